What follows belongs to an exercise in optimizing a design on an open flow for a short achievable clock period and few clock cycles; a production flow would make more cautious choices. Function was checked by simulation only, so behaviour that the tests miss may differ from the original. Order is by start time. A run may have started before the one above it ended, and the first run may already hold edits. The series may have gaps, and a smaller design here may also do less where the tests do not look.

==> design/flow/design.v <==
module e900_core (
    input  wire        clk,
    input  wire        rst,
    input  wire [27:0] limit,
    output reg         mem_req,
    output reg         mem_we,
    output reg  [13:0] mem_addr,
    output reg  [17:0] mem_wdata,
    input  wire        mem_gnt,
    input  wire [17:0] mem_rdata,
    output reg         rdr_req,
    input  wire        rdr_ack,
    input  wire [1:0]  rdr_resp,
    input  wire [7:0]  rdr_byte,
    output reg         out_req,
    output reg         out_tty,
    output reg  [7:0]  out_data,
    input  wire        out_ack,
    input  wire        out_err,
    output reg         tr_valid,
    output reg  [17:0] tr_addr,
    output reg  [17:0] tr_inst,
    output reg  [17:0] tr_a,
    output reg  [17:0] tr_q,
    output reg  [17:0] tr_b,
    output wire        halted,
    output reg  [3:0]  outcome,
    output reg  [17:0] info,
    output wire [17:0] acc,
    output wire [17:0] ext,
    output wire        level4
);
    localparam [3:0] OC_STOP     = 4'd0,
                     OC_ADDR     = 4'd1,
                     OC_TAPECODE = 4'd2,
                     OC_TAPEEND  = 4'd3,
                     OC_SHIFT    = 4'd4,
                     OC_IO       = 4'd5,
                     OC_LIMIT    = 4'd6,
                     OC_OPEN     = 4'd7,
                     OC_DIVZERO  = 4'd8;
    localparam [1:0] RD_BYTE = 2'd0, RD_EOF = 2'd1, RD_OPENFAIL = 2'd2;
    localparam [4:0] S_SCR_RD   = 5'd0,
                     S_SCR_WAIT = 5'd1,
                     S_SCR_WR   = 5'd2,
                     S_FETCH    = 5'd3,
                     S_FETCH_WT = 5'd4,
                     S_B_RD     = 5'd5,
                     S_B_WAIT   = 5'd6,
                     S_DECODE   = 5'd7,
                     S_EXEC     = 5'd8,
                     S_OP_WAIT  = 5'd9,
                     S_OP       = 5'd10,
                     S_WRITE    = 5'd11,
                     S_MUL      = 5'd12,
                     S_DIV      = 5'd13,
                     S_DIV_END  = 5'd14,
                     S_READ     = 5'd15,
                     S_OUT      = 5'd16,
                     S_CHK_RD   = 5'd17,
                     S_CHK_WAIT = 5'd18,
                     S_HALT     = 5'd19;
    reg [4:0]  state;
    reg [17:0] a_reg, q_reg;
    reg        lvl4;
    reg [27:0] budget;
    reg [17:0] last_s;
    reg [17:0] ir;
    reg [17:0] b_val;
    reg [15:0] m;
    reg [17:0] opnd;
    reg [13:0] wr_addr;
    reg [17:0] wr_data;
    reg [5:0]  iter;
    reg [35:0] prod;
    reg [35:0] mcand;
    reg [17:0] mplier;
    reg        res_neg;
    reg        x_neg;
    reg [35:0] dvd;
    reg [18:0] rem;
    reg [17:0] dvsr;
    assign halted = (state == S_HALT);
    assign acc    = a_reg;
    assign ext    = q_reg;
    assign level4 = lvl4;
    wire [13:0] scr_loc = lvl4 ? 14'd6 : 14'd0;
    wire [13:0] b_loc   = lvl4 ? 14'd7 : 14'd1;
    wire [3:0]  f    = ir[16:13];
    wire [12:0] n    = m[12:0];
    wire        m_ok = (m[15:14] == 2'b00);    
    wire [15:0] a_mod = {2'b00, last_s[13], ir[12:0]};
    wire [15:0] m_calc = ir[17] ? (a_mod + b_val[15:0]) : a_mod;
    wire        shl      = (n <= 13'd2047);
    wire        shr      = (n >= 13'd6144);
    wire [12:0] shr_cnt  = 13'd0 - n;                
    wire [12:0] sh_cnt   = shl ? n : shr_cnt;
    wire [5:0]  sh_amt   = (sh_cnt > 13'd36) ? 6'd36 : sh_cnt[5:0];
    wire [35:0] aq       = {a_reg, q_reg};
    wire [35:0] aq_left  = aq << sh_amt;
    wire [35:0] aq_right = $signed(aq) >>> sh_amt;
    wire [6:0]  tty_c  = a_reg[6:0];
    wire        tty_ok = (tty_c == 7'd10) || (tty_c >= 7'd32 && tty_c <= 7'd122);
    wire        protect = !lvl4 && (m >= 16'd8180) && (m <= 16'd8191);
    wire        op_neg  = opnd[17];
    wire [17:0] op_mag  = op_neg ? (18'd0 - opnd) : opnd;
    wire        a_neg   = a_reg[17];
    wire [17:0] a_mag   = a_neg ? (18'd0 - a_reg) : a_reg;
    wire [35:0] d_mag   = a_neg ? (36'd0 - aq) : aq;
    wire [18:0] rem_sh  = {rem[17:0], dvd[35]};
    wire        rem_ge  = (rem_sh >= {1'b0, dvsr});
    wire [17:0] quo_mag = dvd[17:0];
    wire [17:0] quo     = res_neg ? ((18'd0 - quo_mag) - ((rem != 19'd0) ? 18'd1 : 18'd0))
                                  : quo_mag;
    wire [35:0] p_sgn   = res_neg ? (36'd0 - prod) : prod;
    task halt_with(input [3:0] code, input [17:0] why);
        begin
            outcome <= code;
            info    <= why;
            state   <= S_HALT;
        end
    endtask
    always @(posedge clk) begin
        if (rst) begin
            state    <= S_SCR_RD;
            lvl4     <= 1'b0;
            a_reg    <= 18'd0;
            q_reg    <= 18'd0;
            budget   <= limit;
            outcome  <= 4'd0;
            info     <= 18'd0;
            mem_req  <= 1'b0;
            mem_we   <= 1'b0;
            rdr_req  <= 1'b0;
            out_req  <= 1'b0;
            tr_valid <= 1'b0;
        end else begin
            tr_valid <= 1'b0;
            case (state)
            S_SCR_RD: begin
                mem_req  <= 1'b1;
                mem_we   <= 1'b0;
                mem_addr <= scr_loc;
                if (mem_req && mem_gnt) begin
                    mem_req <= 1'b0;
                    state   <= S_SCR_WAIT;
                end
            end
            S_SCR_WAIT: begin
                last_s <= mem_rdata;
                state  <= S_SCR_WR;
            end
            S_SCR_WR: begin
                mem_req   <= 1'b1;
                mem_we    <= 1'b1;
                mem_addr  <= scr_loc;
                mem_wdata <= last_s + 18'd1;
                if (mem_req && mem_gnt) begin
                    mem_req <= 1'b0;
                    mem_we  <= 1'b0;
                    if (last_s[17:14] != 4'd0)
                        halt_with(OC_ADDR, last_s);
                    else
                        state <= S_FETCH;
                end
            end
            S_FETCH: begin
                mem_req  <= 1'b1;
                mem_we   <= 1'b0;
                mem_addr <= last_s[13:0];
                if (mem_req && mem_gnt) begin
                    mem_req <= 1'b0;
                    state   <= S_FETCH_WT;
                end
            end
            S_FETCH_WT: begin
                ir    <= mem_rdata;
                state <= S_B_RD;
            end
            S_B_RD: begin
                mem_req  <= 1'b1;
                mem_we   <= 1'b0;
                mem_addr <= b_loc;
                if (mem_req && mem_gnt) begin
                    mem_req <= 1'b0;
                    state   <= S_B_WAIT;
                end
            end
            S_B_WAIT: begin
                b_val <= mem_rdata;
                state <= S_DECODE;
            end
            S_DECODE: begin
                m        <= m_calc;
                tr_valid <= 1'b1;
                tr_addr  <= last_s;
                tr_inst  <= ir;
                tr_a     <= a_reg;
                tr_q     <= q_reg;
                tr_b     <= b_val;
                state    <= S_EXEC;
            end
            S_EXEC: begin
                case (f)
                4'd0, 4'd1, 4'd2, 4'd4, 4'd6, 4'd10, 4'd12, 4'd13: begin
                    if (!m_ok) begin
                        halt_with(OC_ADDR, {2'b00, m});
                    end else begin
                        mem_req  <= 1'b1;
                        mem_we   <= 1'b0;
                        mem_addr <= m[13:0];
                        if (mem_req && mem_gnt) begin
                            mem_req <= 1'b0;
                            state   <= S_OP_WAIT;
                        end
                    end
                end
                4'd3: begin                          
                    if (!m_ok) halt_with(OC_ADDR, {2'b00, m});
                    else begin
                        wr_addr <= m[13:0];
                        wr_data <= {1'b0, q_reg[17:1]};
                        state   <= S_WRITE;
                    end
                end
                4'd5: begin                          
                    if (protect) state <= S_CHK_RD;
                    else if (!m_ok) halt_with(OC_ADDR, {2'b00, m});
                    else begin
                        wr_addr <= m[13:0];
                        wr_data <= a_reg;
                        state   <= S_WRITE;
                    end
                end
                4'd7, 4'd8, 4'd9: begin              
                    if ((f == 4'd8) || (f == 4'd7 && a_reg == 18'd0) ||
                        (f == 4'd9 && a_reg[17])) begin
                        wr_addr <= scr_loc;
                        wr_data <= {2'b00, m};
                        state   <= S_WRITE;
                    end else begin
                        state <= S_CHK_RD;
                    end
                end
                4'd11: begin                         
                    q_reg <= {last_s[17:13] + {4'd0, &last_s[12:0]}, 13'd0};
                    if (!m_ok) halt_with(OC_ADDR, {2'b00, m});
                    else begin
                        wr_addr <= m[13:0];
                        wr_data <= {5'd0, last_s[12:0] + 13'd1};
                        state   <= S_WRITE;
                    end
                end
                4'd14: begin                         
                    if (shl) begin
                        a_reg <= aq_left[35:18];
                        q_reg <= aq_left[17:0];
                        state <= S_CHK_RD;
                    end else if (shr) begin
                        a_reg <= aq_right[35:18];
                        q_reg <= aq_right[17:0];
                        state <= S_CHK_RD;
                    end else begin
                        halt_with(OC_SHIFT, {5'd0, n});
                    end
                end
                default: begin                       
                    if (n == 13'd7168) begin
                        lvl4  <= 1'b1;
                        state <= S_CHK_RD;
                    end else if (n == 13'd2048) begin
                        rdr_req <= 1'b1;
                        state   <= S_READ;
                    end else if (n == 13'd6144) begin
                        out_req  <= 1'b1;
                        out_tty  <= 1'b0;
                        out_data <= a_reg[7:0];
                        state    <= S_OUT;
                    end else if (n == 13'd6148) begin
                        if (tty_ok) begin
                            out_req  <= 1'b1;
                            out_tty  <= 1'b1;
                            out_data <= {1'b0, tty_c};
                            state    <= S_OUT;
                        end else begin
                            state <= S_CHK_RD;
                        end
                    end else begin
                        halt_with(OC_IO, {5'd0, n});
                    end
                end
                endcase
            end
            S_OP_WAIT: begin
                opnd  <= mem_rdata;
                state <= S_OP;
            end
            S_OP: begin
                case (f)
                4'd0: begin                          
                    q_reg   <= opnd;
                    wr_addr <= b_loc;
                    wr_data <= opnd;
                    state   <= S_WRITE;
                end
                4'd1: begin                          
                    a_reg <= a_reg + opnd;
                    state <= S_CHK_RD;
                end
                4'd2: begin                          
                    a_reg <= opnd - a_reg;
                    q_reg <= {2'b00, m};
                    state <= S_CHK_RD;
                end
                4'd4: begin                          
                    a_reg <= opnd;
                    state <= S_CHK_RD;
                end
                4'd6: begin                          
                    a_reg <= a_reg & opnd;
                    state <= S_CHK_RD;
                end
                4'd10: begin                         
                    wr_addr <= m[13:0];
                    wr_data <= opnd + 18'd1;
                    state   <= S_WRITE;
                end
                4'd12: begin                         
                    mcand   <= {18'd0, op_mag};
                    mplier  <= a_mag;
                    x_neg   <= a_neg;
                    res_neg <= a_neg ^ op_neg;
                    prod    <= 36'd0;
                    iter    <= 6'd18;
                    state   <= S_MUL;
                end
                default: begin                       
                    if (opnd == 18'd0) begin
                        halt_with(OC_DIVZERO, {2'b00, m});
                    end else begin
                        dvd     <= d_mag;
                        dvsr    <= op_mag;
                        rem     <= 19'd0;
                        res_neg <= a_neg ^ op_neg;
                        iter    <= 6'd36;
                        state   <= S_DIV;
                    end
                end
                endcase
            end
            S_WRITE: begin
                mem_req   <= 1'b1;
                mem_we    <= 1'b1;
                mem_addr  <= wr_addr;
                mem_wdata <= wr_data;
                if (mem_req && mem_gnt) begin
                    mem_req <= 1'b0;
                    mem_we  <= 1'b0;
                    state   <= S_CHK_RD;
                end
            end
            S_MUL: begin
                if (iter == 6'd0) begin
                    a_reg <= p_sgn[34:17];
                    q_reg <= {p_sgn[16:0], x_neg};
                    state <= S_CHK_RD;
                end else begin
                    if (mplier[0])
                        prod <= prod + mcand;
                    mcand  <= mcand << 1;
                    mplier <= mplier >> 1;
                    iter   <= iter - 6'd1;
                end
            end
            S_DIV: begin
                if (iter == 6'd0) begin
                    state <= S_DIV_END;
                end else begin
                    rem  <= rem_ge ? (rem_sh - {1'b0, dvsr}) : rem_sh;
                    dvd  <= {dvd[34:0], rem_ge};
                    iter <= iter - 6'd1;
                end
            end
            S_DIV_END: begin
                a_reg <= quo | 18'd1;
                q_reg <= quo & 18'o777776;
                state <= S_CHK_RD;
            end
            S_READ: begin
                if (rdr_req && rdr_ack) begin
                    rdr_req <= 1'b0;
                    if (rdr_resp == RD_OPENFAIL)
                        halt_with(OC_OPEN, 18'd0);
                    else if (rdr_resp == RD_EOF)
                        halt_with(OC_TAPEEND, 18'd0);
                    else if (rdr_byte[7])
                        halt_with(OC_TAPECODE, {10'd0, rdr_byte});
                    else begin
                        a_reg <= {a_reg[10:0], rdr_byte[6:0]};
                        state <= S_CHK_RD;
                    end
                end
            end
            S_OUT: begin
                if (out_req && out_ack) begin
                    out_req <= 1'b0;
                    if (out_err && !out_tty)
                        halt_with(OC_OPEN, 18'd1);
                    else
                        state <= S_CHK_RD;
                end
            end
            S_CHK_RD: begin
                mem_req  <= 1'b1;
                mem_we   <= 1'b0;
                mem_addr <= scr_loc;
                if (mem_req && mem_gnt) begin
                    mem_req <= 1'b0;
                    state   <= S_CHK_WAIT;
                end
            end
            S_CHK_WAIT: begin
                if (mem_rdata == last_s) begin
                    halt_with(OC_STOP, last_s);
                end else if (budget == 28'd1) begin
                    budget <= 28'd0;
                    halt_with(OC_LIMIT, 18'd0);
                end else begin
                    budget <= budget - 28'd1;
                    state  <= S_SCR_RD;
                end
            end
            default: begin                           
                mem_req <= 1'b0;
                rdr_req <= 1'b0;
                out_req <= 1'b0;
            end
            endcase
        end
    end
endmodule
==> design/flow/run.sh <==
#!/bin/bash
# synth_recipe.tcl (not shown) runs the flow's synth.tcl, then flattens the netlist and writes it again
# the make line also repeats each setting of config.mk as NAME=value (left out here)
make -C /OpenROAD-flow-scripts/flow DESIGN_CONFIG=/design/flow/config.mk WORK_HOME=/design/flow/orfs CLKGATE_MAP_FILE= SYNTH_SCRIPT=/design/flow/synth_recipe.tcl finish
==> design/flow/config.mk <==
export PLATFORM = sky130hd
export DESIGN_NAME = e900_core
export DESIGN_NICKNAME = e900_core
export VERILOG_FILES = /design/flow/design.v
export SDC_FILE = /design/flow/constraint.sdc
export NUM_CORES = 4
export LEC_CHECK = 0
export CAP_MARGIN = 20
export CORE_MARGIN = 2
export CORE_UTILIZATION = 30
export PLACE_DENSITY = 0.45
export SLEW_MARGIN = 20
==> design/flow/constraint.sdc <==
create_clock -name core_clock -period 8.0 [get_ports {clk}]
set_input_delay 1.6000 -clock core_clock [delete_from_list [all_inputs] [get_ports {clk}]]
set_output_delay 1.6000 -clock core_clock [all_outputs]
set_load 0.01 [all_outputs]
==> summary.txt, run 1 <==
result of the run: no timing/DRC/antenna violations
total number of vias: 34470
area occupied by registers: 14840 µm²
worst slack, placed: 2021 ps
half-perimeter wire length after placement: 131300 µm
H-Tree Level Count: 3
area of the die: 122900 µm²
routed wirelength normalized by instance count: 30.40 µm
part of the cycle the worst path needs: 0.7843
slew at the pin with the worst max-slew slack: 1234 ps
total wire length after detailed routing: 177800 µm
IO Count: 258
max-slew violation total from the final report: 0
Met1 Routed Length: 75100 µm
worst endpoint data arrival time: 6790 ps
count of distinct cell types in the synthesized netlist: 100
highest clock rate: 159.4 MHz
simple-gate portion of the synthesized area: 0.1799
maximum capacitance violations: 0
Syn Inst Count: 3997
share of async-settable or async-resettable flops after synthesis: 0
post-layout min period: 6274 ps
highest net fanout along the worst path: 19
final hold violation count: 0
met2 wirelength from detailed routing: 76840 µm
final worst-path setup slack: 1726 ps
overall die height: 350.6 µm
Clock Sinks: 517
CP Class: reg2reg
routability cong.: 1.036
proportion of synthesized area in mux cells: 0.03774
Worst EP required: 8520 ps
routed via count divided by cell count: 5.893
Total Neg Setup Slack: 0 ps
type of element capturing the critical path: flip-flop
number of standard-cell rows in the floorplan: 127
average instance area after synthesis: 9.017 µm²
clock root cell: sky130_fd_sc_hd__clkbuf_16
path class of the lowest-slack min-delay path: reg2reg
worst reg2reg path startpoint: m[8]
Worst-path clk slew: 80 ps
core area: 119500 µm²
Max Clock Skew: 87.92 ps
post-detailed-route DRC marker count: 0
number of nets in the final layout: 4369
start point of the worst hold path: b_val[16]
metal3 WL: 16900 µm
RSZ-0062 raised after global routing: false
setup violation total in the final timing report: 0
buffers inserted during post-CTS setup optimization: 0
pin count of the biggest net entering global routing: 76
largest register by flop count: dvd
number of fillers in the final layout: 12260
synth warn: 1
most frequent standard cell in the layout excluding fill and tap cells: sky130_fd_sc_hd__edfxtp_1
insertion delay of the later-clocked pin in the worst-skew pair: 690 ps
portion of the post-synthesis area used by sequential elements: 0.4116
TritonCTS clock tree: done
parity-gate share of the synthesized area counting xor and xnor cells: 0.06513
number of buffers created by CTS: 66
GRT Util Overall: 0.2826
Die X-Extent: 350.6 µm
maximum count of clock buffers along a single path: 3
startpoint types: flip-flop
max FFs per register: 36
most frequently used flop master after synthesis: sky130_fd_sc_hd__edfxtp_1
share of post-route cells with drive strength above 1: 0.08455
dominant combinational cell family by area after synthesis: compound AO/OA/AOI/OAI gates
biggest regs: dvd (36), mcand (35), prod (35)
worst max-slew margin expressed relative to the limit: 0.1697
wire length of the first global-routing pass: 250800 µm
Multi-input gate area: 19610 µm²
number of global-route vias before repair: 32820
highest metal layer with signal wires: met5
Starting DRT DRC Count: 4487
adder and majority gate portion of the synthesized area: 0.04388
commonest non-fill, non-tap cells in the layout: sky130_fd_sc_hd__edfxtp_1, sky130_fd_sc_hd__nand2_1, sky130_fd_sc_hd__nor2_1
Yosys reg bits: 517
hold bufs inserted after CTS: 0
Starting Density: 0.3016
Compound-Gate Fraction of Synth Area: 0.2134
critical path startpoint: m[8]
area delta synth->final: 19.65%
number of antenna violations at the first check in global routing: 8
global route overflow: 0
count of flip-flops with a built-in enable after synthesis: 448
post_cts resized: 0
Post-DRT Antenna Nets: 0
first-pass iteration count of the detailed router: 9
number of port buffers: 257
synthesized area: 36040 µm²
-- synth_stat cells, drive strengths merged (20+ instances only) --
| library cell | count | area, µm² |
|---|---|---|
| edfxtp | 448 | 13450 |
| nand2 | 433 | 1625 |
| nor2 | 397 | 1490 |
| o21ai | 280 | 1401 |
| a21oi | 232 | 1161 |
| clkbuf | 210 | 789.5 |
| xnor2 | 155 | 1358 |
| ha | 120 | 1501 |
| inv | 119 | 446.7 |
| xor2 | 113 | 989.7 |
| mux2i | 110 | 1101 |
| nor3 | 103 | 531.8 |
| nand3 | 102 | 510.5 |
| buf | 91 | 469.2 |
| dfxtp | 69 | 1381 |
| a211oi | 67 | 508.0 |
| and3 | 60 | 375.4 |
| nor4 | 56 | 426.7 |
| o31ai | 56 | 425.4 |
| a31oi | 53 | 331.6 |
| o211ai | 48 | 360.4 |
| or3 | 48 | 300.3 |
| nor2b | 44 | 275.3 |
| nand2b | 40 | 250.2 |
| a21o | 37 | 277.8 |
| o22ai | 31 | 207.7 |
| a221oi | 29 | 254.0 |
| nand4 | 25 | 171.4 |
| a22oi | 24 | 180.2 |
| mux2 | 23 | 259.0 |
| o21a | 21 | 157.7 |
| a222oi | 20 | 200.2 |
-- per-stage QoR --
step | util | cell area [µm²] | hold WS [ps] | instances
finish | 0.3609 | 43120 | 419.0 | 5849
global route | 0.3608 | 43120 | 427.8 | 5846
CTS | 0.3608 | 43120 | 420.4 | 5846
detailed placement | 0.3411 | 40770 | 404.5 | 5727
global placement | 0.3411 | 40760 | 404.8 | 5727
floorplan | - | 36040 | 400.3 | 3997
-- kinds of logic after synthesis --
logic type / Yosys count
adder cells (fa/ha/maj): 124
multiplexers: 133
buffers and inverters: 430
AO/OA/AOI/OAI: 1144
AND/OR/NAND/NOR: 1381
XOR/XNOR: 268
flip-flops: 517
-- per-layer routing --
layer	vias up	global-route usage
met2	1795	0.4266
met3	384	0.06696
li1	15280	-
met5	-	0
met4	8	0.1294
met1	17000	0.3812
-- path summary, 6_finish.rpt --
kind / slack (ps) / depth (start not counted) / to
min: 420 / 0 / tr_b[16]
max: 1730 / 12 / a_reg[2]
max reg2reg: 1730 / 12 / a_reg[2]
min reg2reg: 420 / 0 / tr_b[16]
-- critical path, stage by stage (launching register included) --
cell	delay [ps]
sky130_fd_sc_hd__edfxtp_1	830
sky130_fd_sc_hd__nand4_1	380
sky130_fd_sc_hd__nor4_2	510
sky130_fd_sc_hd__nand2b_1	230
sky130_fd_sc_hd__a31o_2	480
sky130_fd_sc_hd__a31oi_1	460
sky130_fd_sc_hd__nor4_4	1060
sky130_fd_sc_hd__buf_4	420
sky130_fd_sc_hd__a32oi_1	350
sky130_fd_sc_hd__nand2b_1	270
sky130_fd_sc_hd__o31ai_1	190
sky130_fd_sc_hd__a32oi_1	230
sky130_fd_sc_hd__a311oi_1	670
-- area by class of cell --
class / count / area share
Clock inverter: 36 / 0.01355
Inverter: 129 / 0.01123
Multi-Input combinational cell: 3050 / 0.4546
Timing Repair Buffer: 419 / 0.08867
Antenna cell: 3 / 0.0001741
Clock buffer: 83 / 0.04094
Tap cell: 1612 / 0.04677
Sequential cell: 517 / 0.3440
Testbench counts, summed over its fixed seeds: cycles 367,152.
Power of run 1 is not shown: the default activity estimate is doubtful for this run.
==> run 2: changes to the inputs <==
==> design/flow/design.v (replaced) <==
module e900_core (
    input  wire        clk,
    input  wire        rst,
    input  wire [27:0] limit,
    output reg         mem_req,
    output reg         mem_we,
    output reg  [13:0] mem_addr,
    output reg  [17:0] mem_wdata,
    input  wire        mem_gnt,
    input  wire [17:0] mem_rdata,
    output reg         rdr_req,
    input  wire        rdr_ack,
    input  wire [1:0]  rdr_resp,
    input  wire [7:0]  rdr_byte,
    output reg         out_req,
    output reg         out_tty,
    output reg  [7:0]  out_data,
    input  wire        out_ack,
    input  wire        out_err,
    output reg         tr_valid,
    output reg  [17:0] tr_addr,
    output reg  [17:0] tr_inst,
    output reg  [17:0] tr_a,
    output reg  [17:0] tr_q,
    output reg  [17:0] tr_b,
    output wire        halted,
    output reg  [3:0]  outcome,
    output reg  [17:0] info,
    output wire [17:0] acc,
    output wire [17:0] ext,
    output wire        level4
);
    localparam [3:0] OC_STOP     = 4'd0,
                     OC_ADDR     = 4'd1,
                     OC_TAPECODE = 4'd2,
                     OC_TAPEEND  = 4'd3,
                     OC_SHIFT    = 4'd4,
                     OC_IO       = 4'd5,
                     OC_LIMIT    = 4'd6,
                     OC_OPEN     = 4'd7,
                     OC_DIVZERO  = 4'd8;
    localparam [1:0] RD_BYTE = 2'd0, RD_EOF = 2'd1, RD_OPENFAIL = 2'd2;
    localparam [3:0] S_INIT = 4'd0,     
                     S_RUN  = 4'd1,     
                     S_WB   = 4'd2,     
                     S_CW   = 4'd3,     
                     S_M1   = 4'd4,     
                     S_M2   = 4'd5,     
                     S_D0   = 4'd6,     
                     S_DIV  = 4'd7,     
                     S_DEND = 4'd8,     
                     S_HWB  = 4'd9,     
                     S_HALT = 4'd10;
    reg [3:0]  state;
    reg [17:0] a_reg, q_reg;
    reg        lvl4;
    reg [27:0] budget;
    reg        limit_pend;
    reg [17:0] cw0, cw1, cw6, cw7;
    reg [3:0]  dirty;
    reg [3:0]  qv;
    reg [3:0]  qs;                   
    reg [3:0]  qc;                   
    reg [13:0] qa [0:3];
    reg [17:0] qi [0:3];
    reg [15:0] qm [0:3];
    reg [17:0] fpc;
    reg        infl;                 
    reg        infl_c;               
    reg [13:0] infl_a;
    reg [17:0] infl_d;
    reg [2:0]  init_n;
    reg        init_rv;
    reg [1:0]  init_ri;
    reg        have0;
    reg [3:0]  wb_f;
    reg [15:0] wb_m;
    reg [13:0] cnt_a;
    reg [17:0] cnt_d;
    reg [17:0] mx, my;
    reg        mxneg;
    reg [24:0] pa, pb;
    reg [23:0] pc;
    reg [35:0] dvd;
    reg [17:0] dvs;
    reg [19:0] dvs3;
    reg [17:0] rem;
    reg [3:0]  dcnt;
    reg        dneg;
    assign halted = (state == S_HALT);
    assign acc    = a_reg;
    assign ext    = q_reg;
    assign level4 = lvl4;
    function [17:0] cget(input [1:0] i);
        case (i)
            2'd0: cget = cw0;
            2'd1: cget = cw1;
            2'd2: cget = cw6;
            default: cget = cw7;
        endcase
    endfunction
    function is_cw(input [13:0] ad);
        is_cw = (ad[13:3] == 11'd0) && (ad[2] == ad[1]);
    endfunction
    wire [1:0]  scr_i = {lvl4, 1'b0};
    wire [1:0]  b_i   = {lvl4, 1'b1};
    wire [13:0] scr_loc = lvl4 ? 14'd6 : 14'd0;
    wire [13:0] b_loc   = lvl4 ? 14'd7 : 14'd1;
    wire [17:0] scr_v = lvl4 ? cw6 : cw0;
    wire [17:0] b_v   = lvl4 ? cw7 : cw1;
    wire        hv      = qv[0];
    wire [13:0] h_a     = qa[0];
    wire [17:0] h_i     = qi[0];
    wire [15:0] h_m     = qm[0];
    wire        h_stale = qs[0] & h_i[17];
    wire [3:0]  f       = h_i[16:13];
    wire [12:0] n       = h_m[12:0];
    wire        m_ok    = (h_m[15:14] == 2'b00);
    wire        m_c     = m_ok && is_cw(h_m[13:0]);
    wire [1:0]  m_ci    = {h_m[2], h_m[0]};
    wire [17:0] last_s  = {4'd0, h_a};
    wire [17:0] s_inc   = last_s + 18'd1;
    wire [17:0] cv      = (m_ci == scr_i) ? s_inc : cget(m_ci);
    wire id_act = (state == S_RUN) && !limit_pend && hv && !h_stale;
    wire is_rd = (f == 4'd0) || (f == 4'd1) || (f == 4'd2) || (f == 4'd4) ||
                 (f == 4'd6) || (f == 4'd10) || (f == 4'd12) || (f == 4'd13);
    wire is_st = (f == 4'd3) || (f == 4'd5) || (f == 4'd11);
    wire is_j  = (f == 4'd7) || (f == 4'd8) || (f == 4'd9);
    wire jtake = (f == 4'd8) || (f == 4'd7 && a_reg == 18'd0) || (f == 4'd9 && a_reg[17]);
    wire protect = !lvl4 && (h_m >= 16'd8180) && (h_m <= 16'd8191);
    wire st_skip = (f == 4'd5) && protect;
    wire st_do   = is_st && !st_skip;
    wire rd_port = is_rd && m_ok && !m_c;
    wire st_port = st_do && m_ok && !m_c;
    wire st_cw   = st_do && m_c;
    wire cnt_cw  = (f == 4'd10) && m_c;
    wire [17:0] st_val = (f == 4'd3) ? {1'b0, q_reg[17:1]} :
                         (f == 4'd5) ? a_reg : {5'd0, s_inc[12:0]};
    wire id_port = id_act && (rd_port || st_port);
    wire       io     = (f == 4'd15);
    wire       io_sw  = io && (n == 13'd7168);
    wire       io_rd  = io && (n == 13'd2048);
    wire       io_pu  = io && (n == 13'd6144);
    wire       io_tt  = io && (n == 13'd6148);
    wire [6:0] tty_c  = a_reg[6:0];
    wire       tty_ok = (tty_c == 7'd10) || (tty_c >= 7'd32 && tty_c <= 7'd122);
    wire       rdr_need = id_act && io_rd;
    wire       out_need = id_act && (io_pu || (io_tt && tty_ok));
    wire go = id_act && (!id_port || mem_gnt) && (!rdr_need || rdr_ack) &&
              (!out_need || out_ack);
    wire        lsw    = io_sw && !lvl4;
    wire        jmp    = is_j && jtake;
    wire        scr_wr = (st_cw || cnt_cw) && (m_ci == scr_i);
    wire [17:0] cw_val = cnt_cw ? (cv + 18'd1) : st_val;
    wire        redir  = jmp || scr_wr || lsw;
    wire [17:0] new_scr = jmp ? {2'b00, h_m} : lsw ? cw6 : scr_wr ? cw_val : s_inc;
    wire        stop   = redir && (new_scr == last_s);
    wire        shl  = (n[12:11] == 2'b00);
    wire        shr  = (n[12:11] == 2'b11);
    wire [5:0]  sh_l = ((n[12:6] != 7'd0) || (n[5:0] >= 6'd36)) ? 6'd36 : n[5:0];
    wire [5:0]  sh_r = (n <= 13'd8156) ? 6'd36 : (6'd0 - n[5:0]);
    wire [35:0] aq   = {a_reg, q_reg};
    wire [35:0] aq_l = aq << sh_l;
    wire [35:0] aq_r = $signed(aq) >>> sh_r;
    wire id_err = ((is_rd || st_do) && !m_ok) ||
                  ((f == 4'd14) && !shl && !shr) ||
                  (io && !io_sw && !io_rd && !io_pu && !io_tt) ||
                  (io_rd && (rdr_resp != RD_BYTE || rdr_byte[7])) ||
                  (io_pu && out_err) ||
                  ((f == 4'd13) && m_c && (cv == 18'd0));
    function qhit(input [13:0] ad);
        integer k;
        begin
            qhit = infl && (infl_a == ad);
            for (k = 0; k < 4; k = k + 1)
                if (qv[k] && qa[k] == ad) qhit = 1'b1;
        end
    endfunction
    wire any_qc = |(qv & qc) || (infl && is_cw(infl_a));
    wire id_hit = qhit(scr_loc) ||
                  ((st_do || cnt_cw) && m_ok && qhit(h_m[13:0])) ||
                  ((f == 4'd0) && m_c && qhit(b_loc));
    wire id_flush = go && (redir || id_hit);
    wire wb_flush = (state == S_WB) && (wb_f == 4'd0) && qhit(b_loc);
    wire cw_flush = (state == S_CW) && mem_gnt && qhit(cnt_a);
    wire flush    = id_flush || wb_flush || cw_flush;
    wire fl_pre = (id_act && (redir || st_do || ((f == 4'd10 || f == 4'd0) && m_c) || any_qc)) ||
                  ((state == S_WB) && (wb_f == 4'd0) && any_qc) ||
                  (state == S_CW);
    wire [2:0] qcnt = {2'b00, qv[0]} + {2'b00, qv[1]} + {2'b00, qv[2]} + {2'b00, qv[3]};
    wire       room = (qcnt + {2'b00, infl}) < 3'd4;
    wire       f_ok = (fpc[17:14] == 4'd0);
    wire       f_cw = is_cw(fpc[13:0]);
    wire       f_st = (state == S_RUN) || (state == S_WB) || (state == S_M1) ||
                      (state == S_M2) || (state == S_D0) || (state == S_DIV) ||
                      (state == S_DEND) || (state == S_INIT && init_n == 3'd4 && have0);
    wire exec_port = (state == S_INIT && init_n != 3'd4) || (state == S_CW) ||
                     (state == S_HWB) || id_port;
    wire [15:0] rf_t = jmp ? h_m : cw6[15:0];
    wire rf = id_act && (jmp || lsw) && (jmp ? m_ok : (cw6[17:14] == 4'd0)) &&
              !is_cw(rf_t[13:0]);
    wire sf = f_st && !fl_pre && !exec_port && f_ok && !f_cw && room;
    wire cf = f_st && (state != S_INIT) && !id_act && !fl_pre &&
              !((state == S_WB) && (wb_f == 4'd0)) && f_ok && f_cw && room;
    wire [17:0] in_i = infl_c ? infl_d : mem_rdata;
    wire [15:0] in_a = {2'b00, infl_a[13], in_i[12:0]};
    wire [15:0] in_m = in_i[17] ? (in_a + b_v[15:0]) : in_a;
    wire        enq  = infl && !flush;
    wire b_chg = (go && ((f == 4'd0 && m_c) || ((st_cw || cnt_cw) && m_ci[0]) || lsw)) ||
                 ((state == S_WB) && (wb_f == 4'd0));
    wire [1:0] hsel = !dirty[0] ? (!dirty[1] ? (!dirty[2] ? 2'd3 : 2'd2) : 2'd1) : 2'd0;
    wire [3:0] hone = 4'b0001 << hsel;
    always @(*) begin
        mem_req   = 1'b0;
        mem_we    = 1'b0;
        mem_addr  = fpc[13:0];
        mem_wdata = st_val;
        if (state == S_INIT && init_n != 3'd4) begin
            mem_req  = 1'b1;
            mem_addr = {11'd0, init_n[1], init_n[1], init_n[0]};
        end else if (state == S_HWB) begin
            mem_req   = |dirty;
            mem_we    = 1'b1;
            mem_addr  = {11'd0, hsel[1], hsel[1], hsel[0]};
            mem_wdata = cget(hsel);
        end else if (state == S_CW) begin
            mem_req   = 1'b1;
            mem_we    = 1'b1;
            mem_addr  = cnt_a;
            mem_wdata = cnt_d;
        end else if (id_port) begin
            mem_req  = 1'b1;
            mem_we   = st_port;
            mem_addr = h_m[13:0];
        end else if (rf) begin
            mem_req  = 1'b1;
            mem_addr = rf_t[13:0];
        end else if (sf) begin
            mem_req  = 1'b1;
        end
    end
    always @(*) begin
        rdr_req  = rdr_need;
        out_req  = out_need;
        out_tty  = io_tt;
        out_data = io_tt ? {1'b0, tty_c} : a_reg[7:0];
    end
    function [19:0] r4(input [17:0] r, input [1:0] b, input [17:0] d, input [19:0] d3);
        reg [19:0] x, d1, d2, y;
        reg [1:0]  q;
        begin
            x  = {r, b};
            d1 = {2'b00, d};
            d2 = {1'b0, d, 1'b0};
            if (x >= d3)      begin q = 2'd3; y = x - d3; end
            else if (x >= d2) begin q = 2'd2; y = x - d2; end
            else if (x >= d1) begin q = 2'd1; y = x - d1; end
            else              begin q = 2'd0; y = x;      end
            r4 = {q, y[17:0]};
        end
    endfunction
    wire [19:0] st1 = r4(rem, dvd[35:34], dvs, dvs3);
    wire [19:0] st2 = r4(st1[17:0], dvd[33:32], dvs, dvs3);
    reg [3:0] skip;
    integer sk;
    always @(*) begin
        skip = 4'd0;
        for (sk = 1; sk <= 9; sk = sk + 1)
            if ((dvd >> (36 - 4 * sk)) < {18'd0, dvs}) skip = sk[3:0];
    end
    wire [35:0] dvd_top = dvd >> (36 - 4 * skip);
    wire [17:0] quo_mag = dvd[17:0];
    wire [17:0] quo     = dneg ? ((18'd0 - quo_mag) - ((rem != 18'd0) ? 18'd1 : 18'd0))
                               : quo_mag;
    wire [35:0] p_sum = {{11{pa[24]}}, pa} + {{5{pb[24]}}, pb, 6'd0} + {pc, 12'd0};
    task halt_with(input [3:0] code, input [17:0] why);
        begin
            outcome <= code;
            info    <= why;
            state   <= S_HWB;
        end
    endtask
    task cset(input [1:0] i, input [17:0] v);
        begin
            case (i)
                2'd0: cw0 <= v;
                2'd1: cw1 <= v;
                2'd2: cw6 <= v;
                default: cw7 <= v;
            endcase
            dirty[i] <= 1'b1;
        end
    endtask
    task div_start(input [17:0] d);
        begin
            dvd  <= a_reg[17] ? (36'd0 - aq) : aq;
            dvs  <= d[17] ? (18'd0 - d) : d;
            dneg <= a_reg[17] ^ d[17];
            state <= S_D0;
        end
    endtask
    integer i;
    reg [2:0] pos;
    always @(posedge clk) begin
        if (rst) begin
            state      <= S_INIT;
            lvl4       <= 1'b0;
            a_reg      <= 18'd0;
            q_reg      <= 18'd0;
            budget     <= limit;
            limit_pend <= 1'b0;
            outcome    <= 4'd0;
            info       <= 18'd0;
            dirty      <= 4'd0;
            qv         <= 4'd0;
            infl       <= 1'b0;
            init_n     <= 3'd0;
            init_rv    <= 1'b0;
            have0      <= 1'b0;
            tr_valid   <= 1'b0;
        end else begin
            tr_valid <= 1'b0;
            pos = qcnt - {2'b00, go};
            for (i = 0; i < 4; i = i + 1) begin
                if (flush) begin
                    qv[i] <= 1'b0;
                end else if (go ? (i < 3 && qv[i + 1]) : qv[i]) begin
                    qv[i] <= 1'b1;
                    qa[i] <= go ? qa[i + 1] : qa[i];
                    qi[i] <= go ? qi[i + 1] : qi[i];
                    qm[i] <= go ? qm[i + 1] : qm[i];
                    qc[i] <= go ? qc[i + 1] : qc[i];
                    qs[i] <= (go ? qs[i + 1] : qs[i]) | b_chg;
                end else if (enq && pos == i) begin
                    qv[i] <= 1'b1;
                    qa[i] <= infl_a;
                    qi[i] <= in_i;
                    qm[i] <= in_m;
                    qc[i] <= is_cw(infl_a);
                    qs[i] <= b_chg;
                end else begin
                    qv[i] <= 1'b0;
                end
            end
            if (state == S_RUN && !limit_pend && hv && h_stale && !flush) begin
                qm[0] <= {2'b00, h_a[13], h_i[12:0]} + b_v[15:0];
                qs[0] <= 1'b0;
            end
            if (flush) begin
                infl   <= rf && mem_gnt;
                infl_c <= 1'b0;
                infl_a <= rf_t[13:0];
                fpc    <= (rf && mem_gnt) ? ({2'b00, rf_t} + 18'd1) :
                          id_flush ? new_scr : scr_v;
            end else begin
                infl   <= (sf && mem_gnt) || cf;
                infl_c <= cf;
                infl_a <= fpc[13:0];
                infl_d <= cget({fpc[2], fpc[0]});
                if ((sf && mem_gnt) || cf) fpc <= fpc + 18'd1;
            end
            case (state)
            S_INIT: begin
                if (init_n != 3'd4 && mem_gnt) init_n <= init_n + 3'd1;
                init_rv <= (init_n != 3'd4) && mem_gnt;
                init_ri <= init_n[1:0];
                if (init_rv) begin
                    case (init_ri)
                        2'd0: cw0 <= mem_rdata;
                        2'd1: cw1 <= mem_rdata;
                        2'd2: cw6 <= mem_rdata;
                        default: cw7 <= mem_rdata;
                    endcase
                    if (init_ri == 2'd0) begin
                        fpc   <= mem_rdata;
                        have0 <= 1'b1;
                    end
                    if (init_ri == 2'd3) state <= S_RUN;
                end
            end
            S_RUN: begin
                if (limit_pend) begin
                    halt_with(OC_LIMIT, 18'd0);
                end else if (!hv && !infl && scr_v[17:14] != 4'd0) begin
                    cset(scr_i, scr_v + 18'd1);
                    halt_with(OC_ADDR, scr_v);
                end else if (go) begin
                    tr_valid <= 1'b1;
                    tr_addr  <= last_s;
                    tr_inst  <= h_i;
                    tr_a     <= a_reg;
                    tr_q     <= q_reg;
                    tr_b     <= b_v;
                    cset(scr_i, s_inc);
                    case (f)
                    4'd0, 4'd1, 4'd2, 4'd4, 4'd6, 4'd10, 4'd12, 4'd13: begin
                        if (!m_ok) begin
                            halt_with(OC_ADDR, {2'b00, h_m});
                        end else if (!m_c) begin
                            wb_f  <= f;
                            wb_m  <= h_m;
                            state <= S_WB;
                        end else begin
                            case (f)
                            4'd0: begin q_reg <= cv; cset(b_i, cv); end
                            4'd1: a_reg <= a_reg + cv;
                            4'd2: begin a_reg <= cv - a_reg; q_reg <= {2'b00, h_m}; end
                            4'd4: a_reg <= cv;
                            4'd6: a_reg <= a_reg & cv;
                            4'd10: cset(m_ci, cv + 18'd1);
                            4'd12: begin mx <= a_reg; my <= cv; state <= S_M1; end
                            default: begin
                                if (cv == 18'd0) halt_with(OC_DIVZERO, {2'b00, h_m});
                                else div_start(cv);
                            end
                            endcase
                        end
                    end
                    4'd3, 4'd5, 4'd11: begin
                        if (f == 4'd11) q_reg <= {s_inc[17:13], 13'd0};
                        if (st_do) begin
                            if (!m_ok) halt_with(OC_ADDR, {2'b00, h_m});
                            else if (m_c) cset(m_ci, st_val);
                        end
                    end
                    4'd7, 4'd8, 4'd9: begin
                        if (jtake) cset(scr_i, {2'b00, h_m});
                    end
                    4'd14: begin
                        if (shl) begin
                            a_reg <= aq_l[35:18];
                            q_reg <= aq_l[17:0];
                        end else if (shr) begin
                            a_reg <= aq_r[35:18];
                            q_reg <= aq_r[17:0];
                        end else begin
                            halt_with(OC_SHIFT, {5'd0, n});
                        end
                    end
                    default: begin
                        if (io_sw) begin
                            lvl4 <= 1'b1;
                        end else if (io_rd) begin
                            if (rdr_resp == RD_OPENFAIL)
                                halt_with(OC_OPEN, 18'd0);
                            else if (rdr_resp != RD_BYTE)
                                halt_with(OC_TAPEEND, 18'd0);
                            else if (rdr_byte[7])
                                halt_with(OC_TAPECODE, {10'd0, rdr_byte});
                            else
                                a_reg <= {a_reg[10:0], rdr_byte[6:0]};
                        end else if (io_pu) begin
                            if (out_err) halt_with(OC_OPEN, 18'd1);
                        end else if (!io_tt) begin
                            halt_with(OC_IO, {5'd0, n});
                        end
                    end
                    endcase
                    if (!id_err) begin
                        if (stop) begin
                            halt_with(OC_STOP, last_s);
                        end else begin
                            budget <= budget - 28'd1;
                            if (budget == 28'd1) limit_pend <= 1'b1;
                        end
                    end
                end
            end
            S_WB: begin
                case (wb_f)
                4'd0: begin q_reg <= mem_rdata; cset(b_i, mem_rdata); state <= S_RUN; end
                4'd1: begin a_reg <= a_reg + mem_rdata; state <= S_RUN; end
                4'd2: begin a_reg <= mem_rdata - a_reg; q_reg <= {2'b00, wb_m}; state <= S_RUN; end
                4'd4: begin a_reg <= mem_rdata; state <= S_RUN; end
                4'd6: begin a_reg <= a_reg & mem_rdata; state <= S_RUN; end
                4'd10: begin
                    cnt_a <= wb_m[13:0];
                    cnt_d <= mem_rdata + 18'd1;
                    state <= S_CW;
                end
                4'd12: begin mx <= a_reg; my <= mem_rdata; state <= S_M1; end
                default: begin
                    if (mem_rdata == 18'd0) halt_with(OC_DIVZERO, {2'b00, wb_m});
                    else div_start(mem_rdata);
                end
                endcase
            end
            S_CW: begin
                if (mem_gnt) state <= S_RUN;
            end
            S_M1: begin
                mxneg <= mx[17];
                pa <= $signed(mx) * $signed({1'b0, my[5:0]});
                pb <= $signed(mx) * $signed({1'b0, my[11:6]});
                pc <= $signed(mx) * $signed(my[17:12]);
                state <= S_M2;
            end
            S_M2: begin
                a_reg <= p_sum[34:17];
                q_reg <= {p_sum[16:0], mxneg};
                state <= S_RUN;
            end
            S_D0: begin
                dvs3 <= {2'b00, dvs} + {1'b0, dvs, 1'b0};
                rem  <= dvd_top[17:0];
                dvd  <= dvd << (4 * skip);
                dcnt <= 4'd9 - skip;
                state <= (skip == 4'd9) ? S_DEND : S_DIV;
            end
            S_DIV: begin
                rem  <= st2[17:0];
                dvd  <= {dvd[31:0], st1[19:18], st2[19:18]};
                dcnt <= dcnt - 4'd1;
                if (dcnt == 4'd1) state <= S_DEND;
            end
            S_DEND: begin
                a_reg <= quo | 18'd1;
                q_reg <= quo & 18'o777776;
                state <= S_RUN;
            end
            S_HWB: begin
                if (dirty == 4'd0) begin
                    state <= S_HALT;
                end else if (mem_gnt) begin
                    dirty[hsel] <= 1'b0;
                    if ((dirty & ~hone) == 4'd0) state <= S_HALT;
                end
            end
            default: ;
            endcase
        end
    end
endmodule
==> summary.txt, run 2 <==
result of the run: no timing/DRC/antenna violations
Total Neg Setup Slack: 0 ps (unchanged)
IO Count: 258 (unchanged)
highest net fanout along the worst path: 30 (+11)
global route overflow: 0 (unchanged)
share of post-route cells with drive strength above 1: 0.09912 (+0.01457)
max FFs per register: 72 (+100%)
synth warn: 7 (+6)
Post-DRT Antenna Nets: 0 (unchanged)
number of port buffers: 253 (-1.6%)
half-perimeter wire length after placement: 322700 µm (+150%)
CP Class: reg2out
area occupied by registers: 22550 µm² (+52%)
share of async-settable or async-resettable flops after synthesis: 0 (unchanged)
synth top area cells: sky130_fd_sc_hd__edfxtp_1, sky130_fd_sc_hd__ha_1, sky130_fd_sc_hd__fa_1
Starting DRT DRC Count: 10270 (+130%)
Starting Density: 0.3012 (-0.0004005)
count of distinct cell types in the synthesized netlist: 121 (+21%)
Die X-Extent: 516.9 µm (+47%)
max-slew violation total from the final report: 0 (unchanged)
leading cell types by count after synthesis: sky130_fd_sc_hd__nand2_1, sky130_fd_sc_hd__edfxtp_1, sky130_fd_sc_hd__nor2_1
first-pass iteration count of the detailed router: 9 (unchanged)
startpoint types: flip-flop
total number of vias: 77080 (+120%)
H-Tree Level Count: 3 (unchanged)
post_cts resized: 0 (unchanged)
highest clock rate: 131.1 MHz (-18%)
area of the die: 267200 µm² (+120%)
most frequently used flop master after synthesis: sky130_fd_sc_hd__edfxtp_1
post-detailed-route DRC marker count: 0 (unchanged)
maximum capacitance violations: 0 (unchanged)
largest register by flop count: qi
Syn Inst Count: 8972 (+120%)
TritonCTS clock tree: done
routed via count divided by cell count: 6.042 (+2.5%)
Yosys reg bits: 777 (+50%)
slew at the pin with the worst max-slew slack: 1346 ps (+112.2 ps)
worst endpoint data arrival time: 6030 ps (-760 ps)
pin count of the biggest net entering global routing: 89 (+17%)
RSZ-0062 raised after global routing: false
final hold violation count: 0 (unchanged)
routability cong.: 1.052 (+1.5%)
type of element capturing the critical path: primary output
total wire length after detailed routing: 423000 µm (+140%)
hold bufs inserted after CTS: 0 (unchanged)
portion of the post-synthesis area used by sequential elements: 0.2856 (-0.1260)
area share of the leading cell type in the synthesized netlist: 0.2656 (-0.1077)
GRT Util Overall: 0.3073 (+0.02468)
depth of the worst register-to-register path: 25 (+13)
Clock Sinks: 777 (+50%)
post-layout min period: 7627 ps (+1353 ps)
routed wirelength normalized by instance count: 33.15 µm (+9.1%)
number of fillers in the final layout: 27050 (+120%)
average instance area after synthesis: 8.797 µm² (-2.4%)
worst reg2reg path startpoint: dvd[34]
count of flip-flops with a built-in enable after synthesis: 698 (+56%)
number of global-route vias before repair: 73260 (+120%)
Worst R2R End: rem[7]
path class of the lowest-slack min-delay path: reg2reg
biggest regs: qi (72), qm (64), qa (56)
insertion delay of the later-clocked pin in the worst-skew pair: 840 ps (+150 ps)
register-to-register setup slack: 620 ps (-1110 ps)
core area: 262000 µm² (+120%)
number of antenna violations at the first check in global routing: 47 (+39)
most frequent standard cell in the layout excluding fill and tap cells: sky130_fd_sc_hd__nand2_1
part of the cycle the worst path needs: 0.9534 (+0.1691)
wire length of the first global-routing pass: 584200 µm (+130%)
Worst-path clk slew: 70 ps (about the same)
post-synthesis cell type with the largest combined area: sky130_fd_sc_hd__edfxtp_1
clock root cell: sky130_fd_sc_hd__clkbuf_16
number of buffers created by CTS: 103 (+56%)
worst max-slew margin expressed relative to the limit: 0.09713 (-0.07261)
Worst Setup EP: mem_addr[1]
most instantiated library cell after synthesis: sky130_fd_sc_hd__nand2_1
setup violation total in the final timing report: 0 (unchanged)
area delta synth->final: 14.72%
number of nets in the final layout: 10000 (+130%)
maximum count of clock buffers along a single path: 3 (unchanged)
start point of the worst hold path: qi[0][4]
Max Clock Skew: 95.11 ps (+7.194 ps)
Multi-input gate area: 52680 µm² (+170%)
overall die height: 516.9 µm (+47%)
commonest non-fill, non-tap cells in the layout: sky130_fd_sc_hd__nand2_1, sky130_fd_sc_hd__edfxtp_1, sky130_fd_sc_hd__nor2_1
Worst EP required: 6400 ps (-2120 ps)
number of standard-cell rows in the floorplan: 188 (+48%)
synthesized area: 78930 µm² (+120%)
buffers inserted during post-CTS setup optimization: 0 (unchanged)
critical path startpoint: qi[0][15]
==> run 2: critical path, cell delays in order, from the launching register on <==
cell and delay (ps):
sky130_fd_sc_hd__edfxtp_1 430, sky130_fd_sc_hd__buf_4 370, sky130_fd_sc_hd__nand3b_1 250, sky130_fd_sc_hd__nor4_1 610, sky130_fd_sc_hd__a31o_2 360, sky130_fd_sc_hd__nand2_1 110, sky130_fd_sc_hd__o21ai_0 220, sky130_fd_sc_hd__buf_4 240
sky130_fd_sc_hd__ha_1 230, sky130_fd_sc_hd__nand4b_1 230, sky130_fd_sc_hd__a2111oi_4 310, sky130_fd_sc_hd__a41oi_4 140, sky130_fd_sc_hd__buf_4 270, sky130_fd_sc_hd__mux2i_1 150, sky130_fd_sc_hd__o211ai_1 170, sky130_fd_sc_hd__o21a_1 140
sky130_fd_sc_hd__a21oi_1 60, sky130_fd_sc_hd__a21oi_1 300, sky130_fd_sc_hd__clkdlybuf4s50_1 600
==> run 2: worst min-delay path by stage <==
stage,end,cells after the start
after floorplan,tr_addr[11],0
after global placement,info[16],2
after detailed placement,tr_inst[4],0
after CTS,tr_inst[3],0
after global routing,tr_inst[3],0
final,tr_inst[4],0
==> run 2: layout make-up <==
type / instances / share of cell area
Multi-Input combinational cell: 7167 / 0.5818
Sequential cell: 777 / 0.2490
Timing Repair Buffer: 653 / 0.06310
Tap cell: 3515 / 0.04857
Clock buffer: 120 / 0.02963
Inverter: 445 / 0.01849
Clock inverter: 69 / 0.009079
Antenna cell: 11 / 0.0003040
==> run 2: logic make-up after synthesis <==
family,after synthesis,share of synthesized area
and+or+nand+nor,2789,0.1705
muxes,451,0.06967
other,1,0.00004751
AOI/OAI and AO/OA,2515,0.2053
xor gates and xnor gates,614,0.06856
buffers and inverters,1031,0.05204
DFF,777,0.2856
adders and majority gates,794,0.1483
==> run 2: layer usage <==
metal  wire, µm  vias up  GRT usage  share of wire
li1           -    33360          -              -
met1     177000    38400     0.4118           0.42
met2     179300     4252     0.4596           0.42
met3      38790     1030    0.06286          0.092
met4      27640       34     0.1708          0.065
met5        232        -          0        0.00055
==> run 2: metrics by stage <==
| stage | hold WS (ps) | utilization | instance area [µm²] | worst slack (ps) | cells |
|---|---|---|---|---|---|
| 2_1_floorplan | 420.6 | - | 78940 | 71.35 | 8975 |
| 3_3_place_gp | 456.9 | 0.3317 | 86920 | 844.4 | 12550 |
| 3_5_place_dp | 451.4 | 0.3318 | 86930 | 722.4 | 12550 |
| 4_1_cts | 463.3 | 0.3451 | 90440 | 412.0 | 12740 |
| 5_1_grt | 484.4 | 0.3455 | 90530 | 187.4 | 12750 |
| 6_report | 462.2 | 0.3455 | 90540 | 372.7 | 12760 |
Testbench counts for the RTL of run 2, summed over its fixed seeds: cycles 36,910.
Power of run 2 is not shown: the default activity estimate is doubtful for this run.
==> run 3: changes to the inputs <==
--- a/design/flow/design.v
+++ b/design/flow/design.v
@@ -62,7 +62,27 @@
     reg [3:0]  qs;                   
     reg [3:0]  qc;                   
+    reg [3:0]  qpt;                  
+    reg [3:0]  qdh;                  
+    reg [CB-1:0] qdi [0:3];            
+    reg [5:0]  qk  [0:3];            
     reg [13:0] qa [0:3];
     reg [17:0] qi [0:3];
     reg [15:0] qm [0:3];
+    localparam integer IB = 5;               
+    localparam integer IN = 1 << IB;
+    localparam integer TW = 14 - IB;         
+    reg [TW*IN-1:0] ictag;
+    reg [18*IN-1:0] icdat;
+    reg [IN-1:0]    icv;
+    reg [IN-1:0]    icpj;            
+    localparam integer CB = 2;
+    localparam integer CN = 1 << CB;
+    reg [14*CN-1:0] dtag;
+    reg [18*CN-1:0] ddat;
+    reg [CN-1:0]    dv;
+    reg [18*CN-1:0] dinc;            
+    reg [CB*CN-1:0] dage;            
+    reg             tp_v;            
+    reg [CB-1:0]    tp_slot;         
     reg [17:0] fpc;
     reg        infl;                 
@@ -70,4 +90,7 @@
     reg [13:0] infl_a;
     reg [17:0] infl_d;
+    reg        infl_pj;              
+    reg        infl_pt;              
+    reg        f_pt;                 
     reg [2:0]  init_n;
     reg        init_rv;
@@ -78,8 +101,6 @@
     reg [13:0] cnt_a;
     reg [17:0] cnt_d;
-    reg [17:0] mx, my;
     reg        mxneg;
-    reg [24:0] pa, pb;
-    reg [23:0] pc;
+    reg [35:0] ms_r, mc_r;           
     reg [35:0] dvd;
     reg [17:0] dvs;
@@ -92,4 +113,55 @@
     assign ext    = q_reg;
     assign level4 = lvl4;
+    function [36:0] kadd(input [35:0] a, input [35:0] b, input ci);
+        reg [35:0] g, p, t;
+        begin
+            p = a ^ b;
+            g = (a & b) | {35'd0, p[0] & ci};
+            t = p;
+            g = g | (t & (g << 1));  t = t & (t << 1);
+            g = g | (t & (g << 2));  t = t & (t << 2);
+            g = g | (t & (g << 4));  t = t & (t << 4);
+            g = g | (t & (g << 8));  t = t & (t << 8);
+            g = g | (t & (g << 16)); t = t & (t << 16);
+            g = g | (t & (g << 32));
+            kadd = {g[35], p ^ {g[34:0], ci}};
+        end
+    endfunction
+    function [17:0] add18(input [17:0] a, input [17:0] b);
+        reg [36:0] r;
+        begin r = kadd({18'd0, a}, {18'd0, b}, 1'b0); add18 = r[17:0]; end
+    endfunction
+    function [17:0] sub18(input [17:0] a, input [17:0] b);
+        reg [36:0] r;
+        begin r = kadd({18'd0, a}, {18'd0, ~b}, 1'b1); sub18 = r[17:0]; end
+    endfunction
+    function [17:0] inc18(input [17:0] a);
+        reg [36:0] r;
+        begin r = kadd({18'd0, a}, 36'd0, 1'b1); inc18 = r[17:0]; end
+    endfunction
+    function [15:0] add16(input [15:0] a, input [15:0] b);
+        reg [36:0] r;
+        begin r = kadd({20'd0, a}, {20'd0, b}, 1'b0); add16 = r[15:0]; end
+    endfunction
+    function lt14(input [13:0] a, input [13:0] b);
+        reg [36:0] r;
+        begin r = kadd({22'd0, a}, {22'h3fffff, ~b}, 1'b1); lt14 = !r[36]; end
+    endfunction
+    function [20:0] sub20(input [19:0] a, input [19:0] b);
+        reg [36:0] r;
+        begin r = kadd({16'd0, a}, {16'hffff, ~b}, 1'b1); sub20 = {r[36], r[19:0]}; end
+    endfunction
+    function lt36(input [35:0] a, input [35:0] b);
+        reg [36:0] r;
+        begin r = kadd(a, ~b, 1'b1); lt36 = !r[36]; end
+    endfunction
+    function [35:0] neg36(input [35:0] a);
+        reg [36:0] r;
+        begin r = kadd(~a, 36'd0, 1'b1); neg36 = r[35:0]; end
+    endfunction
+    function [27:0] dec28(input [27:0] a);
+        reg [36:0] r;
+        begin r = kadd({8'd0, a}, {8'd0, 28'hfffffff}, 1'b0); dec28 = r[27:0]; end
+    endfunction
     function [17:0] cget(input [1:0] i);
         case (i)
@@ -103,4 +175,68 @@
         is_cw = (ad[13:3] == 11'd0) && (ad[2] == ad[1]);
     endfunction
+    function [CN-1:0] dmatch(input [13:0] ad);
+        integer j;
+        for (j = 0; j < CN; j = j + 1)
+            dmatch[j] = dv[j] && (dtag[14 * j +: 14] == ad);
+    endfunction
+    function [17:0] seli18(input [18*IN-1:0] v, input [IN-1:0] oh);
+        integer j, k;
+        reg [IN-1:0] col;
+        for (k = 0; k < 18; k = k + 1) begin
+            for (j = 0; j < IN; j = j + 1) col[j] = v[18 * j + k];
+            seli18[k] = |(oh & col);
+        end
+    endfunction
+    function [TW-1:0] selitag(input [TW*IN-1:0] v, input [IN-1:0] oh);
+        integer j, k;
+        reg [IN-1:0] col;
+        for (k = 0; k < TW; k = k + 1) begin
+            for (j = 0; j < IN; j = j + 1) col[j] = v[TW * j + k];
+            selitag[k] = |(oh & col);
+        end
+    endfunction
+    function [17:0] seld18(input [18*CN-1:0] v, input [CN-1:0] oh);
+        integer j, k;
+        reg [CN-1:0] col;
+        for (k = 0; k < 18; k = k + 1) begin
+            for (j = 0; j < CN; j = j + 1) col[j] = v[18 * j + k];
+            seld18[k] = |(oh & col);
+        end
+    endfunction
+    function [CB-1:0] denc(input [CN-1:0] mv);
+        integer j;
+        begin
+            denc = {CB{1'b0}};
+            for (j = 0; j < CN; j = j + 1)
+                if (mv[j]) denc = denc | j[CB-1:0];
+        end
+    endfunction
+    function pjf(input [13:0] ad, input [17:0] d);
+        reg [3:0]  fj;
+        reg [13:0] t;
+        begin
+            fj  = d[16:13];
+            t   = {ad[13], d[12:0]};
+            pjf = !d[17] && !is_cw(t) &&
+                  ((fj == 4'd8) || ((fj == 4'd7 || fj == 4'd9) && lt14(t, ad)));
+        end
+    endfunction
+    function [5:0] kdec(input [17:0] ir, input [15:0] m, input l4);
+        reg [3:0] fk;
+        reg       ok, rd, st, j;
+        begin
+            fk = ir[16:13];
+            ok = (m[15:14] == 2'b00) && !is_cw(m[13:0]);
+            rd = (fk == 4'd0) || (fk == 4'd1) || (fk == 4'd2) || (fk == 4'd4) ||
+                 (fk == 4'd6) || (fk == 4'd10) || (fk == 4'd12) || (fk == 4'd13);
+            st = (fk == 4'd3) || (fk == 4'd11) ||
+                 ((fk == 4'd5) && !(!l4 && (m[15:4] == 12'h1ff) && (m[3] || m[2])));
+            j  = (fk == 4'd7) || (fk == 4'd8) || (fk == 4'd9);
+            kdec = {rd && ok, st && ok, j && ok,
+                    (fk == 4'd15) && (m[12:0] == 13'd2048),
+                    (fk == 4'd15) && (m[12:0] == 13'd6144),
+                    (fk == 4'd15) && (m[12:0] == 13'd6148)};
+        end
+    endfunction
     wire [1:0]  scr_i = {lvl4, 1'b0};
     wire [1:0]  b_i   = {lvl4, 1'b1};
@@ -113,5 +249,6 @@
     wire [17:0] h_i     = qi[0];
     wire [15:0] h_m     = qm[0];
-    wire        h_stale = qs[0] & h_i[17];
+    wire        h_stale = qs[0];
+    wire [5:0]  h_k     = qk[0];
     wire [3:0]  f       = h_i[16:13];
     wire [12:0] n       = h_m[12:0];
@@ -120,7 +257,12 @@
     wire [1:0]  m_ci    = {h_m[2], h_m[0]};
     wire [17:0] last_s  = {4'd0, h_a};
-    wire [17:0] s_inc   = last_s + 18'd1;
+    wire [17:0] s_inc   = inc18(last_s);
     wire [17:0] cv      = (m_ci == scr_i) ? s_inc : cget(m_ci);
-    wire id_act = (state == S_RUN) && !limit_pend && hv && !h_stale;
+    wire        h_dh    = qdh[0];
+    wire [CB-1:0] h_di  = qdi[0];
+    wire [CN-1:0] h_doh = {{(CN - 1){1'b0}}, 1'b1} << h_di;
+    wire [17:0] v_c     = seld18(ddat, h_doh);
+    wire        loc     = m_c || h_dh;
+    wire [17:0] v_loc   = m_c ? cv : v_c;
     wire is_rd = (f == 4'd0) || (f == 4'd1) || (f == 4'd2) || (f == 4'd4) ||
                  (f == 4'd6) || (f == 4'd10) || (f == 4'd12) || (f == 4'd13);
@@ -128,19 +270,23 @@
     wire is_j  = (f == 4'd7) || (f == 4'd8) || (f == 4'd9);
     wire jtake = (f == 4'd8) || (f == 4'd7 && a_reg == 18'd0) || (f == 4'd9 && a_reg[17]);
-    wire protect = !lvl4 && (h_m >= 16'd8180) && (h_m <= 16'd8191);
+    wire protect = !lvl4 && (h_m[15:4] == 12'h1ff) && (h_m[3] || h_m[2]);
     wire st_skip = (f == 4'd5) && protect;
     wire st_do   = is_st && !st_skip;
-    wire rd_port = is_rd && m_ok && !m_c;
-    wire st_port = st_do && m_ok && !m_c;
+    wire rd_port = h_k[5] && !h_dh;
+    wire st_port = h_k[4];
+    wire cnt_hit = (f == 4'd10) && h_k[5] && h_dh;
     wire st_cw   = st_do && m_c;
     wire cnt_cw  = (f == 4'd10) && m_c;
     wire [17:0] st_val = (f == 4'd3) ? {1'b0, q_reg[17:1]} :
                          (f == 4'd5) ? a_reg : {5'd0, s_inc[12:0]};
-    wire id_port = id_act && (rd_port || st_port);
+    wire ovl_st = ((state == S_WB) && (wb_f == 4'd1 || wb_f == 4'd2 || wb_f == 4'd4 || wb_f == 4'd6)) ||
+                  (state == S_M2) || (state == S_DEND);
+    wire id_act = ((state == S_RUN) || (ovl_st && rd_port)) && !limit_pend && hv && !h_stale;
+    wire id_port = id_act && (rd_port || st_port || cnt_hit);
     wire       io     = (f == 4'd15);
     wire       io_sw  = io && (n == 13'd7168);
-    wire       io_rd  = io && (n == 13'd2048);
-    wire       io_pu  = io && (n == 13'd6144);
-    wire       io_tt  = io && (n == 13'd6148);
+    wire       io_rd  = h_k[2];
+    wire       io_pu  = h_k[1];
+    wire       io_tt  = h_k[0];
     wire [6:0] tty_c  = a_reg[6:0];
     wire       tty_ok = (tty_c == 7'd10) || (tty_c >= 7'd32 && tty_c <= 7'd122);
@@ -152,8 +298,13 @@
     wire        jmp    = is_j && jtake;
     wire        scr_wr = (st_cw || cnt_cw) && (m_ci == scr_i);
-    wire [17:0] cw_val = cnt_cw ? (cv + 18'd1) : st_val;
+    wire [17:0] cw_val = cnt_cw ? inc18(cv) : st_val;
     wire        redir  = jmp || scr_wr || lsw;
     wire [17:0] new_scr = jmp ? {2'b00, h_m} : lsw ? cw6 : scr_wr ? cw_val : s_inc;
     wire        stop   = redir && (new_scr == last_s);
+    wire [17:0] next_a = qv[1] ? {4'd0, qa[1]} : infl ? {4'd0, infl_a} : fpc;
+    wire        nx_v   = qv[1] || infl;
+    wire        nx_pt  = qv[1] ? qpt[1] : infl ? infl_pt : f_pt;
+    wire        rmiss  = lsw || scr_wr ||
+                         (is_j && (h_i[17] ? (next_a != new_scr) : (jtake ? !nx_pt : nx_pt)));
     wire        shl  = (n[12:11] == 2'b00);
     wire        shr  = (n[12:11] == 2'b11);
@@ -168,5 +319,5 @@
                   (io_rd && (rdr_resp != RD_BYTE || rdr_byte[7])) ||
                   (io_pu && out_err) ||
-                  ((f == 4'd13) && m_c && (cv == 18'd0));
+                  ((f == 4'd13) && loc && (v_loc == 18'd0));
     function qhit(input [13:0] ad);
         integer k;
@@ -179,15 +330,15 @@
     wire any_qc = |(qv & qc) || (infl && is_cw(infl_a));
     wire id_hit = qhit(scr_loc) ||
-                  ((st_do || cnt_cw) && m_ok && qhit(h_m[13:0])) ||
-                  ((f == 4'd0) && m_c && qhit(b_loc));
-    wire id_flush = go && (redir || id_hit);
+                  ((st_do || cnt_cw || cnt_hit) && m_ok && qhit(h_m[13:0])) ||
+                  ((f == 4'd0) && loc && qhit(b_loc));
+    wire id_flush = go && (rmiss || id_hit);
     wire wb_flush = (state == S_WB) && (wb_f == 4'd0) && qhit(b_loc);
     wire cw_flush = (state == S_CW) && mem_gnt && qhit(cnt_a);
     wire flush    = id_flush || wb_flush || cw_flush;
-    wire fl_pre = (id_act && (redir || st_do || ((f == 4'd10 || f == 4'd0) && m_c) || any_qc)) ||
+    wire fl_pre = (id_act && (redir || is_j || st_do || ((f == 4'd10) && m_c) || ((f == 4'd0) && loc) || any_qc)) ||
                   ((state == S_WB) && (wb_f == 4'd0) && any_qc) ||
                   (state == S_CW);
     wire [2:0] qcnt = {2'b00, qv[0]} + {2'b00, qv[1]} + {2'b00, qv[2]} + {2'b00, qv[3]};
-    wire       room = (qcnt + {2'b00, infl}) < 3'd4;
+    wire       room = !qv[3] && !(qv[2] && infl);
     wire       f_ok = (fpc[17:14] == 4'd0);
     wire       f_cw = is_cw(fpc[13:0]);
@@ -197,18 +348,98 @@
     wire exec_port = (state == S_INIT && init_n != 3'd4) || (state == S_CW) ||
                      (state == S_HWB) || id_port;
-    wire [15:0] rf_t = jmp ? h_m : cw6[15:0];
-    wire rf = id_act && (jmp || lsw) && (jmp ? m_ok : (cw6[17:14] == 4'd0)) &&
-              !is_cw(rf_t[13:0]);
-    wire sf = f_st && !fl_pre && !exec_port && f_ok && !f_cw && room;
+    wire [15:0] rf_t = h_m;
+    wire rf = id_act && h_k[3] && jtake;
+    wire sf = f_st && !exec_port && f_ok && !f_cw && room;
     wire cf = f_st && (state != S_INIT) && !id_act && !fl_pre &&
               !((state == S_WB) && (wb_f == 4'd0)) && f_ok && f_cw && room;
     wire [17:0] in_i = infl_c ? infl_d : mem_rdata;
     wire [15:0] in_a = {2'b00, infl_a[13], in_i[12:0]};
-    wire [15:0] in_m = in_i[17] ? (in_a + b_v[15:0]) : in_a;
-    wire        enq  = infl && !flush;
-    wire b_chg = (go && ((f == 4'd0 && m_c) || ((st_cw || cnt_cw) && m_ci[0]) || lsw)) ||
-                 ((state == S_WB) && (wb_f == 4'd0));
+    wire        ldb_wb = (state == S_WB) && (wb_f == 4'd0);
+    wire        ldb_id = id_act && (f == 4'd0) && loc;
+    wire        b_rec  = ldb_wb || ldb_id;
+    wire [17:0] b_eff = ldb_wb ? mem_rdata : ldb_id ? v_loc : b_v;
+    wire [15:0] in_m = in_i[17] ? add16(in_a, b_eff[15:0]) : in_a;
+    wire        enq  = infl && !flush && !bjr;
+    wire b_chg = go && ((((st_cw || cnt_cw) && m_ci[0])) || lsw);
+    wire [3:0]  in_f = in_i[16:13];
+    wire        in_j = (in_f == 4'd8) ||
+                       ((in_f == 4'd7 || in_f == 4'd9) && lt14(in_m[13:0], infl_a));
+    wire        pred = enq && in_j && !infl_pj && !b_chg && (in_m[15:14] == 2'b00) && !is_cw(in_m[13:0]);
+    reg        bjr;
+    reg [2:0]  bj_at;
+    reg [15:0] bj_t;
+    integer    bk;
+    always @(*) begin
+        bjr   = 1'b0;
+        bj_at = 3'd4;
+        bj_t  = 16'd0;
+        for (bk = 3; bk >= 0; bk = bk - 1)
+            if ((go ? (bk < 3 && qv[bk + 1]) : qv[bk]) &&
+                (go ? qi[bk + 1][17:13] : qi[bk][17:13]) == 5'b11000) begin
+                bj_at = bk[2:0];
+                bj_t  = add16({2'b00, (go ? qa[bk + 1][13] : qa[bk][13]),
+                               (go ? qi[bk + 1][12:0] : qi[bk][12:0])}, b_eff[15:0]);
+            end
+        bjr = b_rec && !flush && (bj_at != 3'd4) && (bj_t[15:14] == 2'b00) &&
+              !is_cw(bj_t[13:0]);
+    end
+    wire          id_wr_pre = id_act && (st_port || cnt_hit);
+    wire          id_wr   = id_wr_pre;
+    wire [13:0]   w_addr  = (state == S_CW) ? cnt_a : h_m[13:0];
+    wire [17:0]   d_cnt   = seld18(dinc, h_doh);
+    wire [17:0]   w_data  = (state == S_CW) ? cnt_d : (f == 4'd10) ? d_cnt : st_val;
+    wire          wr_now  = ((state == S_CW) || id_wr) && mem_gnt;
+    wire [CN-1:0] wm      = dmatch(w_addr);
+    wire          alloc_w = wr_now && !(|wm);
+    wire          alloc_r = (state == S_WB) && !(|dmatch(wb_m[13:0]));
+    wire          d_alloc = alloc_w || alloc_r;
+    reg  [CB-1:0] d_vic, d_old, d_old2, tp_age;
+    integer vj;
+    always @(*) begin
+        d_old  = {CB{1'b0}};
+        d_old2 = {CB{1'b0}};
+        tp_age = {CB{1'b0}};
+        for (vj = 0; vj < CN; vj = vj + 1) begin
+            if (dage[CB * vj +: CB] == {CB{1'b1}}) d_old = d_old | vj[CB-1:0];
+            if (dage[CB * vj +: CB] == {{(CB - 1){1'b1}}, 1'b0}) d_old2 = d_old2 | vj[CB-1:0];
+            if (tp_slot == vj) tp_age = tp_age | dage[CB * vj +: CB];
+        end
+        d_vic = (tp_v && tp_age == {CB{1'b1}}) ? d_old2 : d_old;
+        for (vj = CN - 1; vj >= 0; vj = vj - 1)
+            if (!dv[vj]) d_vic = vj[CB-1:0];
+    end
+    wire          d_use_id = go && h_dh && !m_c && is_rd;
+    wire          d_touch  = d_use_id || (wr_now && |wm) || d_alloc;
+    wire [CB-1:0] d_tslot  = d_use_id ? h_di : (|wm) ? denc(wm) : d_vic;
+    wire          fill_i  = infl && !infl_c &&
+                            !((id_wr_pre || (state == S_CW)) && (w_addr == infl_a));
+    wire [IB-1:0] wi      = w_addr[IB-1:0];
+    wire [IN-1:0] wi_oh   = {{(IN - 1){1'b0}}, 1'b1} << wi;
+    wire          iwh     = wr_now && |(icv & wi_oh) && (selitag(ictag, wi_oh) == w_addr[13:IB]);
+    wire          w_pj    = pjf(w_addr, w_data);
+    wire [17:0]   w_inc   = inc18(w_data);
+    wire [17:0]   fpc_inc = inc18(fpc);
+    wire [27:0]   budget_dec = dec28(budget);
+    wire          i_pj    = pjf(infl_a, mem_rdata);
+    wire [13:0]   fa      = fpc[13:0];
+    wire [IB-1:0] fi      = fa[IB-1:0];
+    wire [IN-1:0] fi_oh   = {{(IN - 1){1'b0}}, 1'b1} << fi;
+    wire          fh      = |(icv & fi_oh) && (selitag(ictag, fi_oh) == fa[13:IB]);
+    wire [17:0]   fdat    = seli18(icdat, fi_oh);
+    wire          fpj     = |(icpj & fi_oh);
+    wire [17:0]   fjt     = {4'd0, fa[13], fdat[12:0]};
+    wire          fwr     = (id_act && (st_port || cnt_hit) && (h_m[13:0] == fpc[13:0])) ||
+                            ((state == S_CW) && (cnt_a == fpc[13:0]));
+    wire          ch      = f_st && (state != S_INIT) && f_ok && !f_cw && room && fh && !fwr;
+    wire [15:0]   a_cs    = {2'b00, infl_a[13], infl_d[12:0]};
+    wire [15:0]   m_cs    = infl_d[17] ? add16(a_cs, b_v[15:0]) : a_cs;
+    wire [CN-1:0] dmv     = dmatch(m_cs[13:0]);
+    wire [CB-1:0] di_new  = denc(dmv);
+    wire          dh_new  = infl_c && (|dmv) && (m_cs[15:14] == 2'b00) &&
+                            !(infl_d[17] && (b_rec || b_chg)) &&
+                            !(d_alloc && di_new == d_vic);
     wire [1:0] hsel = !dirty[0] ? (!dirty[1] ? (!dirty[2] ? 2'd3 : 2'd2) : 2'd1) : 2'd0;
     wire [3:0] hone = 4'b0001 << hsel;
+    wire port_h = id_port || rf;
     always @(*) begin
         mem_req   = 1'b0;
@@ -229,11 +460,9 @@
             mem_addr  = cnt_a;
             mem_wdata = cnt_d;
-        end else if (id_port) begin
+        end else if (port_h) begin
             mem_req  = 1'b1;
-            mem_we   = st_port;
+            mem_we   = id_act && (st_port || cnt_hit);
             mem_addr = h_m[13:0];
-        end else if (rf) begin
-            mem_req  = 1'b1;
-            mem_addr = rf_t[13:0];
+            if (f == 4'd10) mem_wdata = d_cnt;
         end else if (sf) begin
             mem_req  = 1'b1;
@@ -248,4 +477,5 @@
     function [19:0] r4(input [17:0] r, input [1:0] b, input [17:0] d, input [19:0] d3);
         reg [19:0] x, d1, d2, y;
+        reg [20:0] s1, s2, s3;
         reg [1:0]  q;
         begin
@@ -253,8 +483,11 @@
             d1 = {2'b00, d};
             d2 = {1'b0, d, 1'b0};
-            if (x >= d3)      begin q = 2'd3; y = x - d3; end
-            else if (x >= d2) begin q = 2'd2; y = x - d2; end
-            else if (x >= d1) begin q = 2'd1; y = x - d1; end
-            else              begin q = 2'd0; y = x;      end
+            s3 = sub20(x, d3);
+            s2 = sub20(x, d2);
+            s1 = sub20(x, d1);
+            if (s3[20])      begin q = 2'd3; y = s3[19:0]; end
+            else if (s2[20]) begin q = 2'd2; y = s2[19:0]; end
+            else if (s1[20]) begin q = 2'd1; y = s1[19:0]; end
+            else             begin q = 2'd0; y = x;        end
             r4 = {q, y[17:0]};
         end
@@ -267,11 +500,82 @@
         skip = 4'd0;
         for (sk = 1; sk <= 9; sk = sk + 1)
-            if ((dvd >> (36 - 4 * sk)) < {18'd0, dvs}) skip = sk[3:0];
+            if (lt36(dvd >> (36 - 4 * sk), {18'd0, dvs})) skip = sk[3:0];
     end
     wire [35:0] dvd_top = dvd >> (36 - 4 * skip);
+    wire [36:0] d3_sum  = kadd({18'd0, dvs}, {17'd0, dvs, 1'b0}, 1'b0);
     wire [17:0] quo_mag = dvd[17:0];
-    wire [17:0] quo     = dneg ? ((18'd0 - quo_mag) - ((rem != 18'd0) ? 18'd1 : 18'd0))
-                               : quo_mag;
-    wire [35:0] p_sum = {{11{pa[24]}}, pa} + {{5{pb[24]}}, pb, 6'd0} + {pc, 12'd0};
+    wire [17:0] quo_neg = (rem != 18'd0) ? ~quo_mag : sub18(18'd0, quo_mag);
+    wire [17:0] quo     = dneg ? quo_neg : quo_mag;
+    wire [17:0] mx   = a_reg;
+    wire [17:0] my   = (state == S_WB) ? mem_rdata : v_loc;
+    wire [35:0] mx36 = {{18{mx[17]}}, mx};
+    wire [35:0] pp0 = my[0] ? (mx36 << 0) : 36'd0;
+    wire [35:0] pp1 = my[1] ? (mx36 << 1) : 36'd0;
+    wire [35:0] pp2 = my[2] ? (mx36 << 2) : 36'd0;
+    wire [35:0] pp3 = my[3] ? (mx36 << 3) : 36'd0;
+    wire [35:0] pp4 = my[4] ? (mx36 << 4) : 36'd0;
+    wire [35:0] pp5 = my[5] ? (mx36 << 5) : 36'd0;
+    wire [35:0] pp6 = my[6] ? (mx36 << 6) : 36'd0;
+    wire [35:0] pp7 = my[7] ? (mx36 << 7) : 36'd0;
+    wire [35:0] pp8 = my[8] ? (mx36 << 8) : 36'd0;
+    wire [35:0] pp9 = my[9] ? (mx36 << 9) : 36'd0;
+    wire [35:0] pp10 = my[10] ? (mx36 << 10) : 36'd0;
+    wire [35:0] pp11 = my[11] ? (mx36 << 11) : 36'd0;
+    wire [35:0] pp12 = my[12] ? (mx36 << 12) : 36'd0;
+    wire [35:0] pp13 = my[13] ? (mx36 << 13) : 36'd0;
+    wire [35:0] pp14 = my[14] ? (mx36 << 14) : 36'd0;
+    wire [35:0] pp15 = my[15] ? (mx36 << 15) : 36'd0;
+    wire [35:0] pp16 = my[16] ? (mx36 << 16) : 36'd0;
+    wire [35:0] pp17 = my[17] ? (mx36 << 17) : 36'd0;
+    wire [35:0] pp18 = my[17] ? {~mx, 18'h3ffff} : 36'd0;
+    wire [35:0] pp19 = {35'd0, my[17]};
+    wire [35:0] cs0_0s = pp0 ^ pp1 ^ pp2;
+    wire [35:0] cs0_0c = ((pp0 & pp1) | (pp0 & pp2) | (pp1 & pp2)) << 1;
+    wire [35:0] cs0_1s = pp3 ^ pp4 ^ pp5;
+    wire [35:0] cs0_1c = ((pp3 & pp4) | (pp3 & pp5) | (pp4 & pp5)) << 1;
+    wire [35:0] cs0_2s = pp6 ^ pp7 ^ pp8;
+    wire [35:0] cs0_2c = ((pp6 & pp7) | (pp6 & pp8) | (pp7 & pp8)) << 1;
+    wire [35:0] cs0_3s = pp9 ^ pp10 ^ pp11;
+    wire [35:0] cs0_3c = ((pp9 & pp10) | (pp9 & pp11) | (pp10 & pp11)) << 1;
+    wire [35:0] cs0_4s = pp12 ^ pp13 ^ pp14;
+    wire [35:0] cs0_4c = ((pp12 & pp13) | (pp12 & pp14) | (pp13 & pp14)) << 1;
+    wire [35:0] cs0_5s = pp15 ^ pp16 ^ pp17;
+    wire [35:0] cs0_5c = ((pp15 & pp16) | (pp15 & pp17) | (pp16 & pp17)) << 1;
+    wire [35:0] cs1_0s = cs0_0s ^ cs0_0c ^ cs0_1s;
+    wire [35:0] cs1_0c = ((cs0_0s & cs0_0c) | (cs0_0s & cs0_1s) | (cs0_0c & cs0_1s)) << 1;
+    wire [35:0] cs1_1s = cs0_1c ^ cs0_2s ^ cs0_2c;
+    wire [35:0] cs1_1c = ((cs0_1c & cs0_2s) | (cs0_1c & cs0_2c) | (cs0_2s & cs0_2c)) << 1;
+    wire [35:0] cs1_2s = cs0_3s ^ cs0_3c ^ cs0_4s;
+    wire [35:0] cs1_2c = ((cs0_3s & cs0_3c) | (cs0_3s & cs0_4s) | (cs0_3c & cs0_4s)) << 1;
+    wire [35:0] cs1_3s = cs0_4c ^ cs0_5s ^ cs0_5c;
+    wire [35:0] cs1_3c = ((cs0_4c & cs0_5s) | (cs0_4c & cs0_5c) | (cs0_5s & cs0_5c)) << 1;
+    wire [35:0] cs2_0s = cs1_0s ^ cs1_0c ^ cs1_1s;
+    wire [35:0] cs2_0c = ((cs1_0s & cs1_0c) | (cs1_0s & cs1_1s) | (cs1_0c & cs1_1s)) << 1;
+    wire [35:0] cs2_1s = cs1_1c ^ cs1_2s ^ cs1_2c;
+    wire [35:0] cs2_1c = ((cs1_1c & cs1_2s) | (cs1_1c & cs1_2c) | (cs1_2s & cs1_2c)) << 1;
+    wire [35:0] cs2_2s = cs1_3s ^ cs1_3c ^ pp18;
+    wire [35:0] cs2_2c = ((cs1_3s & cs1_3c) | (cs1_3s & pp18) | (cs1_3c & pp18)) << 1;
+    wire [35:0] cs3_0s = cs2_0s ^ cs2_0c ^ cs2_1s;
+    wire [35:0] cs3_0c = ((cs2_0s & cs2_0c) | (cs2_0s & cs2_1s) | (cs2_0c & cs2_1s)) << 1;
+    wire [35:0] cs3_1s = cs2_1c ^ cs2_2s ^ cs2_2c;
+    wire [35:0] cs3_1c = ((cs2_1c & cs2_2s) | (cs2_1c & cs2_2c) | (cs2_2s & cs2_2c)) << 1;
+    wire [35:0] cs4_0s = cs3_0s ^ cs3_0c ^ cs3_1s;
+    wire [35:0] cs4_0c = ((cs3_0s & cs3_0c) | (cs3_0s & cs3_1s) | (cs3_0c & cs3_1s)) << 1;
+    wire [35:0] cs5_0s = cs4_0s ^ cs4_0c ^ cs3_1c;
+    wire [35:0] cs5_0c = ((cs4_0s & cs4_0c) | (cs4_0s & cs3_1c) | (cs4_0c & cs3_1c)) << 1;
+    wire [35:0] cs6_0s = cs5_0s ^ cs5_0c ^ pp19;
+    wire [35:0] cs6_0c = ((cs5_0s & cs5_0c) | (cs5_0s & pp19) | (cs5_0c & pp19)) << 1;
+    wire [35:0] mul_s = cs6_0s;
+    wire [35:0] mul_c = cs6_0c;
+    wire [36:0] p_all = kadd(ms_r, mc_r, 1'b0);
+    wire [35:0] p_sum = p_all[35:0];
+    wire [17:0] alu_wb = (wb_f == 4'd1) ? add18(a_reg, mem_rdata) :
+                         (wb_f == 4'd2) ? sub18(mem_rdata, a_reg) :
+                         (wb_f == 4'd4) ? mem_rdata : (a_reg & mem_rdata);
+    wire [17:0] alu_q  = (wb_f == 4'd2) ? {2'b00, wb_m} : q_reg;
+    wire [17:0] ov_a   = (state == S_WB) ? alu_wb :
+                         (state == S_M2) ? p_sum[34:17] : (quo | 18'd1);
+    wire [17:0] ov_q   = (state == S_WB) ? alu_q :
+                         (state == S_M2) ? {p_sum[16:0], mxneg} : (quo & 18'o777776);
     task halt_with(input [3:0] code, input [17:0] why);
         begin
@@ -294,6 +598,6 @@
     task div_start(input [17:0] d);
         begin
-            dvd  <= a_reg[17] ? (36'd0 - aq) : aq;
-            dvs  <= d[17] ? (18'd0 - d) : d;
+            dvd  <= a_reg[17] ? neg36(aq) : aq;
+            dvs  <= d[17] ? sub18(18'd0, d) : d;
             dneg <= a_reg[17] ^ d[17];
             state <= S_D0;
@@ -302,4 +606,8 @@
     integer i;
     reg [2:0] pos;
+    reg [13:0] e_a;
+    reg [17:0] e_i;
+    reg [CB-1:0] e_di;
+    reg [15:0] e_m;
     always @(posedge clk) begin
         if (rst) begin
@@ -318,4 +626,9 @@
             init_rv    <= 1'b0;
             have0      <= 1'b0;
+            dv         <= {CN{1'b0}};
+            tp_v       <= 1'b0;
+            f_pt       <= 1'b0;
+            for (i = 0; i < CN; i = i + 1) dage[CB * i +: CB] <= i[CB-1:0];
+            icv        <= {IN{1'b0}};
             tr_valid   <= 1'b0;
         end else begin
@@ -326,10 +639,25 @@
                     qv[i] <= 1'b0;
                 end else if (go ? (i < 3 && qv[i + 1]) : qv[i]) begin
-                    qv[i] <= 1'b1;
-                    qa[i] <= go ? qa[i + 1] : qa[i];
-                    qi[i] <= go ? qi[i + 1] : qi[i];
-                    qm[i] <= go ? qm[i + 1] : qm[i];
-                    qc[i] <= go ? qc[i + 1] : qc[i];
-                    qs[i] <= (go ? qs[i + 1] : qs[i]) | b_chg;
+                    e_a  = go ? qa[i + 1] : qa[i];
+                    e_i  = go ? qi[i + 1] : qi[i];
+                    e_di = go ? qdi[i + 1] : qdi[i];
+                    qv[i]  <= 1'b1;
+                    qa[i]  <= e_a;
+                    qi[i]  <= e_i;
+                    qdi[i] <= e_di;
+                    qc[i]  <= go ? qc[i + 1] : qc[i];
+                    qpt[i] <= go ? qpt[i + 1] : qpt[i];
+                    qm[i]  <= go ? qm[i + 1] : qm[i];
+                    qs[i]  <= (go ? qs[i + 1] : qs[i]) | (b_chg && e_i[17]);
+                    qk[i]  <= go ? qk[i + 1] : qk[i];
+                    qdh[i] <= (go ? qdh[i + 1] : qdh[i]) &&
+                              !(d_alloc && e_di == d_vic);
+                    if (b_rec && e_i[17]) begin
+                        e_m     = add16({2'b00, e_a[13], e_i[12:0]}, b_eff[15:0]);
+                        qm[i]  <= e_m;
+                        qk[i]  <= kdec(e_i, e_m, lvl4);
+                        qs[i]  <= 1'b0;
+                        qdh[i] <= 1'b0;
+                    end
                 end else if (enq && pos == i) begin
                     qv[i] <= 1'b1;
@@ -338,25 +666,116 @@
                     qm[i] <= in_m;
                     qc[i] <= is_cw(infl_a);
-                    qs[i] <= b_chg;
+                    qpt[i] <= infl_pt;
+                    qs[i] <= b_chg && in_i[17];
+                    qk[i] <= kdec(in_i, in_m, lvl4);
+                    qdh[i] <= dh_new;
+                    qdi[i] <= di_new;
                 end else begin
                     qv[i] <= 1'b0;
                 end
             end
+            if (bjr) begin
+                for (i = 0; i < 4; i = i + 1)
+                    if (i > bj_at) qv[i] <= 1'b0;
+            end
             if (state == S_RUN && !limit_pend && hv && h_stale && !flush) begin
-                qm[0] <= {2'b00, h_a[13], h_i[12:0]} + b_v[15:0];
+                e_m    = add16({2'b00, h_a[13], h_i[12:0]}, b_v[15:0]);
+                qm[0] <= e_m;
+                qk[0] <= kdec(h_i, e_m, lvl4);
                 qs[0] <= 1'b0;
+                qdh[0] <= 1'b0;
             end
-            if (flush) begin
-                infl   <= rf && mem_gnt;
-                infl_c <= 1'b0;
-                infl_a <= rf_t[13:0];
-                fpc    <= (rf && mem_gnt) ? ({2'b00, rf_t} + 18'd1) :
-                          id_flush ? new_scr : scr_v;
+            tp_v    <= d_touch;
+            tp_slot <= d_tslot;
+            if (wr_now)
+                for (i = 0; i < CN; i = i + 1)
+                    if (wm[i]) begin
+                        ddat[18 * i +: 18] <= w_data;
+                        dinc[18 * i +: 18] <= w_inc;
+                    end
+            for (i = 0; i < CN; i = i + 1) begin
+                if (alloc_w && d_vic == i) begin
+                    dtag[14 * i +: 14] <= w_addr;
+                    ddat[18 * i +: 18] <= w_data;
+                    dinc[18 * i +: 18] <= w_inc;
+                    dv[i] <= 1'b1;
+                end
+                if (alloc_r && d_vic == i) begin
+                    dtag[14 * i +: 14] <= wb_m[13:0];
+                    ddat[18 * i +: 18] <= mem_rdata;
+                    dinc[18 * i +: 18] <= inc18(mem_rdata);
+                    dv[i] <= 1'b1;
+                end
+                if (tp_v) begin
+                    if (i == tp_slot)
+                        dage[CB * i +: CB] <= {CB{1'b0}};
+                    else if (dage[CB * i +: CB] < tp_age)
+                        dage[CB * i +: CB] <= dage[CB * i +: CB] + 1'b1;
+                end
+            end
+            for (i = 0; i < IN; i = i + 1) begin
+                if (iwh && wi == i) begin
+                    icdat[18 * i +: 18] <= w_data;
+                    icpj[i] <= w_pj;
+                end
+                if (fill_i && infl_a[IB-1:0] == i) begin
+                    icv[i] <= 1'b1;
+                    ictag[TW * i +: TW] <= infl_a[13:IB];
+                    icdat[18 * i +: 18] <= mem_rdata;
+                    icpj[i] <= i_pj;
+                end
+            end
+            if (flush && rf) begin
+                infl    <= mem_gnt;
+                infl_c  <= 1'b0;
+                infl_pj <= 1'b0;
+                infl_pt <= 1'b0;
+                infl_a  <= rf_t[13:0];
+                f_pt    <= 1'b0;
+                fpc     <= mem_gnt ? inc18({2'b00, rf_t}) : {2'b00, rf_t};
+            end else if (flush) begin
+                infl <= 1'b0;
+                f_pt <= 1'b0;
+                fpc  <= id_flush ? new_scr : scr_v;
+            end else if (rf && (qv[1] || infl)) begin
+                infl    <= ch;
+                infl_c  <= 1'b1;
+                infl_d  <= fdat;
+                infl_pj <= fpj;
+                infl_pt <= f_pt;
+                infl_a  <= fpc[13:0];
+                if (ch) begin
+                    fpc  <= fpj ? fjt : fpc_inc;
+                    f_pt <= fpj;
+                end
+            end else if (pred) begin
+                infl <= 1'b0;
+                f_pt <= 1'b1;
+                fpc  <= {2'b00, in_m};
+            end else if (ch) begin
+                infl    <= 1'b1;
+                infl_c  <= 1'b1;
+                infl_d  <= fdat;
+                infl_pj <= fpj;
+                infl_pt <= f_pt;
+                infl_a  <= fpc[13:0];
+                fpc     <= fpj ? fjt : fpc_inc;
+                f_pt    <= fpj;
             end else begin
-                infl   <= (sf && mem_gnt) || cf;
-                infl_c <= cf;
-                infl_a <= fpc[13:0];
-                infl_d <= cget({fpc[2], fpc[0]});
-                if ((sf && mem_gnt) || cf) fpc <= fpc + 18'd1;
+                infl    <= ((sf || rf) && mem_gnt) || cf;
+                infl_c  <= cf;
+                infl_pj <= 1'b0;
+                infl_pt <= f_pt;
+                infl_a  <= fpc[13:0];
+                infl_d  <= cget({fpc[2], fpc[0]});
+                if (((sf || rf) && mem_gnt) || cf) begin
+                    fpc  <= fpc_inc;
+                    f_pt <= 1'b0;
+                end
+            end
+            if (bjr) begin
+                infl <= 1'b0;
+                f_pt <= 1'b1;
+                fpc  <= {2'b00, bj_t};
             end
             case (state)
@@ -383,5 +802,5 @@
                     halt_with(OC_LIMIT, 18'd0);
                 end else if (!hv && !infl && scr_v[17:14] != 4'd0) begin
-                    cset(scr_i, scr_v + 18'd1);
+                    cset(scr_i, inc18(scr_v));
                     halt_with(OC_ADDR, scr_v);
                 end else if (go) begin
@@ -397,5 +816,5 @@
                         if (!m_ok) begin
                             halt_with(OC_ADDR, {2'b00, h_m});
-                        end else if (!m_c) begin
+                        end else if (!loc) begin
                             wb_f  <= f;
                             wb_m  <= h_m;
@@ -403,14 +822,21 @@
                         end else begin
                             case (f)
-                            4'd0: begin q_reg <= cv; cset(b_i, cv); end
-                            4'd1: a_reg <= a_reg + cv;
-                            4'd2: begin a_reg <= cv - a_reg; q_reg <= {2'b00, h_m}; end
-                            4'd4: a_reg <= cv;
-                            4'd6: a_reg <= a_reg & cv;
-                            4'd10: cset(m_ci, cv + 18'd1);
-                            4'd12: begin mx <= a_reg; my <= cv; state <= S_M1; end
+                            4'd0: begin q_reg <= v_loc; cset(b_i, v_loc); end
+                            4'd1: a_reg <= add18(a_reg, v_loc);
+                            4'd2: begin a_reg <= sub18(v_loc, a_reg); q_reg <= {2'b00, h_m}; end
+                            4'd4: a_reg <= v_loc;
+                            4'd6: a_reg <= a_reg & v_loc;
+                            4'd10: begin
+                                if (m_c) cset(m_ci, inc18(cv));
+                            end
+                            4'd12: begin
+                                ms_r  <= mul_s;
+                                mc_r  <= mul_c;
+                                mxneg <= a_reg[17];
+                                state <= S_M2;
+                            end
                             default: begin
-                                if (cv == 18'd0) halt_with(OC_DIVZERO, {2'b00, h_m});
-                                else div_start(cv);
+                                if (v_loc == 18'd0) halt_with(OC_DIVZERO, {2'b00, h_m});
+                                else div_start(v_loc);
                             end
                             endcase
@@ -461,5 +887,5 @@
                             halt_with(OC_STOP, last_s);
                         end else begin
-                            budget <= budget - 28'd1;
+                            budget <= budget_dec;
                             if (budget == 28'd1) limit_pend <= 1'b1;
                         end
@@ -470,14 +896,20 @@
                 case (wb_f)
                 4'd0: begin q_reg <= mem_rdata; cset(b_i, mem_rdata); state <= S_RUN; end
-                4'd1: begin a_reg <= a_reg + mem_rdata; state <= S_RUN; end
-                4'd2: begin a_reg <= mem_rdata - a_reg; q_reg <= {2'b00, wb_m}; state <= S_RUN; end
-                4'd4: begin a_reg <= mem_rdata; state <= S_RUN; end
-                4'd6: begin a_reg <= a_reg & mem_rdata; state <= S_RUN; end
+                4'd1, 4'd2, 4'd4, 4'd6: begin
+                    a_reg <= alu_wb;
+                    q_reg <= alu_q;
+                    state <= S_RUN;
+                end
                 4'd10: begin
                     cnt_a <= wb_m[13:0];
-                    cnt_d <= mem_rdata + 18'd1;
+                    cnt_d <= inc18(mem_rdata);
                     state <= S_CW;
                 end
-                4'd12: begin mx <= a_reg; my <= mem_rdata; state <= S_M1; end
+                4'd12: begin
+                    ms_r  <= mul_s;
+                    mc_r  <= mul_c;
+                    mxneg <= a_reg[17];
+                    state <= S_M2;
+                end
                 default: begin
                     if (mem_rdata == 18'd0) halt_with(OC_DIVZERO, {2'b00, wb_m});
@@ -489,11 +921,4 @@
                 if (mem_gnt) state <= S_RUN;
             end
-            S_M1: begin
-                mxneg <= mx[17];
-                pa <= $signed(mx) * $signed({1'b0, my[5:0]});
-                pb <= $signed(mx) * $signed({1'b0, my[11:6]});
-                pc <= $signed(mx) * $signed(my[17:12]);
-                state <= S_M2;
-            end
             S_M2: begin
                 a_reg <= p_sum[34:17];
@@ -502,5 +927,5 @@
             end
             S_D0: begin
-                dvs3 <= {2'b00, dvs} + {1'b0, dvs, 1'b0};
+                dvs3 <= d3_sum[19:0];
                 rem  <= dvd_top[17:0];
                 dvd  <= dvd << (4 * skip);
@@ -529,4 +954,18 @@
             default: ;
             endcase
+            if (go && state != S_RUN) begin
+                tr_valid <= 1'b1;
+                tr_addr  <= last_s;
+                tr_inst  <= h_i;
+                tr_a     <= ov_a;
+                tr_q     <= ov_q;
+                tr_b     <= b_v;
+                cset(scr_i, s_inc);
+                wb_f     <= f;
+                wb_m     <= h_m;
+                state    <= S_WB;
+                budget   <= budget_dec;
+                if (budget == 28'd1) limit_pend <= 1'b1;
+            end
         end
     end
--- a/design/flow/config.mk
+++ b/design/flow/config.mk
@@ -6,7 +6,9 @@
 export NUM_CORES = 4
 export LEC_CHECK = 0
+export ABC_CLOCK_PERIOD_IN_PS = 4000
 export CAP_MARGIN = 20
 export CORE_MARGIN = 2
 export CORE_UTILIZATION = 30
 export PLACE_DENSITY = 0.45
+export SETUP_SLACK_MARGIN = 1
 export SLEW_MARGIN = 20
==> summary.txt, run 3 <==
result of the run: no timing/DRC/antenna violations
number of buffers created by CTS: 245 (+140%)
RSZ-0062 raised after global routing: true
placed cell areas: 162900 µm² (+87%)
synthesized area: 146200 µm² (+85%)
area share of the leading cell type in the synthesized netlist: 0.3680 (+0.1024)
cell area after layout: 173600 µm² (+92%)
clock root cell: sky130_fd_sc_hd__clkbuf_16
Final Non-Filler Cells: 23000 (+80%)
global route overflow: 0 (unchanged)
portion of the post-synthesis area used by sequential elements: 0.3851 (+0.09950)
number of nets in the final layout: 17310 (+73%)
pin count of the biggest net entering global routing: 108 (+21%)
worst endpoint data arrival time: 7700 ps (+1670 ps)
GRT Util Overall: 0.3476 (+0.04032)
count of distinct cell types in the synthesized netlist: 114 (-5.8%)
Yosys reg bits: 1917 (+150%)
most frequent standard cell in the layout excluding fill and tap cells: sky130_fd_sc_hd__edfxtp_1
Starting DRT DRC Count: 20680 (+100%)
largest register by flop count: icdat
depth of the worst register-to-register path: 18 (-28%)
type of element capturing the critical path: flip-flop
overall die height: 702.2 µm (+36%)
CP Class: reg2reg
setup violation total in the final timing report: 0 (unchanged)
share of post-route cells with drive strength above 1: 0.1464 (+0.04726)
Starting Density: 0.3010 (about the same)
max-slew violation total from the final report: 0 (unchanged)
Worst R2R End: icdat[183]
hold bufs inserted after CTS: 0 (unchanged)
total number of vias: 142700 (+85%)
Crit path buffers/inverters: 4 (unchanged)
final worst-path setup slack: 891.4 ps (+518.7 ps)
startpoint types: flip-flop
number of global-route vias before repair: 132500 (+81%)
maximum cell stage delay along the critical path: 660 ps (+50 ps)
post-detailed-route DRC marker count: 0 (unchanged)
count of flip-flops with a built-in enable after synthesis: 1792 (+160%)
commonest non-fill, non-tap cells in the layout: sky130_fd_sc_hd__edfxtp_1, sky130_fd_sc_hd__nand2_1, sky130_fd_sc_hd__nor2_1
Total Neg Setup Slack: 0 ps (unchanged)
insertion delay of the later-clocked pin in the worst-skew pair: 1060 ps (+220 ps)
highest net fanout along the worst path: 32 (+6.7%)
Clock Sinks: 1917 (+150%)
Worst Setup EP: icdat[183]
area delta synth->final: 18.68%
worst max-slew margin expressed relative to the limit: 0.09771 (+0.0005805)
synth top area cells: sky130_fd_sc_hd__edfxtp_1, sky130_fd_sc_hd__ha_1, sky130_fd_sc_hd__fa_1
part of the cycle the worst path needs: 0.8886 (-0.06484)
number of antenna violations at the first check in global routing: 99 (+110%)
Max stage delay cell, worst path: sky130_fd_sc_hd__a21boi_1
Max Clock Skew: 111.6 ps (+16.50 ps)
IO Count: 258 (unchanged)
number of stages on the worst setup path: 18 (unchanged)
TritonCTS clock tree: done
Worst EP required: 8590 ps (+2190 ps)
register-to-register setup slack: 890 ps (+270 ps)
number of port buffers: 253 (unchanged)
number of standard-cell rows in the floorplan: 256 (+36%)
number of fillers in the final layout: 49270 (+82%)
total wire length after detailed routing: 889600 µm (+110%)
family with the most delay on the worst path: simple AND/OR/NAND/NOR gates
leading cell types by count after synthesis: sky130_fd_sc_hd__edfxtp_1, sky130_fd_sc_hd__nand2_1, sky130_fd_sc_hd__nor2_1
routed wirelength normalized by instance count: 38.68 µm (+17%)
routability cong.: 1.062 (+0.98%)
max FFs per register: 576 (+700%)
most frequently used flop master after synthesis: sky130_fd_sc_hd__edfxtp_1
biggest regs: icdat (576), ictag (288)
half-perimeter wire length after placement: 649900 µm (+100%)
critical path startpoint: state[1]
path class of the lowest-slack min-delay path: reg2reg
final hold violation count: 0 (unchanged)
Post-DRT Antenna Nets: 0 (unchanged)
H-Tree Level Count: 4 (+1)
Syn Inst Count: 15860 (+77%)
wire length of the first global-routing pass: 1186000 µm (+100%)
Worst-path clk slew: 60 ps (about the same)
post-synthesis cell type with the largest combined area: sky130_fd_sc_hd__edfxtp_1
most instantiated library cell after synthesis: sky130_fd_sc_hd__edfxtp_1
highest clock rate: 140.7 MHz (+7.3%)
core area: 485900 µm² (+85%)
cell-by-cell listing of the critical path: buf_4 -> nor2b_1 -> nand2_2 -> a21boi_1 -> nor2_1 -> nand2_1 -> nor2_1 -> buf_4 -> a22o_1 -> a221oi_1 -> nand4_1 -> nor3_1 -> xor2_1 -> nor4_1 -> nand3_4 -> buf_12 -> o32ai_4 -> buf_4
Critical Path Most Common Cell: sky130_fd_sc_hd__buf_4
maximum count of clock buffers along a single path: 4 (+1)
first-pass iteration count of the detailed router: 9 (unchanged)
maximum capacitance violations: 0 (unchanged)
number of placed instances, taps included: 22370 (+78%)
area of the die: 493100 µm² (+85%)
share of async-settable or async-resettable flops after synthesis: 0 (unchanged)
Die X-Extent: 702.2 µm (+36%)
worst reg2reg path startpoint: state[1]
synth warn: 12 (+5)
Hold Path Stages: 2 (+2)
slew at the pin with the worst max-slew slack: 1348 ps (+2.245 ps)
routed via count divided by cell count: 6.207 (+2.7%)
average instance area after synthesis: 9.219 µm² (+4.8%)
post-layout min period: 7109 ps (-518.7 ps)
worst slack, placed: 89.70 ps (-632.7 ps)
## run 3: cell count changes after synthesis, moves of 177 or more
cell,before,now
sky130_fd_sc_hd__edfxtp_1,698,1792
sky130_fd_sc_hd__nor2_1,664,1534
sky130_fd_sc_hd__nand2_1,857,1606
sky130_fd_sc_hd__a21oi_1,641,1321
sky130_fd_sc_hd__clkbuf_1,427,1039
sky130_fd_sc_hd__o21ai_0,625,1047
sky130_fd_sc_hd__a22oi_1,52,371
sky130_fd_sc_hd__inv_1,431,642
sky130_fd_sc_hd__a221oi_1,75,256
sky130_fd_sc_hd__mux2i_1,278,455
## run 3: kinds of logic (layout without fill, tap and decap cells)
group                    count (synthesis)  count (layout)  share of synthesized area
AND/OR/NAND/NOR                       4979            4981                     0.1581
AO/OA/AOI/OAI                         4558            4559                     0.2004
flip-flops                            1917            1917                     0.3851
buffers and inverters                 1917            2533                    0.04992
adder cells (fa/ha/maj)                979             979                     0.1022
XOR/XNOR                               843             843                    0.05049
multiplexers                           668             668                    0.05376
other                                    1              66                 0.00002564
## run 3: cell type report
cell class	instances	area [µm²]	area share
Multi-Input combinational cell	12030	85810	0.4944
Sequential cell	1917	56350	0.3247
Timing Repair Buffer	1412	12600	0.07261
Tap cell	6450	8070	0.04650
Clock buffer	317	6534	0.03765
Inverter	662	2519	0.01451
Clock inverter	142	1513	0.008716
Antenna cell	62	155.1	0.0008940
## run 3: what timing repair did
action	4_1_cts	5_1_grt
gates resized for setup	80	203
endpoints found under the hold margin	0	0
gates cloned	4	12
pin swaps	14	92
setup endpoints to repair	438	479
setup buffers	31	54
## run 3: worst min-delay path, cell delays in order, from the launching register on
cell and delay, ps:
sky130_fd_sc_hd__dfxtp_1 320, sky130_fd_sc_hd__nor2_1 50, sky130_fd_sc_hd__nor2_1 70
## run 3: per-stage QoR
step / util / hold slack (ps)
floorplan: - / 420.6
global placement: 0.3350 / 455.3
detailed placement: 0.3353 / 459.5
CTS: 0.3536 / 472.7
global route: 0.3569 / 488.8
finish: 0.3572 / 480.4
## run 3: worst min path at each step
| stage | slack, ps | endpoint | from |
|---|---|---|---|
| finish | 480 | have0 | have0 |
| global route | 490 | have0 | have0 |
| CTS | 470 | have0 | have0 |
| detailed placement | 460 | have0 | have0 |
| global placement | 460 | have0 | have0 |
| floorplan | 420 | tr_addr[4] | qa[0][4] |
## run 3: per-layer routing
metal | vias up | track usage | part of all wire
met4 | 30 | 0.2098 | 0.074
met2 | 9546 | 0.5070 | 0.42
met5 | - | 0 | 0.00023
li1 | 59390 | - | -
met1 | 71530 | 0.4578 | 0.40
met3 | 2238 | 0.09370 | 0.11
Testbench counts for the RTL of run 3, summed over its fixed seeds: cycles 31,894.
Power of run 3 is not shown: the default activity estimate is doubtful for this run.

## separate check: timing with driven ports
Ports are ideal in the flow. The routed layouts listed here were re-timed in OpenROAD.
Step 1 assumes that a clkbuf_16 drives the clock port and a buf_2 every other input.
Step 2 times the ports against the registers' clock, not the clock port: input delays grow and output delays shrink by t, the midpoint of the rising clock arrivals with the driver on.
Three values: ideal, step 1, step 2; two values: the first two.
run | t, ns | setup slack, ns | worst hold slack (ns) | cell pins on the clock port's net
run 1 | 0.719 | 1.726 / 1.726 / 1.726 | 0.419 / 0.419 / 0.419 | 1
run 2 | 0.894 | 0.373 / 0.275 / 0.618 | 0.462 / 0.462 / 0.462 | 1
run 3 | 1.127 | 0.891 / 0.807 / 0.100 | 0.480 / 0.480 / 0.480 | 1
After both steps every run listed still meets setup and hold. For run 3, which loses most, drivers alone change the setup slack by -0.084 ns; drivers and shift together by -0.791 ns.
